This is an optimization exercise on Yosys and OpenROAD, whose aim is small area and few clock cycles, not a production implementation.
RTL that was checked went through simulation tests only; none was proved equivalent to the original.
Order is by start time. A run may have started before the one above it ended, and the first run may already hold edits.
The series may have gaps, and a smaller design here may also do less where the tests do not look.
Only the layout flow was run in run 1; the RTL was not checked for function there.

<file path="run.sh">
#!/bin/bash
# synth_recipe.tcl (not shown) runs the flow's synth.tcl, then flattens the netlist and writes it again
# the make line also repeats each setting of config.mk as NAME=value (left out here)
make -C /OpenROAD-flow-scripts/flow DESIGN_CONFIG=/design/flow/config.mk WORK_HOME=/design/flow/orfs CLKGATE_MAP_FILE= SYNTH_SCRIPT=/design/flow/synth_recipe.tcl finish
</file>
<file path="config.mk">
export PLATFORM = sky130hd
export DESIGN_NAME = stm_core
export DESIGN_NICKNAME = stm_core
export VERILOG_FILES = /design/flow/design.v
export SDC_FILE = /design/flow/constraint.sdc
export NUM_CORES = 4
export LEC_CHECK = 0
export CAP_MARGIN = 20
export CORE_MARGIN = 2
export CORE_UTILIZATION = 40
export SLEW_MARGIN = 20
</file>
<file path="constraint.sdc">
create_clock -name core_clock -period 12.0 [get_ports {clk}]
set_input_delay 2.4000 -clock core_clock [delete_from_list [all_inputs] [get_ports {clk}]]
set_output_delay 2.4000 -clock core_clock [all_outputs]
set_load 0.01 [all_outputs]
</file>
<file path="design.v">
module stm_core (
    input  wire       clk,
    input  wire       rst,           
    input  wire       step_valid,
    input  wire [7:0] step_word,
    output wire       step_ready,
    output reg        resp_valid,
    output reg  [1:0] resp_code,     
    output wire [2:0] out_pins,
    output wire       diag_valid,
    output reg  [7:0] diag_data,
    input  wire       diag_ready
);
    localparam N        = 3;
    localparam TPI      = 125;
    localparam MAX_TICK = (1 << N) * TPI - 1;    
    localparam CNT_W    = 10;
    localparam S_PAUSED  = 2'd0;
    localparam S_RUNNING = 2'd1;
    localparam C_MAIN = 2'd0;
    localparam C_TISR = 2'd1;
    localparam C_BISR = 2'd2;
    localparam C_HALT = 2'd3;
    localparam M_ENTER   = 3'd0;
    localparam M_CONSUME = 3'd1;
    localparam M_TICK    = 3'd2;
    localparam M_EXIT    = 3'd3;
    localparam M_WAIT    = 3'd4;
    localparam M_PANIC   = 3'd5;
    localparam SP_ENTER  = 2'd0;
    localparam SP_SIGNAL = 2'd1;
    localparam SP_EXIT   = 2'd2;
    localparam SP_DONE   = 2'd3;
    localparam B_ENTER = 3'd0;
    localparam B_EDGE  = 3'd1;
    localparam B_ACK   = 3'd2;
    localparam B_EXIT  = 3'd3;
    localparam B_RET   = 3'd4;
    localparam B_PANIC = 3'd5;
    localparam E_NONE = 2'd0;
    localparam E_BTN  = 2'd1;
    localparam E_OUT  = 2'd2;
    localparam E_DIAG = 2'd3;
    localparam R_DONE     = 2'd0;
    localparam R_DISABLED = 2'd1;
    localparam R_RESERVED = 2'd2;
    reg [1:0]       state;
    reg [CNT_W-1:0] cnt;
    reg [N-1:0]     out;
    reg             pend;
    reg             btn;
    reg             edge_pend;
    reg             edge_defer;
    reg             tim_pend;
    reg             imask;
    reg [1:0]       ctx;
    reg [2:0]       mpos;
    reg             ackd;         
    reg [1:0]       spos;         
    reg [2:0]       bpos;
    reg             fired;
    reg [1:0]       err;
    reg             wake;
    reg             flt_btn;
    reg [N-1:0]     flt_out;
    reg             flt_diag;
    assign out_pins = out;
    reg             em_busy;
    reg             em_panic;     
    reg [5:0]       em_idx;
    reg             em_b;
    reg [CNT_W-1:0] em_c;
    reg [1:0]       em_s;
    reg [1:0]       em_err;
    reg [5:0]       line_last;    
    assign diag_valid = em_busy;
    assign step_ready = !em_busy;
    wire [3:0] op  = step_word[7:4];
    wire [3:0] arg = step_word[3:0];
    reg legal;
    always @(*) begin
        case (op)
            4'h1:    legal = (arg[3:1] == 3'b000);
            4'h2:    legal = (arg == 4'h0);
            4'h3:    legal = 1'b1;
            4'h4:    legal = (arg[3:1] == 3'b000);
            4'h5:    legal = (arg[3:1] == 3'b000);
            4'h6, 4'h7, 4'h8, 4'h9, 4'hA, 4'hB, 4'hC, 4'hE:
                     legal = (arg == 4'h0);
            4'hD:    legal = (arg[3:1] == 3'b000);
            4'hF:    legal = (arg == 4'h0) || (arg == 4'hF);
            default: legal = 1'b0;
        endcase
    end
    wire [CNT_W-1:0] cnt_inc   = (cnt == MAX_TICK) ? {CNT_W{1'b0}} : cnt + 1'b1;
    wire [1:0]       tick_s    = btn ? S_PAUSED : S_RUNNING;
    wire [CNT_W-1:0] tick_c    = (state == S_RUNNING && !btn) ? cnt_inc : cnt;
    wire [1:0]       edge_s    = btn ? S_PAUSED : S_RUNNING;
    wire [CNT_W-1:0] tick_q    = tick_c / TPI;
    wire [CNT_W-1:0] edge_q    = cnt / TPI;
    wire [N-1:0]     tick_disp = tick_q[N-1:0];
    wire [N-1:0]     edge_disp = edge_q[N-1:0];
    function [N-1:0] write_outputs;
        input [N-1:0] old_v;
        input [N-1:0] new_v;
        input [N-1:0] fail;
        integer i;
        reg stop;
        begin
            write_outputs = old_v;
            stop = 1'b0;
            for (i = 0; i < N; i = i + 1) begin
                if (!stop) begin
                    if (fail[i])
                        stop = 1'b1;
                    else
                        write_outputs[i] = new_v[i];
                end
            end
        end
    endfunction
    wire accept = step_valid && step_ready;
    always @(posedge clk) begin
        if (rst) begin
            state      <= S_PAUSED;
            cnt        <= {CNT_W{1'b0}};
            out        <= {N{1'b0}};
            pend       <= 1'b0;
            btn        <= 1'b0;
            edge_pend  <= 1'b0;
            edge_defer <= 1'b0;
            tim_pend   <= 1'b0;
            imask      <= 1'b0;
            ctx        <= C_MAIN;
            mpos       <= M_ENTER;
            ackd       <= 1'b0;
            spos       <= SP_ENTER;
            bpos       <= B_ENTER;
            fired      <= 1'b0;
            err        <= E_NONE;
            wake       <= 1'b0;
            flt_btn    <= 1'b0;
            flt_out    <= {N{1'b0}};
            flt_diag   <= 1'b0;
            em_busy    <= 1'b0;
            em_panic   <= 1'b0;
            em_idx     <= 6'd0;
            em_b       <= 1'b0;
            em_c       <= {CNT_W{1'b0}};
            em_s       <= 2'd0;
            em_err     <= 2'd0;
            resp_valid <= 1'b0;
            resp_code  <= R_DONE;
        end else begin
            resp_valid <= 1'b0;
            if (em_busy && diag_ready) begin
                if (em_idx == line_last)
                    em_busy <= 1'b0;
                else
                    em_idx <= em_idx + 1'b1;
            end
            if (accept) begin
                resp_valid <= 1'b1;
                if (!legal) begin
                    resp_code <= R_RESERVED;
                end else begin
                    resp_code <= R_DISABLED;
                    case (op)
                        4'h1: begin
                            resp_code <= R_DONE;
                            if (btn != arg[0]) begin
                                btn <= arg[0];
                                if (!edge_pend)
                                    edge_pend <= 1'b1;
                                else
                                    edge_defer <= 1'b1;
                            end
                        end
                        4'h2: begin
                            resp_code <= R_DONE;
                            tim_pend  <= 1'b1;
                        end
                        4'h3: begin
                            resp_code <= R_DONE;
                            flt_btn   <= arg[0];
                            flt_out   <= arg[3:1];
                        end
                        4'h4: begin
                            resp_code <= R_DONE;
                            flt_diag  <= arg[0];
                        end
                        4'h5: begin
                            if (!arg[0]) begin
                                if (ctx == C_MAIN && !imask && tim_pend) begin
                                    resp_code <= R_DONE;
                                    ctx  <= C_TISR;
                                    ackd <= 1'b0;
                                    spos <= SP_ENTER;
                                    wake <= 1'b1;
                                end
                            end else begin
                                if (ctx == C_MAIN && !imask && edge_pend) begin
                                    resp_code <= R_DONE;
                                    ctx  <= C_BISR;
                                    bpos <= B_ENTER;
                                    wake <= 1'b1;
                                end
                            end
                        end
                        4'h6: begin
                            if ((ctx == C_TISR && spos == SP_DONE && ackd) ||
                                (ctx == C_BISR && bpos == B_RET)) begin
                                resp_code <= R_DONE;
                                ctx <= C_MAIN;
                            end
                        end
                        4'h7: begin
                            if (ctx == C_MAIN && mpos == M_ENTER) begin
                                resp_code <= R_DONE;
                                imask <= 1'b1;
                                mpos  <= M_CONSUME;
                            end else if (ctx == C_TISR && spos == SP_ENTER) begin
                                resp_code <= R_DONE;
                                imask <= 1'b1;
                                spos  <= SP_SIGNAL;
                            end else if (ctx == C_BISR && bpos == B_ENTER) begin
                                resp_code <= R_DONE;
                                imask <= 1'b1;
                                bpos  <= B_EDGE;
                            end
                        end
                        4'h8: begin
                            if (ctx == C_MAIN && mpos == M_EXIT) begin
                                resp_code <= R_DONE;
                                imask <= 1'b0;
                                mpos  <= fired ? M_ENTER : M_WAIT;
                            end else if (ctx == C_TISR && spos == SP_EXIT) begin
                                resp_code <= R_DONE;
                                imask <= 1'b0;
                                spos  <= SP_DONE;
                            end else if (ctx == C_BISR && bpos == B_EXIT) begin
                                resp_code <= R_DONE;
                                imask <= 1'b0;
                                bpos  <= B_RET;
                            end
                        end
                        4'h9: begin
                            if (ctx == C_TISR && spos == SP_SIGNAL) begin
                                resp_code <= R_DONE;
                                pend <= 1'b1;
                                spos <= SP_EXIT;
                            end
                        end
                        4'hA: begin
                            if (ctx == C_MAIN && mpos == M_CONSUME) begin
                                resp_code <= R_DONE;
                                fired <= pend;
                                pend  <= 1'b0;
                                mpos  <= pend ? M_TICK : M_EXIT;
                            end
                        end
                        4'hB: begin
                            if (ctx == C_MAIN && mpos == M_TICK) begin
                                resp_code <= R_DONE;
                                if (flt_btn) begin
                                    err  <= E_BTN;
                                    mpos <= M_PANIC;
                                end else begin
                                    state <= tick_s;
                                    cnt   <= tick_c;
                                    out   <= write_outputs(out, tick_disp, flt_out);
                                    if (flt_out != {N{1'b0}}) begin
                                        err  <= E_OUT;
                                        mpos <= M_PANIC;
                                    end else if (flt_diag) begin
                                        err  <= E_DIAG;
                                        mpos <= M_PANIC;
                                    end else begin
                                        mpos     <= M_EXIT;
                                        em_busy  <= 1'b1;
                                        em_panic <= 1'b0;
                                        em_idx   <= 6'd0;
                                        em_b     <= btn;
                                        em_c     <= tick_c;
                                        em_s     <= tick_s;
                                    end
                                end
                            end
                        end
                        4'hC: begin
                            if (ctx == C_BISR && bpos == B_EDGE) begin
                                resp_code <= R_DONE;
                                if (flt_btn) begin
                                    err  <= E_BTN;
                                    bpos <= B_PANIC;
                                end else begin
                                    state <= edge_s;
                                    out   <= write_outputs(out, edge_disp, flt_out);
                                    if (flt_out != {N{1'b0}}) begin
                                        err  <= E_OUT;
                                        bpos <= B_PANIC;
                                    end else begin
                                        bpos <= B_ACK;
                                    end
                                end
                            end
                        end
                        4'hD: begin
                            if (!arg[0]) begin
                                if (ctx == C_TISR && !ackd &&
                                    (spos == SP_ENTER || spos == SP_DONE)) begin
                                    resp_code <= R_DONE;
                                    tim_pend <= 1'b0;
                                    ackd     <= 1'b1;
                                end
                            end else begin
                                if (ctx == C_BISR && bpos == B_ACK) begin
                                    resp_code  <= R_DONE;
                                    edge_pend  <= edge_defer;
                                    edge_defer <= 1'b0;
                                    bpos       <= B_EXIT;
                                end
                            end
                        end
                        4'hE: begin
                            if (ctx == C_MAIN && mpos == M_WAIT && wake) begin
                                resp_code <= R_DONE;
                                wake <= 1'b0;
                                mpos <= M_ENTER;
                            end
                        end
                        4'hF: begin
                            if (arg == 4'hF) begin
                                resp_code  <= R_DONE;
                                state      <= S_PAUSED;
                                cnt        <= {CNT_W{1'b0}};
                                out        <= {N{1'b0}};
                                pend       <= 1'b0;
                                edge_pend  <= 1'b0;
                                edge_defer <= 1'b0;
                                tim_pend   <= 1'b0;
                                imask      <= 1'b0;
                                ctx        <= C_MAIN;
                                mpos       <= M_ENTER;
                                ackd       <= 1'b0;
                                spos       <= SP_ENTER;
                                bpos       <= B_ENTER;
                                fired      <= 1'b0;
                                err        <= E_NONE;
                                wake       <= 1'b0;
                                flt_btn    <= 1'b0;
                                flt_out    <= {N{1'b0}};
                                flt_diag   <= 1'b0;
                            end else if ((ctx == C_MAIN && mpos == M_PANIC) ||
                                         (ctx == C_BISR && bpos == B_PANIC)) begin
                                resp_code <= R_DONE;
                                imask <= 1'b1;
                                ctx   <= C_HALT;
                                if (!flt_diag) begin
                                    em_busy  <= 1'b1;
                                    em_panic <= 1'b1;
                                    em_idx   <= 6'd0;
                                    em_err   <= err;
                                end
                            end
                        end
                        default: ;
                    endcase
                end
            end
        end
    end
    wire [3:0] dig2 = em_c / 100;
    wire [3:0] dig1 = (em_c / 10) % 10;
    wire [3:0] dig0 = em_c % 10;
    wire       wide = (em_c >= 100);
    always @(*) begin
        if (em_panic)
            line_last = (em_err == E_BTN) ? 6'd23 : 6'd24;
        else
            line_last = wide ? 6'd40 : 6'd39;
    end
    function [7:0] btn_char;
        input       b;
        input [2:0] k;
        begin
            if (b) begin
                case (k)
                    3'd0: btn_char = " ";
                    3'd1: btn_char = "t";
                    3'd2: btn_char = "r";
                    3'd3: btn_char = "u";
                    default: btn_char = "e";
                endcase
            end else begin
                case (k)
                    3'd0: btn_char = "f";
                    3'd1: btn_char = "a";
                    3'd2: btn_char = "l";
                    3'd3: btn_char = "s";
                    default: btn_char = "e";
                endcase
            end
        end
    endfunction
    function [7:0] name_char;
        input [1:0] s;
        input [2:0] k;
        begin
            if (s == S_RUNNING) begin
                case (k)
                    3'd0: name_char = " ";
                    3'd1: name_char = "R";
                    3'd2: name_char = "u";
                    3'd3: name_char = "n";
                    3'd4: name_char = "n";
                    3'd5: name_char = "i";
                    3'd6: name_char = "n";
                    default: name_char = "g";
                endcase
            end else begin
                case (k)
                    3'd0: name_char = " ";
                    3'd1: name_char = " ";
                    3'd2: name_char = "P";
                    3'd3: name_char = "a";
                    3'd4: name_char = "u";
                    3'd5: name_char = "s";
                    3'd6: name_char = "e";
                    default: name_char = "d";
                endcase
            end
        end
    endfunction
    function [7:0] tail_char;
        input [1:0] s;
        input [4:0] k;
        begin
            case (k)
                5'd0:  tail_char = " ";
                5'd1:  tail_char = "|";
                5'd2:  tail_char = " ";
                5'd3:  tail_char = "s";
                5'd4:  tail_char = "t";
                5'd5:  tail_char = "a";
                5'd6:  tail_char = "t";
                5'd7:  tail_char = "e";
                5'd8:  tail_char = ":";
                5'd9:  tail_char = " ";
                5'd18: tail_char = 8'h0D;
                5'd19: tail_char = 8'h0A;
                default: tail_char = name_char(s, k - 5'd10);
            endcase
        end
    endfunction
    function [7:0] panic_char;
        input [1:0] e;
        input [5:0] k;
        reg [8*16-1:0] text;
        reg [5:0]      len;
        begin
            case (e)
                E_BTN:   begin text = "ButtonReadError";  len = 6'd15; end
                E_OUT:   begin text = "OutputWriteError"; len = 6'd16; end
                default: begin text = "DiagWriteFailure"; len = 6'd16; end
            endcase
            if (k < 6'd7) begin
                case (k)
                    6'd0: panic_char = "P";
                    6'd1: panic_char = "A";
                    6'd2: panic_char = "N";
                    6'd3: panic_char = "I";
                    6'd4: panic_char = "C";
                    6'd5: panic_char = ":";
                    default: panic_char = " ";
                endcase
            end else if (k < 6'd7 + len) begin
                panic_char = text[8*(len - 6'd1 - (k - 6'd7)) +: 8];
            end else if (k == 6'd7 + len) begin
                panic_char = 8'h0D;
            end else begin
                panic_char = 8'h0A;
            end
        end
    endfunction
    always @(*) begin
        diag_data = 8'h00;
        if (em_panic) begin
            diag_data = panic_char(em_err, em_idx);
        end else if (em_idx < 6'd5) begin
            case (em_idx)
                6'd0: diag_data = "b";
                6'd1: diag_data = "t";
                6'd2: diag_data = "n";
                6'd3: diag_data = ":";
                default: diag_data = " ";
            endcase
        end else if (em_idx < 6'd10) begin
            diag_data = btn_char(em_b, em_idx - 6'd5);
        end else if (em_idx < 6'd18) begin
            case (em_idx)
                6'd10: diag_data = " ";
                6'd11: diag_data = "|";
                6'd12: diag_data = " ";
                6'd13: diag_data = "c";
                6'd14: diag_data = "n";
                6'd15: diag_data = "t";
                6'd16: diag_data = ":";
                default: diag_data = " ";
            endcase
        end else if (wide) begin
            if (em_idx == 6'd18)
                diag_data = "0" + dig2;
            else if (em_idx == 6'd19)
                diag_data = "0" + dig1;
            else if (em_idx == 6'd20)
                diag_data = "0" + dig0;
            else
                diag_data = tail_char(em_s, em_idx - 6'd21);
        end else begin
            if (em_idx == 6'd18)
                diag_data = (em_c >= 10) ? "0" + dig1 : " ";
            else if (em_idx == 6'd19)
                diag_data = "0" + dig0;
            else
                diag_data = tail_char(em_s, em_idx - 6'd20);
        end
    end
endmodule
</file>
==> impl_results.md, run 1 <==
- Status: timing/DRC/antenna clean
- CP peak stage delay: 0.88 ns
- Syn. warnings: 1
- CTS HTree Levels: 3
- Worst setup path start: em_c[9]
- Most used cell, CP: ha_1
- Final Cycle Share: 87.9%
- Die width: 158 um
- Final min period: 10.55 ns
- Deepest clock path buffer count: 2
- Final HPWL DP: 21900 um
- Final Hold Vio Count: 0
- CP endpoint kind: output pin
- Routed vias: around 11000
- Area of the core: around 23000 sq um
- Die area: around 25000 sq um
- Delay-heaviest family, CP: compound AO/OA/AOI/OAI gates
- Layout Nets: 1479
- Post-synthesis share of cell area spent on xor and xnor gates: under 10%
- Max Freq: approximately 95 MHz
- CP bufs+invs: 3
- Layout cell share with drive strength beyond 1: under 10%
- Crit start category: flip-flop
- Routability cong.: ~0.93
- Hold buffer count at CTS: 0
- CTS sink cnt: 65
- Adder-cell share of the synthesized area: 4.47%
- FF+latch count, synth: 65
- Max Cap Viol: 0
- Multi-input gate area: approximately 7500 sq um
- Detail Route Antenna Nets: 0
- # port buffers: 26
- TNS Setup: 0 ns
- Dominant synthesized flop cell: dfxtp_1
- Post-Syn Area: around 9400 sq um
- Fin cells: roughly 1800
- WP data arrival: a little over 8 ns
- # DRC: 0
- Post-synthesis mux area share: under 10%
- Simple-gate portion of the synthesized area: about 33%
- # rows: 56
- Syn_area_per_cell: 6.33 sq um
- Worst Hold Launch: out[2]
- Iteration count of the initial detailed-routing pass: 8
- Compound-cell area share of the yosys netlist: 36.5%
- Initial Utilization: between 40% and 50%
- Chip Height: ~160 um
- Critical R2R Launch: cnt[0]
- Syn Inst Count: about 1500
- HP Class: reg2reg
- Final core utilization: 43.4%
- Yosys top cell by area: dfxtp_1
- Fin. max-slew vios: 0
- Area growth syn-to-layout: 7.25%
- First-pass GRT wire length: 49700 um
- Worst-path clk slew: about 0.060 ns
- Worst rel slew slack: ~29%
- Overflow after GRT: 0
- Top-area cell type share of the netlist area: between 10% and 20%
- Post-synth EDFFs: 0
- Setup violators final: 0
- Placed Cells: between 1500 and 2000
- Vias in the first global route: roughly 10000
- Sequential fraction of the synthesis area: 13.8%
- Clk Latency, worst-skew pair: 0.34 ns
- Crit Path Max Fanout: 27
- Overall routing resource usage: 24.0%
- Setup bufs post-CTS: 0
- Worst path required time: around 9.6 ns
- Post-CTS sizing: 0
- Slew of the pin with the lowest slew margin: around 1.1 ns
- Final WL: ~30000 um
- Via/cell ratio: 6.27
- Register area: approximately 1300 sq um
- Largest family of logic cells by synthesized area: compound AO/OA/AOI/OAI gates
- Clock root buffer: clkbuf_16
- CP max-delay cell: dfxtp_1
- Antenna Cells: 0
- Largest cells by area after synthesis: dfxtp_1 14%, nor2_1 7.9%, a21oi_1 7.4%
- RSZ-0062 raised after global routing: no
- Pin count of the biggest net entering global routing: 61
- Asr flop ratio synth: 0%
- Most common cell in the netlist: nor2_1
- Routed len/inst: 17.3 um
- Syn nets: approximately 1500
- Worst clock skew: about 0.0045 ns
- Kind of critical path: reg2out
- CTS tree: built
- Synth cell types: between 90 and 100
- Io pins: 28
- Commonest cells in the synthesized netlist: 199 x nor2_1, 166 x nand2_1, 139 x a21oi_1, 107 x o21ai_0, 86 x clkbuf_1
- Initial DRC Count: 1201
- Num CTS Buffers: 9
- Fillers: between 2000 and 2500
- Initial antenna violation count: 0
-- path summary, 6_finish.rpt --
kind	end	slack, ns	cells after the start
max	diag_data[3]	1.45	26
min	out[2]	0.46	2
max reg2reg	out[0]	5.41	23
min reg2reg	out[2]	0.46	2
-- worst register-to-register path, cell delays in order, from the launching register on --
cell and delay (ns):
dfxtp_1 0.50, ha_1 0.29, nand4b_1 0.18, or2_2 0.37, nor3_1 0.36, a22o_1 0.33
nand3_1 0.16, nor2_1 0.51, xnor2_1 0.24, ha_1 0.23, o311ai_0 0.15, a21oi_1 0.24
nand4_1 0.12, o2bb2ai_1 0.35, or4_1 0.56, a21oi_1 0.30, nor3b_1 0.45, nand3_1 0.16
a211oi_1 0.26, a31oi_1 0.07, a311oi_1 0.26, mux2i_1 0.11, o21ai_0 0.17, a21oi_1 0.08
-- stage by stage --
step	worst slack, ns	instance area (sq um)	hold WS (ns)
final	1.45	10100	0.458
after global routing	0.710	10100	0.476
after CTS	1.58	10100	0.458
after detailed placement	1.97	9790	0.447
after global placement	2.19	9790	0.446
after floorplan	3.90	9440	0.431
-- registers in the layout, summed over array words and instances, names as in the netlist, 2 cells and up --
signal     cells
em_idx         6
spos           2
mpos           3
err            2
ctx            2
resp_code      2
cnt           10
em_err         2
em_c          10
flt_out        3
out            3
bpos           3
-- area by class of cell --
| cell class | count | area share, % |
|---|---|---|
| Clock buffer | 9 | 2.22 |
| Clock inverter | 6 | 1.06 |
| Inverter | 50 | 1.85 |
| Multi-Input combinational cell | 1265 | 74.2 |
| Sequential cell | 65 | 12.9 |
| Tap cell | 319 | 3.94 |
| Timing Repair Buffer | 44 | 3.86 |
-- logic make-up after synthesis --
| logic type | Yosys count |
|---|---|
| simple gates | 646 |
| compound gates | 524 |
| buf+inv | 160 |
| flops | 65 |
| xor+xnor | 40 |
| fa+ha+maj | 34 |
| mux | 20 |
| other cells | 1 |
-- cell usage in the layout (no fill, tap or decap), types with 30 or more instances in the layout --
cell type / netlist / layout
nand3_1: 41 / 41
nor2_1: 199 / 199
a211oi_1: 37 / 37
dfxtp_1: 65 / 65
ha_1: 32 / 32
nor3_1: 81 / 81
inv_1: 42 / 42
a21oi_1: 139 / 139
o21ai_0: 107 / 107
nand2_1: 166 / 166
xnor2_1: 32 / 32
a31oi_1: 30 / 30
-- per-layer routing --
layer	vias up	global-route usage, %	wire length (um)
met3	58	2.82	1890
met4	0	8.44	840
met2	443	38.0	13600
met5	-	0	0
met1	5108	33.7	14100
li1	5420	-	-
Power of run 1 is not shown: the default activity estimate is doubtful for this run.
==> run 2: changes to the inputs <==
==> design.v (replaced) <==
module stm_core (
    input  wire       clk,
    input  wire       rst,           
    input  wire       step_valid,
    input  wire [7:0] step_word,
    output wire       step_ready,
    output wire       resp_valid,
    output reg  [1:0] resp_code,     
    output wire [2:0] out_pins,
    output wire       diag_valid,
    output reg  [7:0] diag_data,
    input  wire       diag_ready
);
    localparam C_MAIN = 2'd0;
    localparam C_TISR = 2'd1;
    localparam C_BISR = 2'd2;
    localparam C_HALT = 2'd3;
    localparam M_ENTER   = 3'd0;
    localparam M_CONSUME = 3'd1;
    localparam M_TICK    = 3'd2;
    localparam M_EXIT    = 3'd3;
    localparam M_WAIT    = 3'd4;
    localparam M_PANIC   = 3'd5;
    localparam SP_ENTER  = 2'd0;
    localparam SP_SIGNAL = 2'd1;
    localparam SP_EXIT   = 2'd2;
    localparam SP_DONE   = 2'd3;
    localparam B_ENTER = 3'd0;
    localparam B_EDGE  = 3'd1;
    localparam B_ACK   = 3'd2;
    localparam B_EXIT  = 3'd3;
    localparam B_RET   = 3'd4;
    localparam B_PANIC = 3'd5;
    localparam E_BTN  = 2'd1;
    localparam E_OUT  = 2'd2;
    localparam E_DIAG = 2'd3;
    reg        state;        
    reg [3:0]  d2, d1, d0;   
    reg [2:0]  out;
    reg        pend;
    reg        btn;
    reg        edge_pend;
    reg        edge_defer;
    reg        tim_pend;
    reg        imask;
    reg [1:0]  ctx;
    reg [2:0]  mpos;
    reg [2:0]  hpos;         
    reg        fired;
    reg [1:0]  err;
    reg        wake;
    reg        flt_btn;
    reg [2:0]  flt_out;
    reg        flt_diag;
    reg        em_busy;
    reg [5:0]  em_idx;
    reg        em_b;         
    reg        line_pend;    
    reg        inc_pend;     
    wire       ackd = hpos[2];
    wire [1:0] spos = hpos[1:0];
    wire [3:0] op  = step_word[7:4];
    wire [3:0] arg = step_word[3:0];
    reg legal;
    always @(*) begin
        case (op)
            4'h1, 4'h4, 4'h5, 4'hD: legal = (arg[3:1] == 3'b000);
            4'h3:                   legal = 1'b1;
            4'h2, 4'h6, 4'h7, 4'h8, 4'h9, 4'hA, 4'hB, 4'hC, 4'hE:
                                    legal = (arg == 4'h0);
            4'hF:                   legal = (arg == 4'h0) || (arg == 4'hF);
            default:                legal = 1'b0;
        endcase
    end
    wire in_main = (ctx == C_MAIN);
    wire in_tisr = (ctx == C_TISR);
    wire in_bisr = (ctx == C_BISR);
    wire in_halt = (ctx == C_HALT);
    reg en;
    always @(*) begin
        case (op)
            4'h5: en = in_main && !imask && (arg[0] ? edge_pend : tim_pend);
            4'h6: en = (in_tisr && spos == SP_DONE && ackd) ||
                       (in_bisr && hpos == B_RET);
            4'h7: en = (in_main && mpos == M_ENTER) ||
                       (in_tisr && spos == SP_ENTER) ||
                       (in_bisr && hpos == B_ENTER);
            4'h8: en = (in_main && mpos == M_EXIT) ||
                       (in_tisr && spos == SP_EXIT) ||
                       (in_bisr && hpos == B_EXIT);
            4'h9: en = in_tisr && spos == SP_SIGNAL;
            4'hA: en = in_main && mpos == M_CONSUME;
            4'hB: en = in_main && mpos == M_TICK;
            4'hC: en = in_bisr && hpos == B_EDGE;
            4'hD: en = arg[0] ? (in_bisr && hpos == B_ACK)
                              : (in_tisr && !ackd && (spos == SP_ENTER || spos == SP_DONE));
            4'hE: en = in_main && mpos == M_WAIT && wake;
            4'hF: en = arg[0] || (in_main && mpos == M_PANIC) || (in_bisr && hpos == B_PANIC);
            default: en = 1'b1;    
        endcase
    end
    wire em_last  = (em_idx == 6'd40);
    wire em_end   = em_busy && em_last && diag_ready;
    wire any_pend = line_pend || inc_pend;
    wire em_free  = !em_busy || (em_end && !any_pend);
    reg hold;
    always @(*) begin
        case (op)
            4'h1:       hold = line_pend;
            4'hB, 4'hC: hold = any_pend;
            4'hF:       hold = !em_free;
            default:    hold = 1'b0;
        endcase
    end
    assign step_ready = !hold;
    wire accept = step_valid && step_ready;
    wire exec   = accept && legal && en;
    assign resp_valid = accept;
    always @(*) begin
        if (!legal)   resp_code = 2'd2;
        else if (!en) resp_code = 2'd1;
        else          resp_code = 2'd0;
    end
    wire c0 = (d0 == 4'd9);
    wire c1 = c0 && (d1 == 4'd9);
    wire c2 = c1 && (d2 == 4'd9);
    wire [3:0] i0 = c0 ? 4'd0 : d0 + 4'd1;
    wire [3:0] i1 = c0 ? (c1 ? 4'd0 : d1 + 4'd1) : d1;
    wire [3:0] i2 = c1 ? (c2 ? 4'd0 : d2 + 4'd1) : d2;
    wire       run_inc = state && !btn;       
    wire       do_inc  = (op == 4'hB) && run_inc;
    wire [3:0] n2 = do_inc ? i2 : d2;
    wire [3:0] n1 = do_inc ? i1 : d1;
    wire [3:0] n0 = do_inc ? i0 : d0;
    wire ge25 = (n1 > 4'd2) || (n1 == 4'd2 && n0 >= 4'd5);
    wire ge50 = (n1 >= 4'd5);
    wire ge75 = (n1 > 4'd7) || (n1 == 4'd7 && n0 >= 4'd5);
    reg [2:0] pat;
    always @(*) begin
        case (n2)
            4'd0: pat = 3'd0;
            4'd1: pat = ge25 ? 3'd1 : 3'd0;
            4'd2: pat = ge50 ? 3'd2 : 3'd1;
            4'd3: pat = ge75 ? 3'd3 : 3'd2;
            4'd4: pat = 3'd3;
            4'd5: pat = 3'd4;
            4'd6: pat = ge25 ? 3'd5 : 3'd4;
            4'd7: pat = ge50 ? 3'd6 : 3'd5;
            4'd8: pat = ge75 ? 3'd7 : 3'd6;
            default: pat = 3'd7;
        endcase
    end
    wire [2:0] wr_out;
    assign wr_out[0] = flt_out[0] ? out[0] : pat[0];
    assign wr_out[1] = (flt_out[0] || flt_out[1]) ? out[1] : pat[1];
    assign wr_out[2] = (flt_out != 3'b000) ? out[2] : pat[2];
    wire is_tick  = exec && (op == 4'hB);
    wire is_edge  = exec && (op == 4'hC);
    wire is_reset = exec && (op == 4'hF) && arg[0];
    wire is_panic = exec && (op == 4'hF) && !arg[0];
    wire io_ok    = !flt_btn && (flt_out == 3'b000);
    wire tick_ok  = is_tick && io_ok && !flt_diag;
    wire start_panic = is_panic && !flt_diag;
    wire defer = em_busy && !em_end;
    wire em_now = tick_ok && !em_busy;
    assign diag_valid = em_busy || em_now;
    assign out_pins   = is_reset ? 3'd0 :
                        ((is_tick || is_edge) && !flt_btn) ? wr_out : out;
    wire clr = rst || is_reset;
    always @(posedge clk) begin
        if (rst)
            btn <= 1'b0;
        else if (exec && op == 4'h1)
            btn <= arg[0];
    end
    always @(posedge clk) begin
        if (clr) begin
            state      <= 1'b0;
            d2         <= 4'd0;
            d1         <= 4'd0;
            d0         <= 4'd0;
            out        <= 3'd0;
            pend       <= 1'b0;
            edge_pend  <= 1'b0;
            edge_defer <= 1'b0;
            tim_pend   <= 1'b0;
            imask      <= 1'b0;
            ctx        <= C_MAIN;
            mpos       <= M_ENTER;
            wake       <= 1'b0;
            flt_btn    <= 1'b0;
            flt_out    <= 3'd0;
            flt_diag   <= 1'b0;
        end else if (em_end && inc_pend) begin
            d2 <= i2;
            d1 <= i1;
            d0 <= i0;
        end
        if (clr) begin
        end else if (exec) begin
            case (op)
                4'h1: if (btn != arg[0]) begin
                    if (!edge_pend) edge_pend  <= 1'b1;
                    else            edge_defer <= 1'b1;
                end
                4'h2: tim_pend <= 1'b1;
                4'h3: begin
                    flt_btn <= arg[0];
                    flt_out <= arg[3:1];
                end
                4'h4: flt_diag <= arg[0];
                4'h5: begin
                    ctx  <= arg[0] ? C_BISR : C_TISR;
                    wake <= 1'b1;
                end
                4'h6: ctx <= C_MAIN;
                4'h7: begin
                    imask <= 1'b1;
                    if (in_main) mpos <= M_CONSUME;
                end
                4'h8: begin
                    imask <= 1'b0;
                    if (in_main) mpos <= fired ? M_ENTER : M_WAIT;
                end
                4'h9: pend <= 1'b1;
                4'hA: begin
                    pend <= 1'b0;
                    mpos <= pend ? M_TICK : M_EXIT;
                end
                4'hB: begin
                    if (flt_btn) begin
                        mpos <= M_PANIC;
                    end else begin
                        state <= !btn;
                        if (!defer) begin
                            d2 <= n2;
                            d1 <= n1;
                            d0 <= n0;
                        end
                        out <= wr_out;
                        mpos <= (flt_out != 3'b000 || flt_diag) ? M_PANIC : M_EXIT;
                    end
                end
                4'hC: begin
                    if (!flt_btn) begin
                        state <= !btn;
                        out   <= wr_out;
                    end
                end
                4'hD: begin
                    if (arg[0]) begin
                        edge_pend  <= edge_defer;
                        edge_defer <= 1'b0;
                    end else begin
                        tim_pend <= 1'b0;
                    end
                end
                4'hE: begin
                    wake <= 1'b0;
                    mpos <= M_ENTER;
                end
                4'hF: begin    
                    imask <= 1'b1;
                    ctx   <= C_HALT;
                end
                default: ;
            endcase
        end
    end
    always @(posedge clk) begin
        if (exec) begin
            case (op)
                4'h5: hpos <= 3'd0;
                4'h7: if (in_tisr) hpos[1:0] <= SP_SIGNAL;
                      else hpos <= B_EDGE;
                4'h8: if (in_tisr) hpos[1:0] <= SP_DONE;
                      else hpos <= B_RET;
                4'h9: hpos[1:0] <= SP_EXIT;
                4'hC: hpos <= io_ok ? B_ACK : B_PANIC;
                4'hD: if (arg[0]) hpos <= B_EXIT;
                      else hpos[2] <= 1'b1;
                default: ;
            endcase
        end
    end
    always @(posedge clk) begin
        if (exec && op == 4'hA)
            fired <= pend;
    end
    always @(posedge clk) begin
        if (exec && (op == 4'hB || op == 4'hC)) begin
            if (flt_btn)                err <= E_BTN;
            else if (flt_out != 3'b000) err <= E_OUT;
            else                        err <= E_DIAG;
        end
    end
    wire narrow = (d2 == 4'd0);
    wire panic  = in_halt;
    wire skip   = panic ? (em_idx == 6'd22 && err == E_BTN)
                        : (em_idx == 6'd17 && narrow);
    always @(posedge clk) begin
        if (rst) begin
            em_busy   <= 1'b0;
            line_pend <= 1'b0;
            inc_pend  <= 1'b0;
        end else begin
            if (em_end) begin
                em_busy   <= line_pend;
                line_pend <= 1'b0;
                inc_pend  <= 1'b0;
            end
            if (is_tick && !flt_btn && defer) begin
                line_pend <= tick_ok;
                inc_pend  <= do_inc;
            end else if (tick_ok || start_panic) begin
                em_busy <= 1'b1;
            end
        end
    end
    always @(posedge clk) begin
        if (tick_ok && !defer)
            em_b <= btn;
        else if (em_end && line_pend)
            em_b <= btn;
    end
    always @(posedge clk) begin
        if (rst)
            em_idx <= 6'd0;
        else if (start_panic)
            em_idx <= 6'd16;
        else if (tick_ok && !defer)
            em_idx <= (em_now && diag_ready) ? 6'd1 : 6'd0;
        else if (em_busy && diag_ready)
            em_idx <= em_last ? 6'd0 : em_idx + (skip ? 6'd2 : 6'd1);
    end
    wire [7:0] dg2 = {4'h3, d2};
    wire [7:0] dg1 = (narrow && d1 == 4'd0) ? 8'h20 : {4'h3, d1};
    wire [7:0] dg0 = {4'h3, d0};
    always @(*) begin
        diag_data = 8'h20;
        if (panic) begin
            case (em_idx)
                6'd16: diag_data = "P";
                6'd17: diag_data = "A";
                6'd18: diag_data = "N";
                6'd19: diag_data = "I";
                6'd20: diag_data = "C";
                6'd21: diag_data = ":";
                6'd22: diag_data = " ";
                6'd39: diag_data = 8'h0D;
                6'd40: diag_data = 8'h0A;
                default: begin
                    case (err)
                        E_BTN: case (em_idx)
                            6'd24: diag_data = "B";
                            6'd25: diag_data = "u";
                            6'd26: diag_data = "t";
                            6'd27: diag_data = "t";
                            6'd28: diag_data = "o";
                            6'd29: diag_data = "n";
                            6'd30: diag_data = "R";
                            6'd31: diag_data = "e";
                            6'd32: diag_data = "a";
                            6'd33: diag_data = "d";
                            6'd34: diag_data = "E";
                            6'd35: diag_data = "r";
                            6'd36: diag_data = "r";
                            6'd37: diag_data = "o";
                            default: diag_data = "r";
                        endcase
                        E_OUT: case (em_idx)
                            6'd23: diag_data = "O";
                            6'd24: diag_data = "u";
                            6'd25: diag_data = "t";
                            6'd26: diag_data = "p";
                            6'd27: diag_data = "u";
                            6'd28: diag_data = "t";
                            6'd29: diag_data = "W";
                            6'd30: diag_data = "r";
                            6'd31: diag_data = "i";
                            6'd32: diag_data = "t";
                            6'd33: diag_data = "e";
                            6'd34: diag_data = "E";
                            6'd35: diag_data = "r";
                            6'd36: diag_data = "r";
                            6'd37: diag_data = "o";
                            default: diag_data = "r";
                        endcase
                        default: case (em_idx)
                            6'd23: diag_data = "D";
                            6'd24: diag_data = "i";
                            6'd25: diag_data = "a";
                            6'd26: diag_data = "g";
                            6'd27: diag_data = "W";
                            6'd28: diag_data = "r";
                            6'd29: diag_data = "i";
                            6'd30: diag_data = "t";
                            6'd31: diag_data = "e";
                            6'd32: diag_data = "F";
                            6'd33: diag_data = "a";
                            6'd34: diag_data = "i";
                            6'd35: diag_data = "l";
                            6'd36: diag_data = "u";
                            6'd37: diag_data = "r";
                            default: diag_data = "e";
                        endcase
                    endcase
                end
            endcase
        end else begin
            case (em_idx)
                6'd0:  diag_data = "b";
                6'd1:  diag_data = "t";
                6'd2:  diag_data = "n";
                6'd3:  diag_data = ":";
                6'd5:  diag_data = em_b ? " " : "f";
                6'd6:  diag_data = em_b ? "t" : "a";
                6'd7:  diag_data = em_b ? "r" : "l";
                6'd8:  diag_data = em_b ? "u" : "s";
                6'd9:  diag_data = "e";
                6'd11: diag_data = "|";
                6'd13: diag_data = "c";
                6'd14: diag_data = "n";
                6'd15: diag_data = "t";
                6'd16: diag_data = ":";
                6'd18: diag_data = dg2;
                6'd19: diag_data = dg1;
                6'd20: diag_data = dg0;
                6'd22: diag_data = "|";
                6'd24: diag_data = "s";
                6'd25: diag_data = "t";
                6'd26: diag_data = "a";
                6'd27: diag_data = "t";
                6'd28: diag_data = "e";
                6'd29: diag_data = ":";
                6'd32: diag_data = em_b ? " " : "R";
                6'd33: diag_data = em_b ? "P" : "u";
                6'd34: diag_data = em_b ? "a" : "n";
                6'd35: diag_data = em_b ? "u" : "n";
                6'd36: diag_data = em_b ? "s" : "i";
                6'd37: diag_data = em_b ? "e" : "n";
                6'd38: diag_data = em_b ? "d" : "g";
                6'd39: diag_data = 8'h0D;
                6'd40: diag_data = 8'h0A;
                default: diag_data = 8'h20;
            endcase
        end
    end
endmodule
==> run 2 against run 1 <==
Still clean. Flip-flop and latch count is 16 lower. Synthesized cell count fell by 50%. Worst hold slack gained 0.043 ns. Die area is 44% lower. Highest routed layer unchanged.
==> impl_results.md, run 2 <==
- Synth cell types: 78 (was 97)
- Fillers: 1334 (was 2467)
- Clock root buffer: clkbuf_16 (unchanged)
- Largest cells by area after synthesis: dfxtp_1 16%, nor2_1 5.8%, o21ai_0 5.6% (was dfxtp_1 14%, nor2_1 7.9%, a21oi_1 7.4%)
- Syn. warnings: 1 (unchanged)
- Worst path required time: 9.60 ns (about the same)
- Area growth syn-to-layout: 7.69% (was 7.25%)
- Post-Syn Area: 5230 sq um (was 9440 sq um)
- Via/cell ratio: 6.41 (was 6.27)
- Hold buffer count at CTS: 0 (unchanged)
- CTS sink cnt: 49 (was 65)
- TNS Setup: 0 ns (unchanged)
- Layout cell share with drive strength beyond 1: 4.38% (was 5.21%)
- WP data arrival: 6.69 ns (was 8.15 ns)
- Detail Route Antenna Nets: 0 (unchanged)
- Routability cong.: 1.01 (was 0.925)
- # port buffers: 26 (unchanged)
- Syn nets: 780 (was 1534)
- Most common cell in the netlist: nor2_1 (unchanged)
- Fin. max-slew vios: 0 (unchanged)
- Number of flip-flops in the largest register: 6
- Overall routing resource usage: 24.7% (was 24.0%)
- Worst clock skew: 0.00876 ns (was 0.00446 ns)
- Initial Utilization: 41.2% (was 40.4%)
- Initial antenna violation count: 0 (unchanged)
- Post-CTS sizing: 0 (unchanged)
- Pin count of the biggest net entering global routing: 45 (was 61)
- Setup bufs post-CTS: 0 (unchanged)
- Syn_area_per_cell: 6.99 sq um (was 6.33 sq um)
- Final HPWL DP: 12700 um (was 21900 um)
- Asr flop ratio synth: 0% (unchanged)
- Iteration count of the initial detailed-routing pass: 6 (was 8)
- FF+latch count, synth: 49 (was 65)
- Max Freq: 110 MHz (was 94.8 MHz)
- Top-area cell type share of the netlist area: 16.1% (was 13.8%)
- Die width: 118 um (was 158 um)
- Chip Height: 118 um (was 158 um)
- CTS tree: built (unchanged)
- CTS HTree Levels: 2 (was 3)
- Final WL: 17600 um (was 30500 um)
- Initial DRC Count: 774 (was 1201)
- Deepest clock path buffer count: 2 (unchanged)
- Yosys top cell by area: dfxtp_1 (unchanged)
- Setup violators final: 0 (unchanged)
- Syn Inst Count: 747 (was 1490)
- Crit Path Max Fanout: 29 (was 27)
- HP Class: reg2reg (unchanged)
- Dominant synthesized flop cell: dfxtp_1 (unchanged)
- Layout Nets: 762 (was 1479)
- Num CTS Buffers: 5 (was 9)
- Post-synth EDFFs: 7 (was 0)
- Worst-path clk slew: 0.06 ns (about the same)
- Io pins: 28 (unchanged)
- CP endpoint kind: output pin (unchanged)
- Overflow after GRT: 0 (unchanged)
- Final min period: 9.09 ns (was 10.55 ns)
- First-pass GRT wire length: 28400 um (was 49700 um)
- Crit start category: input pin (was flip-flop)
- Final Cycle Share: 75.7% (was 87.9%)
- Antenna Cells: 0 (unchanged)
- Routed vias: 5786 (was 11000)
- Clk Latency, worst-skew pair: 0.29 ns (was 0.34 ns)
- Area of the core: 12700 sq um (was 23300 sq um)
- Sequential fraction of the synthesis area: 20.1% (was 13.8%)
- Most common cell after layout, fill and taps aside: nor2_1 (unchanged)
- Kind of critical path: in2out (was reg2out)
- RSZ-0062 raised after global routing: no (unchanged)
- Die area: 14000 sq um (was 24800 sq um)
- Largest reg by FF count: em_idx
- Slew of the pin with the lowest slew margin: 1.07 ns (was 1.06 ns)
- Routed len/inst: 19.5 um (was 17.3 um)
- Status: timing/DRC/antenna clean (unchanged)
- # rows: 41 (was 56)
- Commonest non-fill, non-tap cells in the layout: 81 x nor2_1, 74 x nand2_1, 58 x o21ai_0 (was 199 x nor2_1, 166 x nand2_1, 139 x a21oi_1)
- Final Hold Vio Count: 0 (unchanged)
- Commonest cells in the synthesized netlist: 81 x nor2_1, 74 x nand2_1, 58 x o21ai_0, 56 x a21oi_1, 42 x dfxtp_1 (was 199 x nor2_1, 166 x nand2_1, 139 x a21oi_1, 107 x o21ai_0, 86 x clkbuf_1)
- # DRC: 0 (unchanged)
- Vias in the first global route: 5408 (was 9727)
- Min Hold Slack: 0.501 ns (was 0.458 ns)
- Worst rel slew slack: 28.1% (was 28.8%)
- Max Cap Viol: 0 (unchanged)
## run 2: cell type report
class | count | area, sq um | area share (%)
multi-input cells | 611 | 3810 | 67.8
clock inverters | 2 | 10.0 | 0.178
well taps | 172 | 215 | 3.82
repair buffers | 31 | 293 | 5.20
inverters | 31 | 116 | 2.07
flip-flops and latches | 49 | 1050 | 18.7
clock buffers | 6 | 129 | 2.29
## run 2: worst max-delay path: stages
cell	delay, ns
clkdlybuf4s50_1	1.17
nor2_1	0.32
a22o_1	0.26
a32o_1	0.26
or3b_4	0.41
a211o_1	0.48
or4_1	0.58
mux2i_1	0.16
nor2_1	0.10
clkdlybuf4s50_1	0.55
## run 2: routing by layer
metal	vias up	GRT usage [%]	share of wire (%)
met3	57	3.09	6.5
met2	276	39.1	46
met4	0	11.4	3.7
met5	-	0	0
met1	2735	33.3	44
li1	2718	-	-
## run 2: final timing paths
kind / depth (start not counted) / to / slack, ns / startpoint
hold reg to reg: 0 / fired / 0.50 / pend
hold / removal: 0 / fired / 0.50 / pend
setup / recovery: 10 / out_pins[2] / 2.91 / step_word[4]
setup reg to reg: 11 / ctx[0] / 7.15 / em_idx[1]
## run 2: kinds of logic after synthesis
group	Yosys count	synth area share [%]
simple gates	318	31.5
compound gates	235	29.4
buf+inv	87	6.92
flops	49	20.1
mux	26	5.12
fa+ha+maj	22	5.36
xor+xnor	9	1.51
other cells	1	0.0718
## run 2: metrics by stage
step	setup slack (ns)	std cells	area, sq um	utilization, %
finish	2.91	902	5630	44.4
floorplan	4.82	747	5230	-
detailed placement	2.99	894	5490	43.3
CTS	2.98	902	5630	44.4
global route	2.67	902	5630	44.4
global placement	3.09	894	5490	43.3
Testbench counts for the RTL of run 2, summed over its fixed seeds: cycles 67,555.
Power of run 2 is not shown: the default activity estimate is doubtful for this run.
==> run 3: changes to the inputs <==
==> flow/run.sh (new file) <==
#!/bin/bash
# Standard layout, with the standard synthesis's combinational logic re-mapped
# for area (registers untouched). Each tool's output goes to its own log here.
set -euo pipefail
R=orfs/results/$FLOW_PLATFORM/stm_core/base
LIB=$FLOW_HOME/platforms/$FLOW_PLATFORM/lib/sky130_fd_sc_hd__tt_025C_1v80.lib
YOSYS=$FLOW_HOME/../tools/install/yosys/bin/yosys
[ -x "$YOSYS" ] || YOSYS=yosys

# 1. the standard synthesis, unchanged
bash standard.sh synth > log_synth.txt 2>&1

# 2. re-map the combinational logic
cp $R/1_2_yosys.v std_synth.v
sed -e "s#LIBFILE#$LIB#g" -e "s#NETLIST#std_synth.v#" -e "s#OUTFILE#resyn.v#" flow/resyn.ys > resyn_run.ys
$YOSYS -s resyn_run.ys > log_resyn.txt 2>&1
cp resyn.v $R/1_2_yosys.v
rm -f $R/1_synth.odb $R/1_synth.sdc

# 3. the rest of the standard layout on the re-mapped netlist
bash standard.sh > log_layout.txt 2>&1
==> flow/resyn.abc (new file) <==
strash
&get -n
&st
&dch
&nf -R 1000
&put
strash
&get -n
&st
&syn2
&dch
&nf -R 1000
&put
strash
&get -n
&st
&dch -f
&nf -R 1000
&put
topo
==> flow/resyn.ys (new file) <==
# Re-map the combinational logic of the standard synthesis for area.
# The flip-flops (and the tie cell) are kept as they are, instance for
# instance, so every register keeps its name and cell type.
read_liberty -ignore_miss_func LIBFILE
read_verilog NETLIST
hierarchy -top stm_core
blackbox sky130_fd_sc_hd__dfxtp_1 sky130_fd_sc_hd__edfxtp_1 sky130_fd_sc_hd__conb_1
flatten
opt -purge
abc -script flow/resyn.abc -D 12000 -liberty LIBFILE -dont_use sky130_fd_sc_hd__lpflow_bleeder_1 -dont_use sky130_fd_sc_hd__lpflow_clkbufkapwr_1 -dont_use sky130_fd_sc_hd__lpflow_clkbufkapwr_16 -dont_use sky130_fd_sc_hd__lpflow_clkbufkapwr_2 -dont_use sky130_fd_sc_hd__lpflow_clkbufkapwr_4 -dont_use sky130_fd_sc_hd__lpflow_clkbufkapwr_8 -dont_use sky130_fd_sc_hd__lpflow_clkinvkapwr_1 -dont_use sky130_fd_sc_hd__lpflow_clkinvkapwr_16 -dont_use sky130_fd_sc_hd__lpflow_clkinvkapwr_2 -dont_use sky130_fd_sc_hd__lpflow_clkinvkapwr_4 -dont_use sky130_fd_sc_hd__lpflow_clkinvkapwr_8 -dont_use sky130_fd_sc_hd__lpflow_decapkapwr_12 -dont_use sky130_fd_sc_hd__lpflow_decapkapwr_3 -dont_use sky130_fd_sc_hd__lpflow_decapkapwr_4 -dont_use sky130_fd_sc_hd__lpflow_decapkapwr_6 -dont_use sky130_fd_sc_hd__lpflow_decapkapwr_8 -dont_use sky130_fd_sc_hd__lpflow_inputiso0n_1 -dont_use sky130_fd_sc_hd__lpflow_inputiso0p_1 -dont_use sky130_fd_sc_hd__lpflow_inputiso1n_1 -dont_use sky130_fd_sc_hd__lpflow_inputiso1p_1 -dont_use sky130_fd_sc_hd__lpflow_inputisolatch_1 -dont_use sky130_fd_sc_hd__lpflow_isobufsrc_1 -dont_use sky130_fd_sc_hd__lpflow_isobufsrc_16 -dont_use sky130_fd_sc_hd__lpflow_isobufsrc_2 -dont_use sky130_fd_sc_hd__lpflow_isobufsrc_4 -dont_use sky130_fd_sc_hd__lpflow_isobufsrc_8 -dont_use sky130_fd_sc_hd__lpflow_isobufsrckapwr_16 -dont_use sky130_fd_sc_hd__lpflow_lsbuf_lh_hl_isowell_tap_1 -dont_use sky130_fd_sc_hd__lpflow_lsbuf_lh_hl_isowell_tap_2 -dont_use sky130_fd_sc_hd__lpflow_lsbuf_lh_hl_isowell_tap_4 -dont_use sky130_fd_sc_hd__lpflow_lsbuf_lh_isowell_4 -dont_use sky130_fd_sc_hd__lpflow_lsbuf_lh_isowell_tap_1 -dont_use sky130_fd_sc_hd__lpflow_lsbuf_lh_isowell_tap_2 -dont_use sky130_fd_sc_hd__lpflow_lsbuf_lh_isowell_tap_4 -dont_use sky130_fd_sc_hd__probe_p_8 -dont_use sky130_fd_sc_hd__probec_p_8 
opt_clean -purge
hilomap -singleton -hicell sky130_fd_sc_hd__conb_1 HI -locell sky130_fd_sc_hd__conb_1 LO
insbuf -buf sky130_fd_sc_hd__buf_4 A X
splitnets
opt_clean -purge
check
stat -liberty LIBFILE
write_verilog -noattr -nohex -nodec OUTFILE
==> standard.sh (new file) <==
#!/bin/bash
# synth_recipe.tcl (not shown) runs the flow's synth.tcl, then flattens the netlist and writes it again
# the make line also repeats each setting of config.mk as NAME=value (left out here)
make -C /OpenROAD-flow-scripts/flow DESIGN_CONFIG=/design/flow/config.mk WORK_HOME=/design/flow/orfs CLKGATE_MAP_FILE= SYNTH_SCRIPT=/design/flow/synth_recipe.tcl "${@:-finish}"
removed: run.sh
==> run 3 against run 2 <==
Via count down 9.5%. Synthesized area shrank 20%. Cell area is 15% lower. Fmax decreased by 3.0%. Core utilization increased by 2.1 points. Sequential share of layout area rose by 3.4 points. Critical path depth up 4. Setup slack got worse by 0.28 ns. Global-route usage grew 2.0 points.
==> impl_results.md, run 3 <==
- Syn nets: 633 (was 780)
- Io pins: 28 (unchanged)
- Antenna Cells: 0 (unchanged)
- Crit Path Max Fanout: 22 (was 29)
- WP data arrival: 6.97 ns (was 6.69 ns)
- Fin. max-slew vios: 0 (unchanged)
- Syn Inst Count: 621 (was 747)
- Post-Syn Area: 4180 sq um (was 5230 sq um)
- Hold buffer count at CTS: 0 (unchanged)
- Most common cell after layout, fill and taps aside: nor2_1 (unchanged)
- Via/cell ratio: 6.57 (was 6.41)
- Clock root buffer: clkbuf_8 (was clkbuf_16)
- Die area: 11300 sq um (was 14000 sq um)
- Iteration count of the initial detailed-routing pass: 6 (unchanged)
- Post-CTS sizing: 0 (unchanged)
- Crit start category: input pin (unchanged)
- Overall routing resource usage: 26.7% (was 24.7%)
- Detail Route Antenna Nets: 0 (unchanged)
- # rows: 37 (was 41)
- # DRC: 0 (unchanged)
- Syn. warnings: 1 (unchanged)
- Status: timing/DRC/antenna clean (unchanged)
- RSZ-0062 raised after global routing: no (unchanged)
- CTS HTree Levels: 2 (unchanged)
- Vias in the first global route: 4599 (was 5408)
- Routed vias: 5239 (was 5786)
- Deepest clock path buffer count: 2 (unchanged)
- Final Hold Vio Count: 0 (unchanged)
- CTS sink cnt: 49 (unchanged)
- Area of the core: 10200 sq um (was 12700 sq um)
- Area growth syn-to-layout: 13.9% (was 7.69%)
- Worst rel slew slack: 42.1% (was 28.1%)
- Worst-path clk slew: 0.10 ns (was 0.06 ns)
- First-pass GRT wire length: 24300 um (was 28400 um)
- Setup bufs post-CTS: 0 (unchanged)
- Overflow after GRT: 0 (unchanged)
- Syn_area_per_cell: 6.72 sq um (was 6.99 sq um)
- Initial Utilization: 40.8% (was 41.2%)
- Final HPWL DP: 11200 um (was 12700 um)
- Pin count of the biggest net entering global routing: 35 (was 45)
- Largest reg by FF count: em_idx (unchanged)
- Layout Nets: 673 (was 762)
- Layout cell share with drive strength beyond 1: 2.42% (was 4.38%)
- Kind of critical path: in2out (unchanged)
- Register area: 1050 sq um (unchanged)
- HP Class: reg2reg (unchanged)
- Die width: 106 um (was 118 um)
- Commonest non-fill, non-tap cells in the layout: 79 x nor2_1, 72 x nand2_1, 69 x a21oi_1 (was 81 x nor2_1, 74 x nand2_1, 58 x o21ai_0)
- Final Cycle Share: 78.1% (was 75.7%)
- Final WL: 15300 um (was 17600 um)
- Max Cap Viol: 0 (unchanged)
- Worst path required time: 9.60 ns (about the same)
- Routability cong.: 0.969 (was 1.01)
- Number of flip-flops in the largest register: 6 (unchanged)
- Clk Latency, worst-skew pair: 0.31 ns (was 0.29 ns)
- Routed len/inst: 19.1 um (was 19.5 um)
- Worst clock skew: 0.0105 ns (was 0.00876 ns)
- Slew of the pin with the lowest slew margin: 0.861 ns (was 1.07 ns)
- TNS Setup: 0 ns (unchanged)
- Chip Height: 106 um (was 118 um)
- Multi-input gate area: 3080 sq um (was 3810 sq um)
- Initial DRC Count: 549 (was 774)
- Fillers: 1102 (was 1334)
- Final min period: 9.37 ns (was 9.09 ns)
- Max Freq: 107 MHz (was 110 MHz)
- # port buffers: 26 (unchanged)
- Num CTS Buffers: 5 (unchanged)
- Setup violators final: 0 (unchanged)
- CTS tree: built (unchanged)
- CP endpoint kind: output pin (unchanged)
- Initial antenna violation count: 0 (unchanged)
## run 3: path summary, 6_finish.rpt
path           startpoint     endpoint  slack (ns)  cells past startpoint
min reg2reg    edge_defer    edge_pend        0.46                      2
max          step_word[4]  out_pins[0]        2.63                     14
min            edge_defer    edge_pend        0.46                      2
max reg2reg     em_idx[3]        d1[1]        7.46                     15
## run 3: final cells by class
class,instances,area share [%]
flip-flops and latches,49,22.1
clock buffers,6,1.74
repair buffers,34,6.74
inverters,11,0.868
well taps,136,3.58
clock inverters,2,0.289
multi-input cells,560,64.7
## run 3: per-layer routing
| metal | track usage, % | wire length (um) | vias up |
|---|---|---|---|
| met3 | 4.41 | 1460 | 27 |
| li1 | - | - | 2458 |
| met1 | 40.6 | 6860 | 2428 |
| met2 | 38.6 | 6670 | 326 |
| met4 | 7.24 | 272 | 0 |
| met5 | 0 | 0 | - |
## run 3: stage by stage
| stage | cells | instance area, sq um | setup slack (ns) | utilization (%) | hold WS [ns] |
|---|---|---|---|---|---|
| 3_3_place_gp | 790 | 4660 | 2.89 | 45.5 | 0.444 |
| 5_1_grt | 798 | 4750 | 2.32 | 46.5 | 0.469 |
| 4_1_cts | 798 | 4750 | 2.70 | 46.5 | 0.460 |
| 2_1_floorplan | 621 | 4180 | 4.90 | - | 0.423 |
| 6_report | 798 | 4750 | 2.63 | 46.5 | 0.457 |
| 3_5_place_dp | 790 | 4660 | 2.74 | 45.5 | 0.446 |
## run 3: worst max-delay path, cell delays in order
cell             delay, ns
clkdlybuf4s50_1       0.93
clkinv_1              0.28
nor2_1                0.48
o21ai_0               0.18
nor4_1                0.22
a31oi_1               0.07
o21ai_0               0.08
nand2_1               0.07
o311ai_0              0.21
and3b_1               0.57
nand3_1               0.21
a2111oi_0             0.56
a211oi_1              0.19
clkdlybuf4s50_1       0.51
Power of run 3 is not shown: the default activity estimate is doubtful for this run.
==> run 4: changes to the inputs <==
--- a/design.v
+++ b/design.v
@@ -15,12 +15,13 @@
     localparam C_TISR = 2'd1;
     localparam C_BISR = 2'd2;
     localparam C_HALT = 2'd3;
-    localparam M_ENTER   = 3'd0;
-    localparam M_CONSUME = 3'd1;
-    localparam M_TICK    = 3'd2;
-    localparam M_EXIT    = 3'd3;
-    localparam M_WAIT    = 3'd4;
-    localparam M_PANIC   = 3'd5;
+    localparam M_ENTER   = 3'b000;
+    localparam M_CONSUME = 3'b001;
+    localparam M_TICK    = 3'b010;
+    localparam M_EXIT0   = 3'b011;
+    localparam M_WAIT    = 3'b100;
+    localparam M_PANIC   = 3'b101;
+    localparam M_EXIT1   = 3'b111;
     localparam SP_ENTER  = 2'd0;
     localparam SP_SIGNAL = 2'd1;
     localparam SP_EXIT   = 2'd2;
@@ -42,21 +43,19 @@
     reg        edge_pend;
     reg        edge_defer;
     reg        tim_pend;
-    reg        imask;
     reg [1:0]  ctx;
     reg [2:0]  mpos;
     reg [2:0]  hpos;         
-    reg        fired;
     reg [1:0]  err;
     reg        wake;
     reg        flt_btn;
     reg [2:0]  flt_out;
     reg        flt_diag;
-    reg        em_busy;
     reg [5:0]  em_idx;
     reg        em_b;         
     reg        line_pend;    
     reg        inc_pend;     
+    wire       em_busy = (em_idx != 6'd63);
     wire       ackd = hpos[2];
     wire [1:0] spos = hpos[1:0];
     wire [3:0] op  = step_word[7:4];
@@ -79,13 +78,13 @@
     reg en;
     always @(*) begin
         case (op)
-            4'h5: en = in_main && !imask && (arg[0] ? edge_pend : tim_pend);
+            4'h5: en = in_main && mpos[1:0] == 2'b00 && (arg[0] ? edge_pend : tim_pend);
             4'h6: en = (in_tisr && spos == SP_DONE && ackd) ||
                        (in_bisr && hpos == B_RET);
             4'h7: en = (in_main && mpos == M_ENTER) ||
                        (in_tisr && spos == SP_ENTER) ||
                        (in_bisr && hpos == B_ENTER);
-            4'h8: en = (in_main && mpos == M_EXIT) ||
+            4'h8: en = (in_main && mpos[1:0] == 2'b11) ||
                        (in_tisr && spos == SP_EXIT) ||
                        (in_bisr && hpos == B_EXIT);
             4'h9: en = in_tisr && spos == SP_SIGNAL;
@@ -129,25 +128,27 @@
     wire [3:0] i2 = c1 ? (c2 ? 4'd0 : d2 + 4'd1) : d2;
     wire       run_inc = state && !btn;       
     wire       do_inc  = (op == 4'hB) && run_inc;
-    wire [3:0] n2 = do_inc ? i2 : d2;
-    wire [3:0] n1 = do_inc ? i1 : d1;
-    wire [3:0] n0 = do_inc ? i0 : d0;
-    wire ge25 = (n1 > 4'd2) || (n1 == 4'd2 && n0 >= 4'd5);
-    wire ge50 = (n1 >= 4'd5);
-    wire ge75 = (n1 > 4'd7) || (n1 == 4'd7 && n0 >= 4'd5);
-    reg [2:0] pat;
+    wire ge25 = (d1 > 4'd2) || (d1 == 4'd2 && d0 >= 4'd5);
+    wire ge50 = (d1 >= 4'd5);
+    wire ge75 = (d1 > 4'd7) || (d1 == 4'd7 && d0 >= 4'd5);
+    wire c125 = (d0 == 4'd4 && ((d1 == 4'd2 && (d2 == 4'd1 || d2 == 4'd6)) ||
+                                (d1 == 4'd7 && (d2 == 4'd3 || d2 == 4'd8)))) ||
+                (d0 == 4'd9 && ((d1 == 4'd4 && (d2 == 4'd2 || d2 == 4'd7)) ||
+                                (d1 == 4'd9 && (d2 == 4'd4 || d2 == 4'd9))));
+    reg [2:0] pat0;
+    wire [2:0] pat = pat0 + {2'b00, do_inc && c125};
     always @(*) begin
-        case (n2)
-            4'd0: pat = 3'd0;
-            4'd1: pat = ge25 ? 3'd1 : 3'd0;
-            4'd2: pat = ge50 ? 3'd2 : 3'd1;
-            4'd3: pat = ge75 ? 3'd3 : 3'd2;
-            4'd4: pat = 3'd3;
-            4'd5: pat = 3'd4;
-            4'd6: pat = ge25 ? 3'd5 : 3'd4;
-            4'd7: pat = ge50 ? 3'd6 : 3'd5;
-            4'd8: pat = ge75 ? 3'd7 : 3'd6;
-            default: pat = 3'd7;
+        case (d2)
+            4'd0: pat0 = 3'd0;
+            4'd1: pat0 = ge25 ? 3'd1 : 3'd0;
+            4'd2: pat0 = ge50 ? 3'd2 : 3'd1;
+            4'd3: pat0 = ge75 ? 3'd3 : 3'd2;
+            4'd4: pat0 = 3'd3;
+            4'd5: pat0 = 3'd4;
+            4'd6: pat0 = ge25 ? 3'd5 : 3'd4;
+            4'd7: pat0 = ge50 ? 3'd6 : 3'd5;
+            4'd8: pat0 = ge75 ? 3'd7 : 3'd6;
+            default: pat0 = 3'd7;
         endcase
     end
     wire [2:0] wr_out;
@@ -184,14 +185,13 @@
             edge_pend  <= 1'b0;
             edge_defer <= 1'b0;
             tim_pend   <= 1'b0;
-            imask      <= 1'b0;
             ctx        <= C_MAIN;
             mpos       <= M_ENTER;
             wake       <= 1'b0;
             flt_btn    <= 1'b0;
             flt_out    <= 3'd0;
             flt_diag   <= 1'b0;
-        end else if (em_end && inc_pend) begin
+        end else if ((em_end && inc_pend) || (is_tick && !flt_btn && !defer && run_inc)) begin
             d2 <= i2;
             d1 <= i1;
             d0 <= i0;
@@ -214,31 +214,20 @@
                     wake <= 1'b1;
                 end
                 4'h6: ctx <= C_MAIN;
-                4'h7: begin
-                    imask <= 1'b1;
-                    if (in_main) mpos <= M_CONSUME;
-                end
-                4'h8: begin
-                    imask <= 1'b0;
-                    if (in_main) mpos <= fired ? M_ENTER : M_WAIT;
-                end
+                4'h7: if (in_main) mpos <= M_CONSUME;
+                4'h8: if (in_main) mpos <= {!mpos[2], 2'b00};
                 4'h9: pend <= 1'b1;
                 4'hA: begin
                     pend <= 1'b0;
-                    mpos <= pend ? M_TICK : M_EXIT;
+                    mpos <= pend ? M_TICK : M_EXIT0;
                 end
                 4'hB: begin
                     if (flt_btn) begin
                         mpos <= M_PANIC;
                     end else begin
                         state <= !btn;
-                        if (!defer) begin
-                            d2 <= n2;
-                            d1 <= n1;
-                            d0 <= n0;
-                        end
                         out <= wr_out;
-                        mpos <= (flt_out != 3'b000 || flt_diag) ? M_PANIC : M_EXIT;
+                        mpos <= (flt_out != 3'b000 || flt_diag) ? M_PANIC : M_EXIT1;
                     end
                 end
                 4'hC: begin
@@ -259,10 +248,7 @@
                     wake <= 1'b0;
                     mpos <= M_ENTER;
                 end
-                4'hF: begin    
-                    imask <= 1'b1;
-                    ctx   <= C_HALT;
-                end
+                4'hF: ctx <= C_HALT;    
                 default: ;
             endcase
         end
@@ -284,10 +270,6 @@
         end
     end
     always @(posedge clk) begin
-        if (exec && op == 4'hA)
-            fired <= pend;
-    end
-    always @(posedge clk) begin
         if (exec && (op == 4'hB || op == 4'hC)) begin
             if (flt_btn)                err <= E_BTN;
             else if (flt_out != 3'b000) err <= E_OUT;
@@ -300,20 +282,16 @@
                         : (em_idx == 6'd17 && narrow);
     always @(posedge clk) begin
         if (rst) begin
-            em_busy   <= 1'b0;
             line_pend <= 1'b0;
             inc_pend  <= 1'b0;
         end else begin
             if (em_end) begin
-                em_busy   <= line_pend;
                 line_pend <= 1'b0;
                 inc_pend  <= 1'b0;
             end
             if (is_tick && !flt_btn && defer) begin
                 line_pend <= tick_ok;
                 inc_pend  <= do_inc;
-            end else if (tick_ok || start_panic) begin
-                em_busy <= 1'b1;
             end
         end
     end
@@ -325,13 +303,13 @@
     end
     always @(posedge clk) begin
         if (rst)
-            em_idx <= 6'd0;
+            em_idx <= 6'd63;
         else if (start_panic)
             em_idx <= 6'd16;
         else if (tick_ok && !defer)
             em_idx <= (em_now && diag_ready) ? 6'd1 : 6'd0;
         else if (em_busy && diag_ready)
-            em_idx <= em_last ? 6'd0 : em_idx + (skip ? 6'd2 : 6'd1);
+            em_idx <= em_last ? (line_pend ? 6'd0 : 6'd63) : em_idx + (skip ? 6'd2 : 6'd1);
     end
     wire [7:0] dg2 = {4'h3, d2};
     wire [7:0] dg1 = (narrow && d1 == 4'd0) ? 8'h20 : {4'h3, d1};
@@ -409,7 +387,7 @@
             endcase
         end else begin
             case (em_idx)
-                6'd0:  diag_data = "b";
+                6'd0, 6'd63: diag_data = "b";    
                 6'd1:  diag_data = "t";
                 6'd2:  diag_data = "n";
                 6'd3:  diag_data = ":";
--- a/config.mk
+++ b/config.mk
@@ -7,5 +7,5 @@
 export LEC_CHECK = 0
 export CAP_MARGIN = 20
 export CORE_MARGIN = 2
-export CORE_UTILIZATION = 40
+export CORE_UTILIZATION = 55
 export SLEW_MARGIN = 20
==> run 4 against run 3 <==
Still clean on timing, DRC and antenna. Sequential share of layout area is 0.23 points lower. Fmax is 4.0% higher. Register-to-register slack worse by 1.2 ns. Critical path depth is 4 higher. Non-clock buffer count is 3 lower. Die area is 30% lower. Worst hold slack better by 0.022 ns. Clock skew is 0.0023 ns higher. Clock-buffer cell count is 1 lower. Cell area is 5.7% lower. Flip-flop and latch count is 3 lower. Critical endpoint unchanged. Largest cell class unchanged.
==> impl_results.md, run 4 <==
- Status: timing/DRC/antenna clean (unchanged)
- CP endpoint kind: output pin (unchanged)
- Syn Inst Count: 612 (was 621)
- Final HPWL DP: 10000 um (was 11200 um)
- Min Hold Slack: 0.478 ns (was 0.457 ns)
- Initial DRC Count: 484 (was 549)
- Slew of the pin with the lowest slew margin: 0.974 ns (was 0.861 ns)
- Most used cell, CP: nand2_1
- Number of flip-flops in the largest register: 6 (unchanged)
- FF-to-FF setup slack: 6.25 ns (was 7.46 ns)
- Overall routing resource usage: 34.9% (was 26.7%)
- Area of the core: 7140 sq um (was 10200 sq um)
- Commonest non-fill, non-tap cells in the layout: 99 x nor2_1, 71 x nand2_1, 66 x a21oi_1 (was 79 x nor2_1, 72 x nand2_1, 69 x a21oi_1)
- WP data arrival: 6.61 ns (was 6.97 ns)
- Setup bufs post-CTS: 0 (unchanged)
- Worst-path clk slew: 0.09 ns (was 0.10 ns)
- Final Hold Vio Count: 0 (unchanged)
- # port buffers: 26 (unchanged)
- Die width: 89.1 um (was 106 um)
- CTS tree: built (unchanged)
- Routability cong.: 1.04 (was 0.969)
- RSZ-0062 raised after global routing: no (unchanged)
- Hold buffer count at CTS: 0 (unchanged)
- Clock root buffer: clkbuf_8 (unchanged)
- Largest reg by FF count: em_idx (unchanged)
- Pin count of the biggest net entering global routing: 37 (was 35)
- Via/cell ratio: 6.80 (was 6.57)
- Initial antenna violation count: 0 (unchanged)
- Routed len/inst: 18.4 um (was 19.1 um)
- Num CTS Buffers: 5 (unchanged)
- Final WL: 13800 um (was 15300 um)
- Chip Height: 89.1 um (was 106 um)
- First-pass GRT wire length: 21900 um (was 24300 um)
- TNS Setup: 0 ns (unchanged)
- Kind of critical path: in2out (unchanged)
- CTS sink cnt: 46 (was 49)
- Post-Place Setup Slack: 3.16 ns (was 2.74 ns)
- Overflow after GRT: 0 (unchanged)
- Vias in the first global route: 4388 (was 4599)
- Die area: 7940 sq um (was 11300 sq um)
- CP max-delay cell: clkdlybuf4s50_1 (unchanged)
- Min setup slack post-route: 2.99 ns (was 2.63 ns)
- Crit start category: input pin (unchanged)
- CTS HTree Levels: 2 (unchanged)
- Worst clock skew: 0.0128 ns (was 0.0105 ns)
- Io pins: 28 (unchanged)
- Syn nets: 624 (was 633)
- Deepest clock path buffer count: 2 (unchanged)
- Area growth syn-to-layout: 12.6% (was 13.9%)
- Antenna Cells: 0 (unchanged)
- Layout Nets: 661 (was 673)
- Routed vias: 5094 (was 5239)
- CP peak stage delay: 0.88 ns (was 0.93 ns)
- Delay-heaviest family, CP: simple AND/OR/NAND/NOR gates (was buffers and inverters)
- Fin. max-slew vios: 0 (unchanged)
- Setup violators final: 0 (unchanged)
- Fin cells: 749 (was 798)
- Crit Path Max Fanout: 20 (was 22)
- Clk Latency, worst-skew pair: 0.31 ns (about the same)
- Post-CTS sizing: 0 (unchanged)
- Most common cell after layout, fill and taps aside: nor2_1 (unchanged)
- Syn. warnings: 1 (unchanged)
- Layout cell share with drive strength beyond 1: 2.00% (was 2.42%)
- Placed Cells: 741 (was 790)
- CP bufs+invs: 3 (unchanged)
- Max Freq: 111 MHz (was 107 MHz)
- Detail Route Antenna Nets: 0 (unchanged)
- Post-Syn Area: 3980 sq um (was 4180 sq um)
- Worst rel slew slack: 35.0% (was 42.1%)
- Iteration count of the initial detailed-routing pass: 9 (was 6)
- Max Cap Viol: 0 (unchanged)
- # rows: 31 (was 37)
- Final Cycle Share: 75.1% (was 78.1%)
- Initial Utilization: 55.8% (was 40.8%)
- HP Class: reg2reg (unchanged)
- Syn_area_per_cell: 6.51 sq um (was 6.72 sq um)
- Worst path required time: 9.60 ns (about the same)
- # DRC: 0 (unchanged)
- Critical Path, Cell by Cell: clkdlybuf4s50_1, nand2_1, nor2_1, nand2_1, nor4_1, a21oi_1, nor2_1, nor3_1, nand4_1, and2_0, nor2b_1, nand2_1, clkinv_1, nand2_1, o21a_1, a21oi_1, nor2_1, clkdlybuf4s50_1 (was clkdlybuf4s50_1, clkinv_1, nor2_1, o21ai_0, nor4_1, a31oi_1, o21ai_0, nand2_1, o311ai_0, and3b_1, nand3_1, a2111oi_0, a211oi_1, clkdlybuf4s50_1)
- Final min period: 9.01 ns (was 9.37 ns)
==> run 4: cell types whose count changed in the layout (fill, tap and decap cells not counted), sizes merged, moves of 6 or more <==
cell / delta
nor2: +20
and3: -7
or3: -7
nand3: -6
nor3: +6
o21ai: +6
==> run 4: through the flow <==
| stage | area (sq um) | util (%) |
|---|---|---|
| final | 4480 | 62.8 |
| after global routing | 4480 | 62.8 |
| after CTS | 4480 | 62.8 |
| after detailed placement | 4400 | 61.6 |
| after global placement | 4400 | 61.6 |
| after floorplan | 3980 | - |
==> run 4: layout make-up <==
type	instances	area, sq um
multi-input cells	555	2960
fillers	710	2650
flip-flops and latches	46	981
repair buffers	31	298
well taps	99	124
clock buffers	5	68.8
inverters	10	37.5
clock inverters	3	20.0
==> run 4: worst paths after layout <==
path	endpoint	cells past startpoint	from
hold reg to reg	tim_pend	2	tim_pend
hold / removal	tim_pend	2	tim_pend
setup reg to reg	d2[2]	16	em_idx[0]
setup / recovery	out_pins[0]	18	step_word[4]
==> run 4: per-layer routing <==
layer	wire [um]	share of wire [%]	track usage (%)
met1	5540	40	47.6
met2	6390	46	55.6
met3	1400	10	6.46
met4	423	3.1	12.1
met5	0	0	0
==> run 4: worst reg2reg max path: stages (launching register included) <==
cell     delay [ns]
dfxtp_1        0.64
nor2_1         0.81
nand2_1        0.18
nor2_1         0.68
nand2_1        0.18
nand2_1        0.16
o22ai_1        0.10
a21oi_1        0.14
and2_0         0.26
and2_0         0.19
nor2b_1        0.67
a32oi_1        0.34
or3_1          0.41
nor3_1         0.38
and3_1         0.29
a21oi_1        0.08
o21a_1         0.14
Testbench counts for the RTL of run 4, summed over its fixed seeds: cycles 67,555.
Power of run 4 is not shown: the default activity estimate is doubtful for this run.
==> run 5: changes to the inputs <==
--- a/design.v
+++ b/design.v
@@ -11,10 +11,9 @@
     output reg  [7:0] diag_data,
     input  wire       diag_ready
 );
-    localparam C_MAIN = 2'd0;
-    localparam C_TISR = 2'd1;
-    localparam C_BISR = 2'd2;
-    localparam C_HALT = 2'd3;
+    localparam P_MAIN = 4'b0110;
+    localparam P_HALT = 4'b0111;
+    localparam P_TISR = 4'b1000;    
     localparam M_ENTER   = 3'b000;
     localparam M_CONSUME = 3'b001;
     localparam M_TICK    = 3'b010;
@@ -43,9 +42,8 @@
     reg        edge_pend;
     reg        edge_defer;
     reg        tim_pend;
-    reg [1:0]  ctx;
     reg [2:0]  mpos;
-    reg [2:0]  hpos;         
+    reg [3:0]  pc;
     reg [1:0]  err;
     reg        wake;
     reg        flt_btn;
@@ -56,8 +54,9 @@
     reg        line_pend;    
     reg        inc_pend;     
     wire       em_busy = (em_idx != 6'd63);
-    wire       ackd = hpos[2];
-    wire [1:0] spos = hpos[1:0];
+    wire [2:0] hpos = pc[2:0];      
+    wire       ackd = pc[2];
+    wire [1:0] spos = pc[1:0];
     wire [3:0] op  = step_word[7:4];
     wire [3:0] arg = step_word[3:0];
     reg legal;
@@ -71,10 +70,10 @@
             default:                legal = 1'b0;
         endcase
     end
-    wire in_main = (ctx == C_MAIN);
-    wire in_tisr = (ctx == C_TISR);
-    wire in_bisr = (ctx == C_BISR);
-    wire in_halt = (ctx == C_HALT);
+    wire in_main = (pc == P_MAIN);
+    wire in_halt = (pc == P_HALT);
+    wire in_tisr = pc[3];
+    wire in_bisr = !pc[3] && !(pc[2] && pc[1]);
     reg en;
     always @(*) begin
         case (op)
@@ -185,7 +184,6 @@
             edge_pend  <= 1'b0;
             edge_defer <= 1'b0;
             tim_pend   <= 1'b0;
-            ctx        <= C_MAIN;
             mpos       <= M_ENTER;
             wake       <= 1'b0;
             flt_btn    <= 1'b0;
@@ -209,11 +207,7 @@
                     flt_out <= arg[3:1];
                 end
                 4'h4: flt_diag <= arg[0];
-                4'h5: begin
-                    ctx  <= arg[0] ? C_BISR : C_TISR;
-                    wake <= 1'b1;
-                end
-                4'h6: ctx <= C_MAIN;
+                4'h5: wake <= 1'b1;
                 4'h7: if (in_main) mpos <= M_CONSUME;
                 4'h8: if (in_main) mpos <= {!mpos[2], 2'b00};
                 4'h9: pend <= 1'b1;
@@ -248,23 +242,26 @@
                     wake <= 1'b0;
                     mpos <= M_ENTER;
                 end
-                4'hF: ctx <= C_HALT;    
                 default: ;
             endcase
         end
     end
     always @(posedge clk) begin
-        if (exec) begin
+        if (clr) begin
+            pc <= P_MAIN;
+        end else if (exec) begin
             case (op)
-                4'h5: hpos <= 3'd0;
-                4'h7: if (in_tisr) hpos[1:0] <= SP_SIGNAL;
-                      else hpos <= B_EDGE;
-                4'h8: if (in_tisr) hpos[1:0] <= SP_DONE;
-                      else hpos <= B_RET;
-                4'h9: hpos[1:0] <= SP_EXIT;
-                4'hC: hpos <= io_ok ? B_ACK : B_PANIC;
-                4'hD: if (arg[0]) hpos <= B_EXIT;
-                      else hpos[2] <= 1'b1;
+                4'h5: pc <= arg[0] ? {1'b0, B_ENTER} : P_TISR;
+                4'h6: pc <= P_MAIN;
+                4'hF: pc <= P_HALT;    
+                4'h7: if (in_tisr) pc[1:0] <= SP_SIGNAL;
+                      else if (in_bisr) pc[2:0] <= B_EDGE;
+                4'h8: if (in_tisr) pc[1:0] <= SP_DONE;
+                      else if (in_bisr) pc[2:0] <= B_RET;
+                4'h9: pc[1:0] <= SP_EXIT;
+                4'hC: pc[2:0] <= io_ok ? B_ACK : B_PANIC;
+                4'hD: if (arg[0]) pc[2:0] <= B_EXIT;
+                      else pc[2] <= 1'b1;
                 default: ;
             endcase
         end
==> flow/run.sh (replaced) <==
#!/bin/bash
# Standard layout, with the standard synthesis's combinational logic re-mapped
# for area (registers untouched).
# Each tool's output goes to its own log here.
set -euo pipefail
R=orfs/results/$FLOW_PLATFORM/stm_core/base
LIB=$FLOW_HOME/platforms/$FLOW_PLATFORM/lib/sky130_fd_sc_hd__tt_025C_1v80.lib
YOSYS=$FLOW_HOME/../tools/install/yosys/bin/yosys
[ -x "$YOSYS" ] || YOSYS=yosys

# 1. the standard synthesis, unchanged
bash standard.sh synth > log_synth.txt 2>&1

# 2. re-map the combinational logic (ABC deep synthesis, then area mapping)
cp $R/1_2_yosys.v std_synth.v
sed -e "s#LIBFILE#$LIB#g" -e "s#NETLIST#std_synth.v#" -e "s#OUTFILE#resyn.v#" flow/resyn.ys > resyn_run.ys
$YOSYS -s resyn_run.ys > log_resyn.txt 2>&1
cp resyn.v $R/1_2_yosys.v
rm -f $R/1_synth.odb $R/1_synth.sdc

# 3. the rest of the standard layout on the re-mapped netlist
bash standard.sh finish > log_layout.txt 2>&1
==> flow/resyn.abc (replaced) <==
strash
&get -n
&st
&deepsyn -T 600
&put
strash
&get -n
&st
&dch
&nf -R 1000
&put
topo
==> run 5 against run 4 <==
Largest cell class unchanged. Fmax is 4.7% lower. Cell area decreased by 14%. Synthesized cell count fell by 20%.
==> impl_results.md, run 5 <==
- Die width: 82.3 um (was 89.1 um)
- Number of flip-flops in the largest register: 6 (unchanged)
- Syn Inst Count: 487 (was 612)
- Initial Utilization: 56.9% (was 55.8%)
- Via/cell ratio: 6.90 (was 6.80)
- TNS Setup: 0 ns (unchanged)
- Area of the core: 5920 sq um (was 7140 sq um)
- CP peak stage delay: 0.82 ns (was 0.88 ns)
- Hold buffer count at CTS: 0 (unchanged)
- Chip Height: 82.3 um (was 89.1 um)
- CP endpoint kind: output pin (unchanged)
- First-pass GRT wire length: 18600 um (was 21900 um)
- Post-CTS sizing: 0 (unchanged)
- Worst path required time: 9.60 ns (about the same)
- Post-Syn Area: 3370 sq um (was 3980 sq um)
- Syn_area_per_cell: 6.92 sq um (was 6.51 sq um)
- Commonest non-fill, non-tap cells in the layout: 67 x nor2_1, 56 x nand2_1, 45 x a21oi_1 (was 99 x nor2_1, 71 x nand2_1, 66 x a21oi_1)
- Deepest clock path buffer count: 2 (unchanged)
- Kind of critical path: in2out (unchanged)
- # DRC: 0 (unchanged)
- Worst-path clk slew: 0.09 ns (about the same)
- Syn nets: 499 (was 624)
- Max Freq: 106 MHz (was 111 MHz)
- Fillers: 548 (was 710)
- Syn. warnings: 1 (unchanged)
- Final Hold Vio Count: 0 (unchanged)
- Slew of the pin with the lowest slew margin: 0.819 ns (was 0.974 ns)
- Iteration count of the initial detailed-routing pass: 6 (was 9)
- Antenna Cells: 0 (unchanged)
- Worst rel slew slack: 45.3% (was 35.0%)
- Num CTS Buffers: 5 (unchanged)
- Fin. max-slew vios: 0 (unchanged)
- RSZ-0062 raised after global routing: no (unchanged)
- Post-route cell area: 3870 sq um (was 4480 sq um)
- Overall routing resource usage: 35.3% (was 34.9%)
- Layout Nets: 534 (was 661)
- DP Area: 3740 sq um (was 4400 sq um)
- Layout cell share with drive strength beyond 1: 2.10% (was 2.00%)
- Final WL: 11600 um (was 13800 um)
- Clock root buffer: clkbuf_8 (unchanged)
- Post-Place Setup Slack: 2.73 ns (was 3.16 ns)
- Overflow after GRT: 0 (unchanged)
- Setup bufs post-CTS: 0 (unchanged)
- Most common cell after layout, fill and taps aside: nor2_1 (unchanged)
- Max Cap Viol: 0 (unchanged)
- Setup violators final: 0 (unchanged)
- Io pins: 28 (unchanged)
- CTS sink cnt: 45 (was 46)
- # port buffers: 26 (unchanged)
- Min setup slack post-route: 2.54 ns (was 2.99 ns)
- Routability cong.: 1.05 (was 1.04)
- Initial DRC Count: 384 (was 484)
- Final min period: 9.46 ns (was 9.01 ns)
- Pin count of the biggest net entering global routing: 28 (was 37)
- Area growth syn-to-layout: 14.9% (was 12.6%)
- Min Hold Slack: 0.493 ns (was 0.478 ns)
- Largest reg by FF count: em_idx (unchanged)
- Crit Path Max Fanout: 17 (was 20)
- Die area: 6770 sq um (was 7940 sq um)
- Worst clock skew: 0.00742 ns (was 0.0128 ns)
- Routed len/inst: 19.4 um (was 18.4 um)
- Vias in the first global route: 3759 (was 4388)
- # rows: 28 (was 31)
- Final HPWL DP: 8430 um (was 10000 um)
- Final Cycle Share: 78.8% (was 75.1%)
- Detail Route Antenna Nets: 0 (unchanged)
- Initial antenna violation count: 0 (unchanged)
- CTS tree: built (unchanged)
- Delay-heaviest family, CP: simple AND/OR/NAND/NOR gates (unchanged)
- CP bufs+invs: 3 (unchanged)
- CTS HTree Levels: 2 (unchanged)
- Status: timing/DRC/antenna clean (unchanged)
- Critical Path, Cell by Cell: clkdlybuf4s50_1, clkinv_1, nand3_1, o21a_1, o21ai_0, o211a_1, a21oi_1, and2_0, nor2b_1, and2_0, nand2_1, nor2_1, nand2_1, nor3_1, and4b_1, nor3_1, clkdlybuf4s50_1 (was clkdlybuf4s50_1, nand2_1, nor2_1, nand2_1, nor4_1, a21oi_1, nor2_1, nor3_1, nand4_1, and2_0, nor2b_1, nand2_1, clkinv_1, nand2_1, o21a_1, a21oi_1, nor2_1, clkdlybuf4s50_1)
- Routed vias: 4126 (was 5094)
- Crit start category: input pin (unchanged)
- HP Class: reg2reg (unchanged)
- WP data arrival: 7.06 ns (was 6.61 ns)
- Clk Latency, worst-skew pair: 0.30 ns (was 0.31 ns)
- CP max-delay cell: clkdlybuf4s50_1 (unchanged)
-- run 5: final timing paths --
| check | startpoint | endpoint | slack (ns) | cells after the start |
|---|---|---|---|---|
| setup / recovery | step_word[6] | out_pins[2] | 2.54 | 17 |
| hold / removal | wake | wake | 0.49 | 2 |
| setup reg to reg | em_idx[0] | d1[3] | 6.26 | 17 |
| hold reg to reg | wake | wake | 0.49 | 2 |
-- run 5: cell type report --
| type | instances | area, sq um | area share (%) |
|---|---|---|---|
| clock inverters | 3 | 65.1 | 1.68 |
| inverters | 19 | 71.3 | 1.84 |
| flip-flops and latches | 45 | 931 | 24.0 |
| clock buffers | 5 | 68.8 | 1.78 |
| well taps | 75 | 93.8 | 2.42 |
| multi-input cells | 422 | 2360 | 60.9 |
| repair buffers | 29 | 283 | 7.30 |
-- run 5: routing by layer --
layer	wire (um)	part of all wire (%)	vias up	global-route usage, %
li1	-	-	1925	-
met1	4760	41	1869	46.0
met2	5220	45	291	54.7
met3	1290	11	41	8.59
met4	342	2.9	0	16.5
met5	0	0	-	0
-- run 5: worst register-to-register path: cells and delay by family, from the launching register on --
kind               cells  cell delay (ns)
and+or+nand+nor       13             3.91
AOI/OAI and AO/OA      4             1.21
DFF                    1             0.58
-- run 5: through the flow --
stage | utilization [%] | cells
2_1_floorplan | - | 487
3_3_place_gp | 63.2 | 590
3_5_place_dp | 63.2 | 590
4_1_cts | 65.4 | 598
5_1_grt | 65.4 | 598
6_report | 65.4 | 598
Testbench counts for the RTL of run 5, summed over its fixed seeds: cycles 67,555.
Power of run 5 is not shown: the default activity estimate is doubtful for this run.
==> run 6: changes to the inputs <==
--- a/flow/run.sh
+++ b/flow/run.sh
@@ -1,6 +1,7 @@
 #!/bin/bash
 # Standard layout, with the standard synthesis's combinational logic re-mapped
-# for area (registers untouched).
+# for area (registers untouched), the smallest buffer on the ports and no
+# dummy loads on the clock tree.
 # Each tool's output goes to its own log here.
 set -euo pipefail
 R=orfs/results/$FLOW_PLATFORM/stm_core/base
@@ -19,4 +20,5 @@
 rm -f $R/1_synth.odb $R/1_synth.sdc
 
 # 3. the rest of the standard layout on the re-mapped netlist
-bash standard.sh finish > log_layout.txt 2>&1
+bash standard.sh "BUFFER_PORTS_ARGS=-buffer_cell sky130_fd_sc_hd__buf_1" \
+  "CTS_ARGS=-sink_clustering_enable -repair_clock_nets -dont_use_dummy_load" finish > log_layout.txt 2>&1
--- a/flow/resyn.ys
+++ b/flow/resyn.ys
@@ -10,7 +10,7 @@
 abc -script flow/resyn.abc -D 12000 -liberty LIBFILE -dont_use sky130_fd_sc_hd__lpflow_bleeder_1 -dont_use sky130_fd_sc_hd__lpflow_clkbufkapwr_1 -dont_use sky130_fd_sc_hd__lpflow_clkbufkapwr_16 -dont_use sky130_fd_sc_hd__lpflow_clkbufkapwr_2 -dont_use sky130_fd_sc_hd__lpflow_clkbufkapwr_4 -dont_use sky130_fd_sc_hd__lpflow_clkbufkapwr_8 -dont_use sky130_fd_sc_hd__lpflow_clkinvkapwr_1 -dont_use sky130_fd_sc_hd__lpflow_clkinvkapwr_16 -dont_use sky130_fd_sc_hd__lpflow_clkinvkapwr_2 -dont_use sky130_fd_sc_hd__lpflow_clkinvkapwr_4 -dont_use sky130_fd_sc_hd__lpflow_clkinvkapwr_8 -dont_use sky130_fd_sc_hd__lpflow_decapkapwr_12 -dont_use sky130_fd_sc_hd__lpflow_decapkapwr_3 -dont_use sky130_fd_sc_hd__lpflow_decapkapwr_4 -dont_use sky130_fd_sc_hd__lpflow_decapkapwr_6 -dont_use sky130_fd_sc_hd__lpflow_decapkapwr_8 -dont_use sky130_fd_sc_hd__lpflow_inputiso0n_1 -dont_use sky130_fd_sc_hd__lpflow_inputiso0p_1 -dont_use sky130_fd_sc_hd__lpflow_inputiso1n_1 -dont_use sky130_fd_sc_hd__lpflow_inputiso1p_1 -dont_use sky130_fd_sc_hd__lpflow_inputisolatch_1 -dont_use sky130_fd_sc_hd__lpflow_isobufsrc_1 -dont_use sky130_fd_sc_hd__lpflow_isobufsrc_16 -dont_use sky130_fd_sc_hd__lpflow_isobufsrc_2 -dont_use sky130_fd_sc_hd__lpflow_isobufsrc_4 -dont_use sky130_fd_sc_hd__lpflow_isobufsrc_8 -dont_use sky130_fd_sc_hd__lpflow_isobufsrckapwr_16 -dont_use sky130_fd_sc_hd__lpflow_lsbuf_lh_hl_isowell_tap_1 -dont_use sky130_fd_sc_hd__lpflow_lsbuf_lh_hl_isowell_tap_2 -dont_use sky130_fd_sc_hd__lpflow_lsbuf_lh_hl_isowell_tap_4 -dont_use sky130_fd_sc_hd__lpflow_lsbuf_lh_isowell_4 -dont_use sky130_fd_sc_hd__lpflow_lsbuf_lh_isowell_tap_1 -dont_use sky130_fd_sc_hd__lpflow_lsbuf_lh_isowell_tap_2 -dont_use sky130_fd_sc_hd__lpflow_lsbuf_lh_isowell_tap_4 -dont_use sky130_fd_sc_hd__probe_p_8 -dont_use sky130_fd_sc_hd__probec_p_8 
 opt_clean -purge
 hilomap -singleton -hicell sky130_fd_sc_hd__conb_1 HI -locell sky130_fd_sc_hd__conb_1 LO
-insbuf -buf sky130_fd_sc_hd__buf_4 A X
+insbuf -buf sky130_fd_sc_hd__buf_1 A X
 splitnets
 opt_clean -purge
 check
--- a/config.mk
+++ b/config.mk
@@ -8,4 +8,5 @@
 export CAP_MARGIN = 20
 export CORE_MARGIN = 2
 export CORE_UTILIZATION = 55
+export GPL_TIMING_DRIVEN = 0
 export SLEW_MARGIN = 20
==> run 6 against run 5 <==
Via count increased by 0.97%. First-iteration DRC count increased by 17%. Highest routed layer unchanged. Global-route usage decreased by 1.6 points. Flip-flop and latch count unchanged. Synthesized cell count unchanged. Sequential share of layout area increased by 1.6 points. Core utilization decreased by 4.2 points. Final cell count decreased by 0.84%.
==> impl_results.md, run 6 <==
- Num CTS Buffers: 5 (unchanged)
- Syn nets: 499 (unchanged)
- Clock root buffer: clkbuf_8 (unchanged)
- Fin. max-slew vios: 0 (unchanged)
- CP peak stage delay: 0.61 ns (was 0.82 ns)
- RSZ-0062 raised after global routing: no (unchanged)
- Die width: 82.2 um (was 82.3 um)
- Final HPWL DP: 8220 um (was 8430 um)
- Post-CTS sizing: 0 (unchanged)
- Syn Inst Count: 487 (unchanged)
- CTS tree: built (unchanged)
- Initial antenna violation count: 0 (unchanged)
- # DRC: 0 (unchanged)
- Final WL: 11200 um (was 11600 um)
- Worst clock skew: 0.0220 ns (was 0.00742 ns)
- Placed Cells: 588 (was 590)
- Chip Height: 82.2 um (was 82.3 um)
- First-pass GRT wire length: 17600 um (was 18600 um)
- Initial DRC Count: 448 (was 384)
- Syn. warnings: 1 (unchanged)
- CP max-delay cell: nor2b_1 (was clkdlybuf4s50_1)
- Layout cell share with drive strength beyond 1: 0.965% (was 2.10%)
- Number of flip-flops in the largest register: 6 (unchanged)
- Syn_area_per_cell: 6.91 sq um (was 6.92 sq um)
- Crit start category: input pin (unchanged)
- Critical Path, Cell by Cell: buf_1, clkinv_1, nand3_1, o21a_1, o21ai_0, o211a_1, a21oi_1, and2_0, nor2b_1, and2_0, nand2_1, nor2_1, nand2_1, nor3_1, and4b_1, nor3_1, buf_1 (was clkdlybuf4s50_1, clkinv_1, nand3_1, o21a_1, o21ai_0, o211a_1, a21oi_1, and2_0, nor2b_1, and2_0, nand2_1, nor2_1, nand2_1, nor3_1, and4b_1, nor3_1, clkdlybuf4s50_1)
- Fillers: 565 (was 548)
- Clk Latency, worst-skew pair: 0.30 ns (about the same)
- Post-Syn Area: 3370 sq um (about the same)
- Most common cell after layout, fill and taps aside: nor2_1 (unchanged)
- Via/cell ratio: 7.03 (was 6.90)
- Area of the core: 5920 sq um (unchanged)
- Worst setup path start: step_word[6] (unchanged)
- TNS Setup: 0 ns (unchanged)
- Overall routing resource usage: 33.6% (was 35.3%)
- Final core utilization: 61.3% (was 65.4%)
- Routed vias: 4166 (was 4126)
- Setup violators final: 0 (unchanged)
- # rows: 28 (unchanged)
- Final Hold Vio Count: 0 (unchanged)
- Deepest clock path buffer count: 2 (unchanged)
- Max Cap Viol: 0 (unchanged)
- Max Freq: 110 MHz (was 106 MHz)
- Overflow after GRT: 0 (unchanged)
- Status: timing/DRC/antenna clean (unchanged)
- Detail Route Antenna Nets: 0 (unchanged)
- Setup bufs post-CTS: 0 (unchanged)
- Final Cycle Share: 75.5% (was 78.8%)
- Routability cong.: 1.05 (about the same)
- Worst rel slew slack: 35.7% (was 45.3%)
- Antenna Cells: 0 (unchanged)
- CP endpoint kind: output pin (unchanged)
- CTS sink cnt: 45 (unchanged)
- # port buffers: 26 (unchanged)
- Largest reg by FF count: em_idx (unchanged)
- Final min period: 9.06 ns (was 9.46 ns)
- Fin cells: 593 (was 598)
- CTS HTree Levels: 2 (unchanged)
- Worst path required time: 9.60 ns (about the same)
- Commonest non-fill, non-tap cells in the layout: 67 x nor2_1, 56 x nand2_1, 45 x a21oi_1 (unchanged)
- Iteration count of the initial detailed-routing pass: 5 (was 6)
- Io pins: 28 (unchanged)
- Pin count of the biggest net entering global routing: 28 (unchanged)
- Routed len/inst: 18.9 um (was 19.4 um)
- Layout Nets: 532 (was 534)
- Initial Utilization: 56.9% (about the same)
- WP data arrival: 6.66 ns (was 7.06 ns)
- Slew of the pin with the lowest slew margin: 0.964 ns (was 0.819 ns)
- Die area: 6760 sq um (was 6770 sq um)
- Vias in the first global route: 3547 (was 3759)
- Worst-path clk slew: 0.07 ns (was 0.09 ns)
- HP Class: reg2reg (unchanged)
- Kind of critical path: in2out (unchanged)
- Area growth syn-to-layout: 7.73% (was 14.9%)
- Critical R2R Launch: em_idx[0] (unchanged)
- Crit Path Max Fanout: 17 (unchanged)
- Hold buffer count at CTS: 0 (unchanged)
- Worst Hold Launch: wake (unchanged)
-- run 6: layout make-up --
type / count / area, sq um / area share (%)
Multi-Input combinational cell: 422 / 2360 / 65.1
Sequential cell: 45 / 931 / 25.7
Timing Repair Buffer: 26 / 97.6 / 2.69
Tap cell: 75 / 93.8 / 2.59
Inverter: 19 / 71.3 / 1.97
Clock buffer: 5 / 68.8 / 1.90
Buffer: 1 / 3.75 / 0.103
-- run 6: routing by layer --
layer	part of all wire (%)	global-route usage [%]	vias up
met4	3.7	14.7	0
met5	0	0	-
met2	45	53.0	315
met3	9.7	5.11	48
li1	-	-	1918
met1	41	45.5	1885
-- run 6: path summary, 6_finish.rpt --
| kind | to | slack (ns) | depth (start not counted) |
|---|---|---|---|
| worst max-delay path | out_pins[2] | 2.94 | 17 |
| worst min register to register | wake | 0.47 | 2 |
| worst max register to register | d1[3] | 6.08 | 17 |
| worst min-delay path | wake | 0.47 | 2 |
-- run 6: per-stage QoR --
stage          instance area, sq um  hold slack (ns)  setup WS (ns)
6_report                       3630            0.475           2.94
5_1_grt                        3630            0.496           2.69
4_1_cts                        3630            0.473           3.12
3_5_place_dp                   3560            0.461           3.13
3_3_place_gp                   3560            0.469           3.22
2_1_floorplan                  3370            0.445           4.30
-- run 6: critical path: cells and delay by family --
family / cells / cell delay (ns)
buffers and inverters: 3 / 0.94
AOI/OAI and AO/OA: 4 / 0.69
and+or+nand+nor: 10 / 2.63
Power of run 6 is not shown: the default activity estimate is doubtful for this run.
==> run 7: changes to the inputs <==
--- a/design.v
+++ b/design.v
@@ -162,7 +162,7 @@
     wire tick_ok  = is_tick && io_ok && !flt_diag;
     wire start_panic = is_panic && !flt_diag;
     wire defer = em_busy && !em_end;
-    wire em_now = tick_ok && !em_busy;
+    wire em_now = 1'b0;
     assign diag_valid = em_busy || em_now;
     assign out_pins   = is_reset ? 3'd0 :
                         ((is_tick || is_edge) && !flt_btn) ? wr_out : out;
==> flow/resyn.abc (replaced) <==
strash
&get -n
&st
&deepsyn -T 300
&put
strash
&get -n
&st
&dch
&nf -R 1000
&put
topo
==> run 7 against run 6 <==
Worst hold slack better by 0.012 ns. Register-to-register slack worse by 0.29 ns. Sequential share of layout area up 0.053 points. Highest routed layer unchanged. Via count down 3.4%. Setup slack better by 0.19 ns. Clock-buffer cell count unchanged. Global-route usage down 2.1 points. Core utilization up 0.24 points. Wire length down 6.0%. Synthesized cell count down 0.41%. Flip-flop and latch count unchanged. Still clean.
==> impl_results.md, run 7 <==
- CTS tree: built (unchanged)
- Slew of the pin with the lowest slew margin: 0.969 ns (was 0.964 ns)
- # DRC: 0 (unchanged)
- Syn nets: 497 (was 499)
- CP endpoint kind: output pin (unchanged)
- Initial Utilization: 56.9% (about the same)
- Initial antenna violation count: 0 (unchanged)
- CP max-delay cell: nor2_1 (was nor2b_1)
- Pin count of the biggest net entering global routing: 23 (was 28)
- Deepest clock path buffer count: 2 (unchanged)
- Routability cong.: 1.01 (was 1.05)
- Number of flip-flops in the largest register: 6 (unchanged)
- Chip Height: 82.0 um (was 82.2 um)
- Worst clock skew: 0.0208 ns (was 0.0220 ns)
- Crit start category: input pin (unchanged)
- Crit Path Max Fanout: 17 (unchanged)
- First-pass GRT wire length: 16700 um (was 17600 um)
- CP bufs+invs: 2 (was 3)
- Commonest non-fill, non-tap cells in the layout: 68 x nor2_1, 64 x nand2_1, 46 x a21oi_1 (was 67 x nor2_1, 56 x nand2_1, 45 x a21oi_1)
- CP peak stage delay: 0.58 ns (was 0.61 ns)
- Routed len/inst: 17.8 um (was 18.9 um)
- Most used cell, CP: nand2_1
- Fin. max-slew vios: 0 (unchanged)
- Setup bufs post-CTS: 0 (unchanged)
- Final min period: 8.87 ns (was 9.06 ns)
- Post-CTS sizing: 0 (unchanged)
- Io pins: 28 (unchanged)
- TNS Setup: 0 ns (unchanged)
- Worst rel slew slack: 35.2% (was 35.7%)
- Antenna Cells: 0 (unchanged)
- Num CTS Buffers: 5 (unchanged)
- Initial DRC Count: 633 (was 448)
- Hold buffer count at CTS: 0 (unchanged)
- Detail Route Antenna Nets: 0 (unchanged)
- Largest reg by FF count: em_idx (unchanged)
- Routed vias: 4025 (was 4166)
- Critical Path, Cell by Cell: buf_1, o21ai_0, o21ai_0, nand2_1, a22o_1, o31ai_1, and2_0, nand2_1, nor2_1, nand2_1, nor3_1, nand2b_1, or3_1, mux2i_1, buf_1 (was buf_1, clkinv_1, nand3_1, o21a_1, o21ai_0, o211a_1, a21oi_1, and2_0, nor2b_1, and2_0, nand2_1, nor2_1, nand2_1, nor3_1, and4b_1, nor3_1, buf_1)
- # port buffers: 26 (unchanged)
- WP data arrival: 6.47 ns (was 6.66 ns)
- Overall routing resource usage: 31.6% (was 33.6%)
- # rows: 28 (unchanged)
- Delay-heaviest family, CP: simple AND/OR/NAND/NOR gates (unchanged)
- Post-Place Setup Slack: 3.26 ns (was 3.13 ns)
- Clk Latency, worst-skew pair: 0.30 ns (about the same)
- Status: timing/DRC/antenna clean (unchanged)
- Layout cell share with drive strength beyond 1: 1.16% (was 0.965%)
- HP Class: reg2reg (unchanged)
- Max Cap Viol: 0 (unchanged)
- Clock root buffer: clkbuf_8 (unchanged)
- Most common cell after layout, fill and taps aside: nor2_1 (unchanged)
- RSZ-0062 raised after global routing: no (unchanged)
- Final WL: 10600 um (was 11200 um)
- Syn Inst Count: 485 (was 487)
- Min setup slack post-route: 3.13 ns (was 2.94 ns)
- Layout Nets: 531 (was 532)
- Worst-path clk slew: 0.08 ns (was 0.07 ns)
- Vias in the first global route: 3376 (was 3547)
- Die width: 82.0 um (was 82.2 um)
- Syn_area_per_cell: 6.90 sq um (was 6.91 sq um)
- Final HPWL DP: 7740 um (was 8220 um)
- CTS HTree Levels: 2 (unchanged)
- CTS sink cnt: 45 (unchanged)
- Setup violators final: 0 (unchanged)
- Kind of critical path: in2out (unchanged)
- Area growth syn-to-layout: 8.11% (was 7.73%)
- Via/cell ratio: 6.80 (was 7.03)
- Area of the core: 5890 sq um (was 5920 sq um)
- Syn. warnings: 1 (unchanged)
- Overflow after GRT: 0 (unchanged)
- Worst path required time: 9.60 ns (about the same)
- Max Freq: 113 MHz (was 110 MHz)
- Post-Syn Area: 3350 sq um (was 3370 sq um)
- Die area: 6730 sq um (was 6760 sq um)
- Final Cycle Share: 73.9% (was 75.5%)
- Fillers: 559 (was 565)
- Final Hold Vio Count: 0 (unchanged)
- Iteration count of the initial detailed-routing pass: 5 (unchanged)
run 7: cell count changes in the layout (fill, tap and decap cells not counted), moves of 7 or more:
cell	delta
mux2i_1	+7
o21ai_0	-10
nor3_1	+7
nand2_1	+8
run 7: routing by layer:
metal	vias up	GRT usage [%]	wire length [um]
li1	1898	-	-
met1	1875	46.4	4720
met2	219	47.7	4700
met3	33	4.62	897
met4	0	8.67	243
met5	-	0	0
run 7: metrics by stage:
step	std cells	hold WS, ns	instance area [sq um]	util, %
after detailed placement	586	0.473	3540	60.1
after floorplan	485	0.448	3350	-
after CTS	591	0.487	3610	61.3
final	592	0.487	3620	61.5
after global routing	592	0.513	3620	61.5
after global placement	586	0.474	3540	60.1
run 7: worst min-delay path, cell delays in order, from the launching register on:
cell     delay, ns
dfxtp_1       0.33
nand2_1       0.06
o31ai_1       0.05
run 7: cell type report:
| cell class | count | area, sq um | area share, % |
|---|---|---|---|
| inverter | 13 | 48.8 | 1.35 |
| clock buffer | 5 | 68.8 | 1.90 |
| tap | 75 | 93.8 | 2.59 |
| buffer | 1 | 3.75 | 0.104 |
| timing repair buffer | 27 | 109 | 3.01 |
| sequential | 45 | 931 | 25.7 |
| multi-input combinational | 426 | 2360 | 65.3 |
run 7: final timing paths:
kind,slack (ns),endpoint,start,cells past startpoint
setup reg to reg,5.79,d2[3],em_idx[2],21
setup / recovery,3.13,out_pins[2],step_word[6],15
hold reg to reg,0.49,wake,wake,2
hold / removal,0.49,wake,wake,2
Testbench counts for the RTL of run 7, summed over its fixed seeds: cycles 67,587.
Power of run 7 is not shown: the default activity estimate is doubtful for this run.
==> run 8: changes to the inputs <==
--- a/design.v
+++ b/design.v
@@ -162,8 +162,7 @@
     wire tick_ok  = is_tick && io_ok && !flt_diag;
     wire start_panic = is_panic && !flt_diag;
     wire defer = em_busy && !em_end;
-    wire em_now = 1'b0;
-    assign diag_valid = em_busy || em_now;
+    assign diag_valid = em_busy;
     assign out_pins   = is_reset ? 3'd0 :
                         ((is_tick || is_edge) && !flt_btn) ? wr_out : out;
     wire clr = rst || is_reset;
@@ -304,7 +303,7 @@
         else if (start_panic)
             em_idx <= 6'd16;
         else if (tick_ok && !defer)
-            em_idx <= (em_now && diag_ready) ? 6'd1 : 6'd0;
+            em_idx <= 6'd0;
         else if (em_busy && diag_ready)
             em_idx <= em_last ? (line_pend ? 6'd0 : 6'd63) : em_idx + (skip ? 6'd2 : 6'd1);
     end
@@ -384,7 +383,7 @@
             endcase
         end else begin
             case (em_idx)
-                6'd0, 6'd63: diag_data = "b";    
+                6'd0:  diag_data = "b";
                 6'd1:  diag_data = "t";
                 6'd2:  diag_data = "n";
                 6'd3:  diag_data = ":";
==> run 8 against run 7 <==
Still clean on timing, DRC and antenna. Register-to-register slack got worse by 0.29 ns. Critical path depth is 1 higher. Synthesized area barely moved. Clock-buffer cell count unchanged. Fmax up 4.3%. Die area hardly changed. Global-route usage rose by 1.1 points. Via count down 1.1%. Critical endpoint unchanged.
==> impl_results.md, run 8 <==
- Number of flip-flops in the largest register: 6 (unchanged)
- Worst path required time: 9.60 ns (about the same)
- Overall routing resource usage: 32.7% (was 31.6%)
- Syn Inst Count: 488 (was 485)
- Final Cycle Share: 70.8% (was 73.9%)
- CP max-delay cell: buf_1 (was nor2_1)
- Layout Nets: 533 (was 531)
- Setup bufs post-CTS: 0 (unchanged)
- First-pass GRT wire length: 17100 um (was 16700 um)
- Max Cap Viol: 0 (unchanged)
- Commonest non-fill, non-tap cells in the layout: 68 x nor2_1, 54 x nand2_1, 51 x a21oi_1, 51 x o21ai_0, 42 x dfxtp_1 (was 68 x nor2_1, 64 x nand2_1, 46 x a21oi_1)
- Final min period: 8.50 ns (was 8.87 ns)
- Final WL: 10700 um (was 10600 um)
- Iteration count of the initial detailed-routing pass: 5 (unchanged)
- Largest reg by FF count: em_idx (unchanged)
- WP data arrival: 6.10 ns (was 6.47 ns)
- Fin. max-slew vios: 0 (unchanged)
- Antenna Cells: 0 (unchanged)
- Clk Latency, worst-skew pair: 0.31 ns (was 0.30 ns)
- HP Class: reg2reg (unchanged)
- Chip Height: 82.1 um (was 82.0 um)
- Die width: 82.1 um (was 82.0 um)
- CP peak stage delay: 0.54 ns (was 0.58 ns)
- CTS tree: built (unchanged)
- Io pins: 28 (unchanged)
- # rows: 28 (unchanged)
- Setup violators final: 0 (unchanged)
- Deepest clock path buffer count: 2 (unchanged)
- Status: timing/DRC/antenna clean (unchanged)
- # port buffers: 26 (unchanged)
- # DRC: 0 (unchanged)
- Layout cell share with drive strength beyond 1: 0.963% (was 1.16%)
- Final Hold Vio Count: 0 (unchanged)
- Initial DRC Count: 534 (was 633)
- Crit Path Max Fanout: 17 (unchanged)
- CP endpoint kind: output pin (unchanged)
- Routability cong.: 1.03 (was 1.01)
- Post-Syn Area: 3350 sq um (about the same)
- Routed len/inst: 18.1 um (was 17.8 um)
- Pin count of the biggest net entering global routing: 27 (was 23)
- Initial Utilization: 56.6% (was 56.9%)
- Worst rel slew slack: 26.2% (was 35.2%)
- Final HPWL DP: 7840 um (was 7740 um)
- Critical Path, Cell by Cell: buf_1, nor2_1, nand2_1, o21a_1, o21ai_0, o311a_1, a41oi_1, and2_0, nand2b_1, nor2b_1, nand2_1, nor3_1, and2_0, o21ai_0, a21oi_1, buf_1 (was buf_1, o21ai_0, o21ai_0, nand2_1, a22o_1, o31ai_1, and2_0, nand2_1, nor2_1, nand2_1, nor3_1, nand2b_1, or3_1, mux2i_1, buf_1)
- Area of the core: 5920 sq um (was 5890 sq um)
- RSZ-0062 raised after global routing: no (unchanged)
- Via/cell ratio: 6.70 (was 6.80)
- Num CTS Buffers: 5 (unchanged)
- Max Freq: 118 MHz (was 113 MHz)
- Kind of critical path: in2out (unchanged)
- Routed vias: 3982 (was 4025)
- Post-CTS sizing: 0 (unchanged)
- Syn. warnings: 1 (unchanged)
- TNS Setup: 0 ns (unchanged)
- Crit start category: input pin (unchanged)
- Vias in the first global route: 3514 (was 3376)
- Worst-path clk slew: 0.09 ns (was 0.08 ns)
- Syn nets: 500 (was 497)
- CTS sink cnt: 45 (unchanged)
- Slew of the pin with the lowest slew margin: 1.10 ns (was 0.969 ns)
- Most common cell after layout, fill and taps aside: nor2_1 (unchanged)
- Initial antenna violation count: 0 (unchanged)
- Clock root buffer: clkbuf_8 (unchanged)
- Hold buffer count at CTS: 0 (unchanged)
- Die area: 6730 sq um (about the same)
- Overflow after GRT: 0 (unchanged)
- CTS HTree Levels: 2 (unchanged)
- Syn_area_per_cell: 6.87 sq um (was 6.90 sq um)
- Detail Route Antenna Nets: 0 (unchanged)
- Worst clock skew: 0.0262 ns (was 0.0208 ns)
- Area growth syn-to-layout: 7.77% (was 8.11%)
-- run 8: worst paths after layout --
| kind | depth (start not counted) | slack, ns | to | start |
|---|---|---|---|---|
| max reg2reg | 20 | 5.50 | d2[3] | em_idx[1] |
| min reg2reg | 2 | 0.44 | wake | wake |
| min | 2 | 0.44 | wake | wake |
| max | 16 | 3.50 | out_pins[2] | step_word[4] |
-- run 8: final cells by class --
type / instances / area [sq um]
Fill cell: 575 / 2310
Tap cell: 75 / 93.8
Multi-Input combinational cell: 434 / 2390
Clock buffer: 5 / 68.8
Timing Repair Buffer: 26 / 97.6
Inverter: 8 / 30.0
Buffer: 1 / 3.75
Sequential cell: 45 / 931
-- run 8: critical path, delay by kind of cell --
kind	cells	cell delay, ns
and+or+nand+nor	8	2.02
AOI/OAI and AO/OA	6	0.94
buffers and inverters	2	0.71
-- run 8: routing by layer --
layer	vias up	routed length, um	GRT usage, %
li1	1891	-	-
met1	1821	4910	48.6
met2	231	4440	46.3
met3	39	1050	6.26
met4	0	327	11.8
met5	-	0	0
-- run 8: through the flow --
step | std cells | utilization (%) | cell area [sq um] | setup WS (ns) | hold slack (ns)
after detailed placement | 589 | 59.8 | 3540 | 3.66 | 0.433
final | 594 | 61.0 | 3610 | 3.50 | 0.444
after global placement | 589 | 59.8 | 3540 | 3.70 | 0.430
after floorplan | 488 | - | 3350 | 4.64 | 0.419
after global routing | 594 | 61.0 | 3610 | 3.17 | 0.479
after CTS | 594 | 61.0 | 3610 | 3.65 | 0.447
Testbench counts for the RTL of run 8, summed over its fixed seeds: cycles 67,587.
Power of run 8 is not shown: the default activity estimate is doubtful for this run.
==> run 9: changes to the inputs <==
--- a/design.v
+++ b/design.v
@@ -11,9 +11,10 @@
     output reg  [7:0] diag_data,
     input  wire       diag_ready
 );
-    localparam P_MAIN = 4'b0110;
-    localparam P_HALT = 4'b0111;
-    localparam P_TISR = 4'b1000;    
+    localparam C_MAIN = 2'd0;
+    localparam C_TISR = 2'd1;
+    localparam C_BISR = 2'd2;
+    localparam C_HALT = 2'd3;
     localparam M_ENTER   = 3'b000;
     localparam M_CONSUME = 3'b001;
     localparam M_TICK    = 3'b010;
@@ -43,7 +44,7 @@
     reg        edge_defer;
     reg        tim_pend;
     reg [2:0]  mpos;
-    reg [3:0]  pc;
+    reg [2:0]  ctl;          
     reg [1:0]  err;
     reg        wake;
     reg        flt_btn;
@@ -54,9 +55,9 @@
     reg        line_pend;    
     reg        inc_pend;     
     wire       em_busy = (em_idx != 6'd63);
-    wire [2:0] hpos = pc[2:0];      
-    wire       ackd = pc[2];
-    wire [1:0] spos = pc[1:0];
+    wire [2:0] hpos = {ctl[0], mpos[1:0]};    
+    wire       ackd = ctl[0];
+    wire [1:0] spos = mpos[1:0];
     wire [3:0] op  = step_word[7:4];
     wire [3:0] arg = step_word[3:0];
     reg legal;
@@ -70,10 +71,10 @@
             default:                legal = 1'b0;
         endcase
     end
-    wire in_main = (pc == P_MAIN);
-    wire in_halt = (pc == P_HALT);
-    wire in_tisr = pc[3];
-    wire in_bisr = !pc[3] && !(pc[2] && pc[1]);
+    wire in_main = (ctl[2:1] == C_MAIN);
+    wire in_tisr = (ctl[2:1] == C_TISR);
+    wire in_bisr = (ctl[2:1] == C_BISR);
+    wire in_halt = (ctl[2:1] == C_HALT);
     reg en;
     always @(*) begin
         case (op)
@@ -183,7 +184,6 @@
             edge_pend  <= 1'b0;
             edge_defer <= 1'b0;
             tim_pend   <= 1'b0;
-            mpos       <= M_ENTER;
             wake       <= 1'b0;
             flt_btn    <= 1'b0;
             flt_out    <= 3'd0;
@@ -207,23 +207,9 @@
                 end
                 4'h4: flt_diag <= arg[0];
                 4'h5: wake <= 1'b1;
-                4'h7: if (in_main) mpos <= M_CONSUME;
-                4'h8: if (in_main) mpos <= {!mpos[2], 2'b00};
                 4'h9: pend <= 1'b1;
-                4'hA: begin
-                    pend <= 1'b0;
-                    mpos <= pend ? M_TICK : M_EXIT0;
-                end
-                4'hB: begin
-                    if (flt_btn) begin
-                        mpos <= M_PANIC;
-                    end else begin
-                        state <= !btn;
-                        out <= wr_out;
-                        mpos <= (flt_out != 3'b000 || flt_diag) ? M_PANIC : M_EXIT1;
-                    end
-                end
-                4'hC: begin
+                4'hA: pend <= 1'b0;
+                4'hB, 4'hC: begin
                     if (!flt_btn) begin
                         state <= !btn;
                         out   <= wr_out;
@@ -237,30 +223,37 @@
                         tim_pend <= 1'b0;
                     end
                 end
-                4'hE: begin
-                    wake <= 1'b0;
-                    mpos <= M_ENTER;
-                end
+                4'hE: wake <= 1'b0;
                 default: ;
             endcase
         end
     end
     always @(posedge clk) begin
         if (clr) begin
-            pc <= P_MAIN;
+            ctl  <= {C_MAIN, 1'b0};
+            mpos <= M_ENTER;
         end else if (exec) begin
             case (op)
-                4'h5: pc <= arg[0] ? {1'b0, B_ENTER} : P_TISR;
-                4'h6: pc <= P_MAIN;
-                4'hF: pc <= P_HALT;    
-                4'h7: if (in_tisr) pc[1:0] <= SP_SIGNAL;
-                      else if (in_bisr) pc[2:0] <= B_EDGE;
-                4'h8: if (in_tisr) pc[1:0] <= SP_DONE;
-                      else if (in_bisr) pc[2:0] <= B_RET;
-                4'h9: pc[1:0] <= SP_EXIT;
-                4'hC: pc[2:0] <= io_ok ? B_ACK : B_PANIC;
-                4'hD: if (arg[0]) pc[2:0] <= B_EXIT;
-                      else pc[2] <= 1'b1;
+                4'h5: ctl <= {arg[0] ? C_BISR : C_TISR, 1'b0};    
+                4'h6: begin
+                    ctl <= {C_MAIN, 1'b0};
+                    mpos[1:0] <= 2'b00;
+                end
+                4'h7: if (in_main)      mpos <= M_CONSUME;
+                      else if (in_tisr) mpos[1:0] <= SP_SIGNAL;
+                      else begin        ctl[0] <= 1'b0; mpos[1:0] <= B_EDGE[1:0]; end
+                4'h8: if (in_main)      mpos <= {!mpos[2], 2'b00};
+                      else if (in_tisr) mpos[1:0] <= SP_DONE;
+                      else begin        ctl[0] <= 1'b1; mpos[1:0] <= B_RET[1:0]; end
+                4'h9: mpos[1:0] <= SP_EXIT;
+                4'hA: mpos <= pend ? M_TICK : M_EXIT0;
+                4'hB: mpos <= (flt_btn || flt_out != 3'b000 || flt_diag) ? M_PANIC : M_EXIT1;
+                4'hC: if (io_ok) begin ctl[0] <= B_ACK[2];   mpos[1:0] <= B_ACK[1:0];   end
+                      else       begin ctl[0] <= B_PANIC[2]; mpos[1:0] <= B_PANIC[1:0]; end
+                4'hD: if (arg[0]) begin ctl[0] <= B_EXIT[2]; mpos[1:0] <= B_EXIT[1:0]; end
+                      else ctl[0] <= 1'b1;                       
+                4'hE: mpos <= M_ENTER;
+                4'hF: ctl[2:1] <= C_HALT;    
                 default: ;
             endcase
         end
==> run 9 against run 8 <==
Setup slack got worse by 0.079 ns. Largest cell class unchanged. Still clean. Core utilization fell by 0.17 points. Final cell count fell by 0.51%. Clock-buffer cell count did not move. Sequential share of layout area fell by 0.33 points. Critical path type unchanged. Synthesized area fell by 1.0%. Worst hold slack improved by 0.0098 ns.
==> impl_results.md, run 9 <==
- Status: timing/DRC/antenna clean (unchanged)
- WP data arrival: 6.18 ns (was 6.10 ns)
- CP endpoint kind: output pin (unchanged)
- TNS Setup: 0 ns (unchanged)
- R2R depth: 18 (was 20)
- Post-Syn Area: 3320 sq um (was 3350 sq um)
- CTS sink cnt: 44 (was 45)
- Die width: 81.6 um (was 82.1 um)
- Worst rel slew slack: 37.7% (was 26.2%)
- Most common cell after layout, fill and taps aside: nor2_1 (unchanged)
- Setup bufs post-CTS: 0 (unchanged)
- Worst clock skew: 0.0249 ns (was 0.0262 ns)
- Slew of the pin with the lowest slew margin: 0.926 ns (was 1.10 ns)
- Met3 Wirelength: 911 um (was 1050 um)
- Area growth syn-to-layout: 7.96% (was 7.77%)
- Pin count of the biggest net entering global routing: 27 (unchanged)
- Io pins: 28 (unchanged)
- RSZ-0062 raised after global routing: no (unchanged)
- WL met2: 4310 um (was 4440 um)
- Register area: 911 sq um (was 931 sq um)
- Via/cell ratio: 6.67 (was 6.70)
- Delay-heaviest family, CP: simple AND/OR/NAND/NOR gates (unchanged)
- Max Cap Viol: 0 (unchanged)
- # DRC: 0 (unchanged)
- Initial antenna violation count: 0 (unchanged)
- M1 WL: 4670 um (was 4910 um)
- CTS HTree Levels: 2 (unchanged)
- Num CTS Buffers: 5 (unchanged)
- Fin. max-slew vios: 0 (unchanged)
- CTS tree: built (unchanged)
- Max Freq: 117 MHz (was 118 MHz)
- Setup violators final: 0 (unchanged)
- Final WL: 10100 um (was 10700 um)
- Overflow after GRT: 0 (unchanged)
- Routability cong.: 1.01 (was 1.03)
- CP Depth: 17 (was 16)
- Overall routing resource usage: 30.9% (was 32.7%)
- CP peak stage delay: 0.65 ns (was 0.54 ns)
- Critical Path, Cell by Cell: buf_1, clkinv_1, nor2_1, o21ai_0, nor4_1, a221oi_1, o21ai_0, a211o_1, and3b_1, and2_0, nand2b_1, clkinv_1, nand2_1, nor3_1, nand2b_1, o21ai_0, buf_1 (was buf_1, nor2_1, nand2_1, o21a_1, o21ai_0, o311a_1, a41oi_1, and2_0, nand2b_1, nor2b_1, nand2_1, nor3_1, and2_0, o21ai_0, a21oi_1, buf_1)
- Layout cell share with drive strength beyond 1: 1.16% (was 0.963%)
- Area of the core: 5890 sq um (was 5920 sq um)
- Detail Route Antenna Nets: 0 (unchanged)
- Deepest clock path buffer count: 2 (unchanged)
- Routed vias: 3941 (was 3982)
- Syn. warnings: 1 (unchanged)
- Kind of critical path: in2out (unchanged)
- Hold buffer count at CTS: 0 (unchanged)
- Syn_area_per_cell: 6.84 sq um (was 6.87 sq um)
- Crit Path Max Fanout: 20 (was 17)
- Worst setup path start: step_word[5] (was step_word[4])
- Worst path required time: 9.60 ns (about the same)
- Routed len/inst: 17.1 um (was 18.1 um)
- Initial Utilization: 56.3% (was 56.6%)
- First-pass GRT wire length: 16300 um (was 17100 um)
- Most used cell, CP: o21ai_0
- Crit start category: input pin (unchanged)
- HP Class: reg2reg (unchanged)
- Vias in the first global route: 3383 (was 3514)
- Critical R2R Launch: em_idx[0] (was em_idx[1])
- # port buffers: 26 (unchanged)
- Syn Inst Count: 485 (was 488)
- Post-CTS sizing: 0 (unchanged)
- Clk Latency, worst-skew pair: 0.30 ns (was 0.31 ns)
- Multi-input gate area: 2340 sq um (was 2390 sq um)
- Commonest non-fill, non-tap cells in the layout: 69 x nor2_1, 64 x nand2_1, 48 x a21oi_1 (was 68 x nor2_1, 54 x nand2_1, 51 x a21oi_1, 51 x o21ai_0, 42 x dfxtp_1)
- Iteration count of the initial detailed-routing pass: 5 (unchanged)
- # rows: 28 (unchanged)
- Reg-to-Reg End: d2[3] (unchanged)
- Final HPWL DP: 7410 um (was 7840 um)
- Critical path destination: out_pins[2] (unchanged)
- Final Cycle Share: 71.5% (was 70.8%)
- CP bufs+invs: 4 (was 2)
- Final Hold Vio Count: 0 (unchanged)
- Layout Nets: 530 (was 533)
- Final min period: 8.58 ns (was 8.50 ns)
- Max Used Layer: met4 (unchanged)
- Fillers: 574 (was 575)
- Worst-path clk slew: 0.09 ns (about the same)
- CP max-delay cell: buf_1 (unchanged)
- Die area: 6670 sq um (was 6730 sq um)
- Initial DRC Count: 426 (was 534)
- Syn nets: 497 (was 500)
- FF-to-FF setup slack: 6.81 ns (was 5.50 ns)
- Antenna Cells: 0 (unchanged)
- Clock root buffer: clkbuf_8 (unchanged)
- Chip Height: 81.6 um (was 82.1 um)
- Largest reg by FF count: em_idx (unchanged)
- Number of flip-flops in the largest register: 6 (unchanged)
## run 9: worst min-delay path by stage
stage	start	to	slack, ns	cells past startpoint
after CTS	edge_defer	edge_pend	0.46	2
after detailed placement	edge_defer	edge_pend	0.44	2
after global placement	edge_defer	edge_pend	0.44	2
after global routing	edge_defer	edge_pend	0.47	2
after floorplan	edge_defer	edge_pend	0.43	2
final	edge_defer	edge_pend	0.45	2
## run 9: final cells by class
| type | count | area share, % |
|---|---|---|
| Multi-Input combinational cell | 424 | 65.5 |
| Timing Repair Buffer | 26 | 2.73 |
| Inverter | 16 | 1.68 |
| Sequential cell | 44 | 25.4 |
| Tap cell | 75 | 2.62 |
| Buffer | 1 | 0.105 |
| Clock buffer | 5 | 1.92 |
## run 9: worst min-delay path, cell delays in order, from the launching register on
cell,delay [ns]
dfxtp_1,0.32
clkinv_1,0.04
a211oi_1,0.05
## run 9: per-stage QoR
stage / hold WS (ns) / instances / instance area (sq um) / worst slack [ns] / utilization, %
floorplan: 0.428 / 485 / 3320 / 4.81 / -
global placement: 0.441 / 586 / 3510 / 3.51 / 59.6
detailed placement: 0.443 / 586 / 3510 / 3.54 / 59.6
CTS: 0.462 / 591 / 3580 / 3.50 / 60.8
global route: 0.470 / 591 / 3580 / 3.02 / 60.8
finish: 0.454 / 591 / 3580 / 3.42 / 60.8
## run 9: routing by layer
| layer | global-route usage, % | vias up |
|---|---|---|
| li1 | - | 1887 |
| met1 | 44.7 | 1814 |
| met2 | 46.0 | 206 |
| met3 | 6.81 | 34 |
| met4 | 8.83 | 0 |
| met5 | 0 | - |
Testbench counts for the RTL of run 9, summed over its fixed seeds: cycles 67,587.
Power of run 9 is not shown: the default activity estimate is doubtful for this run.
==> run 10: changes to the inputs <==
--- a/design.v
+++ b/design.v
@@ -20,7 +20,6 @@
     localparam M_TICK    = 3'b010;
     localparam M_EXIT0   = 3'b011;
     localparam M_WAIT    = 3'b100;
-    localparam M_PANIC   = 3'b101;
     localparam M_EXIT1   = 3'b111;
     localparam SP_ENTER  = 2'd0;
     localparam SP_SIGNAL = 2'd1;
@@ -45,7 +44,6 @@
     reg        tim_pend;
     reg [2:0]  mpos;
     reg [2:0]  ctl;          
-    reg [1:0]  err;
     reg        wake;
     reg        flt_btn;
     reg [2:0]  flt_out;
@@ -56,6 +54,7 @@
     reg        inc_pend;     
     wire       em_busy = (em_idx != 6'd63);
     wire [2:0] hpos = {ctl[0], mpos[1:0]};    
+    wire [1:0] err  = mpos[1:0];
     wire       ackd = ctl[0];
     wire [1:0] spos = mpos[1:0];
     wire [3:0] op  = step_word[7:4];
@@ -75,6 +74,8 @@
     wire in_tisr = (ctl[2:1] == C_TISR);
     wire in_bisr = (ctl[2:1] == C_BISR);
     wire in_halt = (ctl[2:1] == C_HALT);
+    wire m_norm  = in_main && !ctl[0];        
+    wire panic_pos = ctl[0] && mpos[1:0] != 2'b00;
     reg en;
     always @(*) begin
         case (op)
@@ -84,17 +85,17 @@
             4'h7: en = (in_main && mpos == M_ENTER) ||
                        (in_tisr && spos == SP_ENTER) ||
                        (in_bisr && hpos == B_ENTER);
-            4'h8: en = (in_main && mpos[1:0] == 2'b11) ||
+            4'h8: en = (m_norm && mpos[1:0] == 2'b11) ||
                        (in_tisr && spos == SP_EXIT) ||
                        (in_bisr && hpos == B_EXIT);
             4'h9: en = in_tisr && spos == SP_SIGNAL;
-            4'hA: en = in_main && mpos == M_CONSUME;
-            4'hB: en = in_main && mpos == M_TICK;
+            4'hA: en = m_norm && mpos == M_CONSUME;
+            4'hB: en = m_norm && mpos == M_TICK;
             4'hC: en = in_bisr && hpos == B_EDGE;
             4'hD: en = arg[0] ? (in_bisr && hpos == B_ACK)
                               : (in_tisr && !ackd && (spos == SP_ENTER || spos == SP_DONE));
             4'hE: en = in_main && mpos == M_WAIT && wake;
-            4'hF: en = arg[0] || (in_main && mpos == M_PANIC) || (in_bisr && hpos == B_PANIC);
+            4'hF: en = arg[0] || ((in_main || in_bisr) && panic_pos);
             default: en = 1'b1;    
         endcase
     end
@@ -160,6 +161,7 @@
     wire is_reset = exec && (op == 4'hF) && arg[0];
     wire is_panic = exec && (op == 4'hF) && !arg[0];
     wire io_ok    = !flt_btn && (flt_out == 3'b000);
+    wire [1:0] err_new = flt_btn ? E_BTN : (flt_out != 3'b000) ? E_OUT : E_DIAG;
     wire tick_ok  = is_tick && io_ok && !flt_diag;
     wire start_panic = is_panic && !flt_diag;
     wire defer = em_busy && !em_end;
@@ -247,9 +249,10 @@
                       else begin        ctl[0] <= 1'b1; mpos[1:0] <= B_RET[1:0]; end
                 4'h9: mpos[1:0] <= SP_EXIT;
                 4'hA: mpos <= pend ? M_TICK : M_EXIT0;
-                4'hB: mpos <= (flt_btn || flt_out != 3'b000 || flt_diag) ? M_PANIC : M_EXIT1;
-                4'hC: if (io_ok) begin ctl[0] <= B_ACK[2];   mpos[1:0] <= B_ACK[1:0];   end
-                      else       begin ctl[0] <= B_PANIC[2]; mpos[1:0] <= B_PANIC[1:0]; end
+                4'hB: if (io_ok && !flt_diag) mpos <= M_EXIT1;
+                      else begin ctl[0] <= 1'b1; mpos[1:0] <= err_new; end
+                4'hC: if (io_ok) begin ctl[0] <= B_ACK[2]; mpos[1:0] <= B_ACK[1:0]; end
+                      else begin ctl[0] <= 1'b1; mpos[1:0] <= err_new; end
                 4'hD: if (arg[0]) begin ctl[0] <= B_EXIT[2]; mpos[1:0] <= B_EXIT[1:0]; end
                       else ctl[0] <= 1'b1;                       
                 4'hE: mpos <= M_ENTER;
@@ -258,13 +261,6 @@
             endcase
         end
     end
-    always @(posedge clk) begin
-        if (exec && (op == 4'hB || op == 4'hC)) begin
-            if (flt_btn)                err <= E_BTN;
-            else if (flt_out != 3'b000) err <= E_OUT;
-            else                        err <= E_DIAG;
-        end
-    end
     wire narrow = (d2 == 4'd0);
     wire panic  = in_halt;
     wire skip   = panic ? (em_idx == 6'd22 && err == E_BTN)
==> run 10 against run 9 <==
Setup slack lost 0.33 ns. Core utilization shrank 0.36 points. Final cell count shrank 0.17%. Synthesized area shrank 1.2%. Flip-flop and latch count shrank 2. Clock-buffer cell count is the same. Critical path depth is the same. Fmax shrank 3.7%. Clock skew grew 0.0090 ns. Critical endpoint unchanged.
==> impl_results.md, run 10 <==
- Post-Syn Area: 3280 sq um (was 3320 sq um)
- # DRC: 0 (unchanged)
- Final HPWL DP: 7320 um (was 7410 um)
- Clock root buffer: clkbuf_8 (unchanged)
- Most common cell after layout, fill and taps aside: nor2_1 (unchanged)
- Clk Latency, worst-skew pair: 0.31 ns (was 0.30 ns)
- Worst rel slew slack: 34.1% (was 37.7%)
- Die area: 6590 sq um (was 6670 sq um)
- Syn. warnings: 1 (unchanged)
- Setup bufs post-CTS: 0 (unchanged)
- # rows: 28 (unchanged)
- Status: timing/DRC/antenna clean (unchanged)
- Layout cell share with drive strength beyond 1: 0.971% (was 1.16%)
- Fin. max-slew vios: 0 (unchanged)
- Setup violators final: 0 (unchanged)
- Via/cell ratio: 6.67 (about the same)
- CTS sink cnt: 42 (was 44)
- Initial DRC Count: 548 (was 426)
- Pin count of the biggest net entering global routing: 28 (was 27)
- Final Hold Vio Count: 0 (unchanged)
- Layout Nets: 529 (was 530)
- Max Cap Viol: 0 (unchanged)
- Io pins: 28 (unchanged)
- Worst clock skew: 0.0339 ns (was 0.0249 ns)
- Crit Path Max Fanout: 16 (was 20)
- Overflow after GRT: 0 (unchanged)
- Iteration count of the initial detailed-routing pass: 5 (unchanged)
- Slew of the pin with the lowest slew margin: 0.987 ns (was 0.926 ns)
- CTS HTree Levels: 2 (unchanged)
- Worst setup path start: step_word[6] (was step_word[5])
- Area of the core: 5850 sq um (was 5890 sq um)
- Vias in the first global route: 3345 (was 3383)
- Chip Height: 81.2 um (was 81.6 um)
- Critical R2R Launch: em_idx[3] (was em_idx[0])
- RSZ-0062 raised after global routing: no (unchanged)
- Number of flip-flops in the largest register: 6 (unchanged)
- TNS Setup: 0 ns (unchanged)
- Deepest clock path buffer count: 2 (unchanged)
- Final Cycle Share: 74.3% (was 71.5%)
- Routability cong.: 0.969 (was 1.01)
- CP endpoint kind: output pin (unchanged)
- Antenna Cells: 0 (unchanged)
- HP Class: reg2reg (unchanged)
- Post-CTS sizing: 0 (unchanged)
- Commonest non-fill, non-tap cells in the layout: 70 x nor2_1, 60 x nand2_1, 48 x a21oi_1 (was 69 x nor2_1, 64 x nand2_1, 48 x a21oi_1)
- Crit start category: input pin (unchanged)
- First-pass GRT wire length: 16700 um (was 16300 um)
- Syn Inst Count: 484 (was 485)
- # port buffers: 26 (unchanged)
- Num CTS Buffers: 5 (unchanged)
- Overall routing resource usage: 32.0% (was 30.9%)
- Routed len/inst: 17.3 um (was 17.1 um)
- Final min period: 8.91 ns (was 8.58 ns)
- Area growth syn-to-layout: 7.98% (was 7.96%)
- Detail Route Antenna Nets: 0 (unchanged)
- Routed vias: 3937 (was 3941)
- Worst Hold Launch: edge_defer (unchanged)
- Syn_area_per_cell: 6.77 sq um (was 6.84 sq um)
- Largest reg by FF count: em_idx (unchanged)
- Initial Utilization: 56.0% (was 56.3%)
- Worst path required time: 9.60 ns (about the same)
- Worst-path clk slew: 0.09 ns (about the same)
- Kind of critical path: in2out (unchanged)
- Die width: 81.2 um (was 81.6 um)
- Initial antenna violation count: 0 (unchanged)
- Max Freq: 112 MHz (was 117 MHz)
- Hold buffer count at CTS: 0 (unchanged)
- WP data arrival: 6.51 ns (was 6.18 ns)
- Final WL: 10200 um (was 10100 um)
- CTS tree: built (unchanged)
- Syn nets: 496 (was 497)
==> run 10: path summary, 6_finish.rpt <==
kind / end / slack (ns) / cells past startpoint
hold / removal: edge_defer / 0.44 / 2
hold reg to reg: edge_defer / 0.44 / 2
setup reg to reg: d2[3] / 5.83 / 18
setup / recovery: out_pins[2] / 3.09 / 17
==> run 10: area by class of cell <==
| class | count | area [sq um] |
|---|---|---|
| Multi-Input combinational cell | 427 | 2370 |
| Tap cell | 75 | 93.8 |
| Fill cell | 587 | 2310 |
| Clock buffer | 5 | 68.8 |
| Timing Repair Buffer | 26 | 97.6 |
| Buffer | 1 | 3.75 |
| Sequential cell | 42 | 851 |
| Inverter | 14 | 52.6 |
==> run 10: routing by layer <==
layer | GRT usage [%] | vias up | share of wire, %
li1 | - | 1889 | -
met1 | 49.3 | 1792 | 46
met5 | 0 | - | 0
met2 | 45.3 | 236 | 42
met3 | 4.33 | 20 | 9.5
met4 | 10.2 | 0 | 1.7
==> run 10: metrics by stage <==
step | hold slack (ns) | instances | setup slack [ns] | utilization [%] | area [sq um]
6_report | 0.443 | 590 | 3.09 | 60.5 | 3540
5_1_grt | 0.484 | 590 | 2.48 | 60.5 | 3540
4_1_cts | 0.447 | 590 | 3.26 | 60.4 | 3540
3_5_place_dp | 0.435 | 585 | 3.28 | 59.3 | 3470
3_3_place_gp | 0.430 | 585 | 3.27 | 59.3 | 3470
2_1_floorplan | 0.417 | 484 | 4.44 | - | 3280
==> run 10: worst max-delay path, cell delays in order <==
cell      delay, ns
buf_1          0.50
nand2_1        0.31
nor2_1         0.20
nand2_1        0.10
nor2_1         0.29
nor2_1         0.07
a21oi_1        0.14
a41oi_1        0.13
o31ai_1        0.13
a211oi_1       0.13
nor2b_1        0.57
nand2_1        0.33
nor4_1         0.40
nand2b_1       0.18
nor4_1         0.42
nor2_1         0.07
buf_1          0.13
Testbench counts for the RTL of run 10, summed over its fixed seeds: cycles 67,587.
Power of run 10 is not shown: the default activity estimate is doubtful for this run.

==> port drivers added, routing unchanged <==
Ports are ideal in the flow. The routed layouts listed here were re-timed in OpenROAD.
Step 1 sets driving cells, clkbuf_16 on the clock port and buf_2 on the other inputs (assumed; they add their load-dependent delay and slew).
Step 2 moves the port delays by t, midway between the first and last clock arrival at a register: inputs arrive t later, outputs are due t later. That takes back most of the time a late clock gives input paths.
Three values: ideal ports, drivers, drivers and shift; two values: the first two.
run	shift t [ns]	setup WS [ns]	clock arrival spread, ns
run 1	0.382	1.455 / 1.412 / 1.794	0.005 / 0.004
run 2	0.327	2.911 / 2.887 / 2.887	0.008 / 0.009
run 3	0.336	2.626 / 2.603 / 2.603	0.011 / 0.011
run 4	0.332	2.985 / 2.963 / 2.963	0.013 / 0.012
run 5	0.332	2.542 / 2.506 / 2.506	0.008 / 0.008
run 6	0.317	2.941 / 2.917 / 2.917	0.022 / 0.023
run 7	0.315	3.130 / 3.106 / 3.106	0.021 / 0.021
run 8	0.322	3.498 / 3.470 / 3.470	0.026 / 0.026
run 9	0.317	3.419 / 3.393 / 3.393	0.025 / 0.024
run 10	0.319	3.085 / 3.061 / 3.061	0.034 / 0.034
After both steps setup and hold are still met in every run listed. The setup slack of run 5, which loses most, moves by -0.036 ns with the drivers and by -0.036 ns with both steps.
